From an optimization exercise on the open Yosys and OpenROAD flow, aimed at small area, a short achievable clock period and few clock cycles; shortcuts taken in it are not production practice. In this exercise RTL edits were held to simulation tests only and were not proved equivalent to the original. Order is by start time. A run may have started before the one above it ended, and the first run may already hold edits. Not every run is shown, and edits may drop behaviour that the tests do not exercise.

==> flow/design.v <==
module prvhash_round (
    input  wire [63:0] seed_i,
    input  wire [63:0] acc_i,
    input  wire [63:0] word_i,
    output wire [63:0] seed_o,
    output wire [63:0] acc_o,
    output wire [63:0] word_o,
    output wire [63:0] out_o
);
    localparam [63:0] K1 = 64'hAAAAAAAAAAAAAAAA;
    localparam [63:0] K2 = 64'h5555555555555555;
    wire [63:0] m     = {acc_i[62:0], 1'b1};
    wire [63:0] seed1 = seed_i * m;
    wire [63:0] rs    = {seed1[31:0], seed1[63:32]};
    assign word_o = word_i + rs + K1;
    assign acc_o  = acc_i + seed1 + K2;
    assign seed_o = seed1 ^ word_o;
    assign out_o  = acc_o ^ rs;
endmodule
module tango_keystream (
    input  wire        clk,
    input  wire        rst,           
    input  wire        in_valid,
    output wire        in_ready,
    input  wire [1:0]  in_op,         
    input  wire [63:0] in_data,
    output reg         out_valid,
    input  wire        out_ready,
    output reg  [1:0]  out_status,    
    output reg  [63:0] out_data
);
    localparam OP_CINIT = 2'd0, OP_PAY = 2'd1, OP_CXOR = 2'd2, OP_CFIN = 2'd3;
    localparam ST_OK = 2'd0, ST_INVLEN = 2'd1, ST_ILLCMD = 2'd2, ST_ILLSTATE = 2'd3;
    localparam S_IDLE  = 3'd0,   
               S_KEY   = 3'd1,   
               S_WARM  = 3'd2,   
               S_IV    = 3'd3,   
               S_BLANK = 3'd4,   
               S_PRIME = 3'd5,   
               S_TURN  = 3'd6;   
    reg [2:0]  state;
    reg        keyed;
    reg [63:0] tseed, tacc;
    reg [63:0] tring [0:15];
    reg [3:0]  tpos;
    reg [63:0] fseed [0:3];
    reg [63:0] facc  [0:3];
    reg [63:0] sr    [0:4];
    reg [63:0] rw    [0:3];
    reg [2:0]  rc;                
    reg [3:0]  key_n;             
    reg [3:0]  iv_n;              
    reg [3:0]  cnt;
    reg [2:0]  sub;
    reg [63:0] pend;              
    integer i;
    wire out_free = !out_valid || out_ready;
    assign in_ready = ((state == S_IDLE) && out_free) || (state == S_KEY) || (state == S_IV);
    wire acc_cmd = in_valid && in_ready;
    wire [7:0] key_len = in_data[7:0];
    wire [7:0] iv_len  = in_data[15:8];
    wire len_ok = (key_len[2:0] == 3'd0) && (key_len >= 8'd16) && (key_len <= 8'd128) &&
                  (iv_len[2:0] == 3'd0) && (iv_len <= 8'd64);
    wire do_cinit = acc_cmd && (state == S_IDLE) && (in_op == OP_CINIT) && len_ok;
    wire do_cfin  = acc_cmd && (state == S_IDLE) && (in_op == OP_CFIN) && keyed;
    wire clear    = rst || do_cinit || do_cfin;
    wire [1:0] lane = (state == S_TURN) ? (sub[1:0] - 2'd2) : (sub[1:0] - 2'd1);
    wire       t2_step = ((state == S_TURN) && (sub >= 3'd2)) ||
                         ((state == S_PRIME) && (sub >= 3'd1));
    wire       iv_step = (state == S_IV) && in_valid;
    wire       t1_step = (state == S_WARM) || iv_step || (state == S_BLANK) ||
                         ((state == S_PRIME) && (sub == 3'd0)) ||
                         ((state == S_TURN) && (sub <= 3'd1));
    wire [63:0] ivx = iv_step ? in_data : 64'd0;
    wire [63:0] r_seed_i = t2_step ? fseed[lane] : (tseed ^ ivx);
    wire [63:0] r_acc_i  = t2_step ? facc[lane]  : (tacc ^ ivx);
    wire [63:0] r_word_i = t2_step ? sr[lane]    : tring[tpos];
    wire [63:0] r_seed_o, r_acc_o, r_word_o, r_out;
    prvhash_round u_round (
        .seed_i(r_seed_i), .acc_i(r_acc_i), .word_i(r_word_i),
        .seed_o(r_seed_o), .acc_o(r_acc_o), .word_o(r_word_o), .out_o(r_out)
    );
    wire last_lane = t2_step && (lane == 2'd3);
    always @(posedge clk) begin
        if (clear) begin
            tseed <= 64'd0;
            tacc  <= 64'd0;
            tpos  <= 4'd0;
            for (i = 0; i < 16; i = i + 1) tring[i] <= 64'd0;
            for (i = 0; i < 4; i = i + 1) begin
                fseed[i] <= 64'd0;
                facc[i]  <= 64'd0;
                rw[i]    <= 64'd0;
            end
            for (i = 0; i < 5; i = i + 1) sr[i] <= 64'd0;
            rc <= 3'd0;
        end else begin
            if ((state == S_KEY) && in_valid) begin
                if (cnt == 4'd0) tseed <= in_data;
                else             tring[cnt - 4'd1] <= in_data;
            end
            if (t1_step) begin
                tseed       <= r_seed_o;
                tacc        <= r_acc_o;
                tring[tpos] <= r_word_o;
                if (state != S_WARM) tpos <= tpos + 4'd1;
                if ((state == S_PRIME) || (state == S_TURN))
                    fseed[3] <= fseed[3] ^ r_out;
            end
            if (t2_step) begin
                fseed[lane] <= r_seed_o;
                facc[lane]  <= r_acc_o;
                if (state == S_TURN) rw[lane] <= r_out;
                if (last_lane) begin
                    sr[0] <= sr[1];
                    sr[1] <= sr[2];
                    sr[2] <= r_word_o;
                    sr[3] <= sr[4];
                    sr[4] <= sr[0];
                end else begin
                    sr[lane] <= r_word_o;
                end
            end
            if ((state == S_TURN) && last_lane)
                rc <= 3'd3;
            else if (acc_cmd && (state == S_IDLE) && (in_op == OP_CXOR) && keyed && (rc != 3'd0))
                rc <= rc - 3'd1;
        end
    end
    always @(posedge clk) begin
        if (rst) begin
            state      <= S_IDLE;
            keyed      <= 1'b0;
            cnt        <= 4'd0;
            sub        <= 3'd0;
            key_n      <= 4'd0;
            iv_n       <= 4'd0;
            pend       <= 64'd0;
            out_valid  <= 1'b0;
            out_status <= 2'd0;
            out_data   <= 64'd0;
        end else begin
            if (out_valid && out_ready) out_valid <= 1'b0;
            case (state)
            S_IDLE: if (acc_cmd) begin
                case (in_op)
                OP_CINIT: begin
                    if (len_ok) begin
                        key_n <= key_len[6:3] - 4'd1;
                        iv_n  <= iv_len[6:3];
                        cnt   <= 4'd0;
                        state <= S_KEY;
                    end else begin
                        out_valid  <= 1'b1;
                        out_status <= ST_INVLEN;
                        out_data   <= 64'd0;
                    end
                end
                OP_PAY: begin
                    out_valid  <= 1'b1;
                    out_status <= ST_ILLCMD;
                    out_data   <= 64'd0;
                end
                OP_CXOR: begin
                    if (!keyed) begin
                        out_valid  <= 1'b1;
                        out_status <= ST_ILLSTATE;
                        out_data   <= 64'd0;
                    end else if (rc != 3'd0) begin
                        out_valid  <= 1'b1;
                        out_status <= ST_OK;
                        out_data   <= in_data ^ rw[3'd4 - rc];
                    end else begin
                        pend  <= in_data;
                        sub   <= 3'd0;
                        state <= S_TURN;
                    end
                end
                default: begin  
                    out_valid  <= 1'b1;
                    out_status <= keyed ? ST_OK : ST_ILLSTATE;
                    out_data   <= 64'd0;
                    keyed      <= 1'b0;
                end
                endcase
            end
            S_KEY: if (in_valid) begin
                if (cnt == key_n) begin
                    cnt   <= 4'd0;
                    state <= S_WARM;
                end else begin
                    cnt <= cnt + 4'd1;
                end
            end
            S_WARM: begin
                if (cnt == 4'd4) begin
                    cnt   <= 4'd0;
                    state <= (iv_n == 4'd0) ? S_BLANK : S_IV;
                end else begin
                    cnt <= cnt + 4'd1;
                end
            end
            S_IV: if (in_valid) begin
                if (cnt == iv_n - 4'd1) begin
                    cnt   <= 4'd0;
                    state <= S_BLANK;
                end else begin
                    cnt <= cnt + 4'd1;
                end
            end
            S_BLANK: begin
                cnt <= cnt + 4'd1;
                if (cnt == 4'd15) begin
                    cnt   <= 4'd0;
                    sub   <= 3'd0;
                    state <= S_PRIME;
                end
            end
            S_PRIME: begin
                if (sub == 3'd4) begin
                    sub <= 3'd0;
                    if (cnt == 4'd14) begin
                        cnt        <= 4'd0;
                        state      <= S_IDLE;
                        keyed      <= 1'b1;
                        out_valid  <= 1'b1;
                        out_status <= ST_OK;
                        out_data   <= 64'd0;
                    end else begin
                        cnt <= cnt + 4'd1;
                    end
                end else begin
                    sub <= sub + 3'd1;
                end
            end
            S_TURN: begin
                if (sub == 3'd5) begin
                    sub        <= 3'd0;
                    state      <= S_IDLE;
                    out_valid  <= 1'b1;
                    out_status <= ST_OK;
                    out_data   <= pend ^ rw[0];
                end else begin
                    sub <= sub + 3'd1;
                end
            end
            default: state <= S_IDLE;
            endcase
        end
    end
endmodule
==> flow/run.sh <==
#!/bin/bash
# synth_recipe.tcl (not shown) runs the flow's synth.tcl, then flattens the netlist and writes it again
# the make line also repeats each setting of config.mk as NAME=value (left out here)
make -C /OpenROAD-flow-scripts/flow DESIGN_CONFIG=/design/flow/config.mk WORK_HOME=/design/flow/orfs CLKGATE_MAP_FILE= SYNTH_SCRIPT=/design/flow/synth_recipe.tcl finish
==> flow/config.mk <==
export PLATFORM = sky130hd
export DESIGN_NAME = tango_keystream
export DESIGN_NICKNAME = tango_keystream
export VERILOG_FILES = /design/flow/design.v
export SDC_FILE = /design/flow/constraint.sdc
export NUM_CORES = 4
export LEC_CHECK = 0
export CAP_MARGIN = 20
export CORE_MARGIN = 2
export CORE_UTILIZATION = 40
export SLEW_MARGIN = 20
==> flow/constraint.sdc <==
create_clock -name core_clock -period 17.0 [get_ports {clk}]
set_input_delay 3.4000 -clock core_clock [delete_from_list [all_inputs] [get_ports {clk}]]
set_output_delay 3.4000 -clock core_clock [all_outputs]
set_load 0.01 [all_outputs]
==> results of run 1 <==
==> worst register-to-register path, delay by kind of cell, from the launching register on <==
kind	cells	cell delay, ns
buf+inv	19	3.19
fa+ha+maj	13	5.40
flops	1	0.67
mux	1	0.20
simple gates	3	0.91
xor+xnor	3	0.99
compound gates	22	4.66
==> synthesized netlist by cell type (54+ instances only) <==
master	count	area, um2
a21oi_1	494	2472
a211oi_1	150	1126
buf_1	158	593.1
clkbuf_1	886	3326
dfxtp_1	289	5786
xor2_1	305	2671
fa_1	1833	36700
o22ai_1	227	1420
edfxtp_1	2112	63420
buf_2	89	445.4
nor3_1	124	620.6
nand2_1	1678	6299
o21ai_0	239	1196
and2_1	214	1339
a21o_1	188	1411
ha_1	574	7182
nand3_1	56	280.3
inv_1	2121	7961
nor2_1	3124	11730
a22oi_1	101	758.2
a22o_1	119	1042
and3_1	74	462.9
mux4_2	384	8648
xnor2_1	429	3757
nand4_1	54	337.8
mux2i_1	101	1011
==> logic make-up after synthesis <==
group           count (synthesis)
compound gates               2092
xor+xnor                      755
fa+ha+maj                    2407
buf+inv                      3331
flops                        2401
mux                           517
simple gates                 5527
==> sequential cells by signal (all words and copies together) (netlist names), 2 cells and up, named ones only <==
register and flops:
fseed 256, cnt 4, state 3, out_data 64
iv_n 4, out_status 2, facc 256, key_n 4
pend 64, rc 3, sr 320, tring 1024
tseed 64, tpos 4, sub 3, rw 256
tacc 64
==> timing repair <==
item	4_1_cts	5_1_grt
setup buffers	6	15
pin swaps	3	31
setup endpoints to repair	859	936
gates resized for setup	42	126
gates cloned	0	1
==> worst paths after layout <==
check | end | slack [ns] | from | cells past startpoint
hold reg to reg | pend[21] | 0.47 | pend[21] | 2
hold / removal | pend[21] | 0.47 | pend[21] | 2
setup reg to reg | fseed[2][47] | 0.85 | state[1] | 61
setup / recovery | fseed[3][61] | 0.35 | in_valid | 57
==> layout by cell type (no fill, tap or decap), types with 48 or more instances in the layout <==
| master | synthesis | routed |
|---|---|---|
| nor2_1 | 3124 | 3112 |
| edfxtp_1 | 2112 | 2112 |
| inv_1 | 2121 | 2108 |
| buf_4 | 29 | 2044 |
| fa_1 | 1833 | 1828 |
| nand2_1 | 1678 | 1625 |
| ha_1 | 574 | 569 |
| a21oi_1 | 494 | 471 |
| xnor2_1 | 429 | 398 |
| mux4_2 | 384 | 384 |
| buf_12 | 0 | 303 |
| xor2_1 | 305 | 296 |
| dfxtp_1 | 289 | 282 |
| clkbuf_16 | 0 | 272 |
| o22ai_1 | 227 | 226 |
| o21ai_0 | 239 | 224 |
| and2_1 | 214 | 213 |
| a21o_1 | 188 | 186 |
| a211oi_1 | 150 | 147 |
| clkdlybuf4s50_1 | 0 | 130 |
| nor3_1 | 124 | 121 |
| a22o_1 | 119 | 118 |
| a22oi_1 | 101 | 94 |
| mux2i_1 | 101 | 80 |
| and3_1 | 74 | 72 |
| clkbuf_1 | 886 | 72 |
| clkinv_1 | 23 | 58 |
| nand4_1 | 54 | 54 |
| nand3_1 | 56 | 53 |
| a221oi_1 | 52 | 49 |
| nand2_4 | 0 | 48 |
| o221ai_1 | 49 | 48 |
==> layer usage <==
metal / track usage (%) / vias up / part of all wire [%]
li1: - / 59490 / -
met1: 45.45 / 74250 / 37
met2: 53.42 / 9029 / 43
met3: 9.862 / 2129 / 11
met4: 25.46 / 50 / 8.7
met5: 0 / - / 0.041
==> cell type report <==
cell class | count | area, um2 | share of cell area (%)
antenna | 44 | 110.1 | 0.05099
clock buffer | 353 | 7201 | 3.335
clock inverter | 127 | 1349 | 0.6247
inverter | 2158 | 8120 | 3.761
multi-input combinational | 11300 | 99500 | 46.08
sequential | 2401 | 69230 | 32.06
tap | 5952 | 7447 | 3.449
timing repair buffer | 2501 | 22970 | 10.64
==> stage by stage <==
step | instances | setup slack [ns] | area, um2 | TNS, ns
floorplan | 17030 | 0.04412 | 179700 | 0
global placement | 24290 | -1.825 | 206200 | -1466.81
detailed placement | 24290 | -1.822 | 206200 | -1453.70
CTS | 24770 | 0.05954 | 215100 | 0
global route | 24800 | -0.02187 | 215800 | -0.02187
finish | 24830 | 0.3498 | 215900 | 0
==> flow_summary.yaml, run 1 <==
setup_path:
  critPathRequiredTime_ns: 17.60
  worstPathArrival_ns: 17.25
  crit_buf_inv: 18
  critPathCaptureType: "register"
  cpMostUsedCell: "fa_1"
  path_delay_family: "adder cells"
  cp_slowest_cell: "fa_1"
  cp-start-kind: "input pin"
  crit_type: "input pin to register"
  crit_fanout: 18
  slowest_delay_ns: 0.58
sta:
  period_needed_ns: 16.65
  slew_headroom_pct: 15.27
  timing.hold.ws_ns: 0.4680
  period_share_pct: 97.94
  finalHoldViolCount: 0
  setup_violations: 0
  slew_viol_final: 0
  clock_skew_ns: 0.08826
  fmax_mhz: 60.06
  worstMarginPinSlew_ns: 1.271
floorplanning:
  fp.dieH_um: 674.1
  rows: 246
  start_util_pct: 40.08
  dieArea_um2: 454400
  ios: 138
  die_x_um: 674.1
  core_area_um2: 448200
synth:
  synthXorXnorAreaFrac_pct: 3.833
  ys_seq_area_share_pct: 38.53
  synth_area_um2: 179600
  synth_cell_types: 107
  syn-num-nets: 19510
  avgSynthCellArea_um2: 10.55
  ys_warn_count: 1
  synth-adder-area-share_pct: 24.43
  synth_mux_area_share_pct: 5.584
  synth_cells: 17030
  synth-edff-count: 2112
  async_flop_share_pct: 0
  synth_compound_area_share_pct: 7.972
  ys.flop_type: "edfxtp_1"
  ys_ff_latch: 2401
  synth-simple-area-share_pct: 12.53
  synth_comb_area_leader: "adder cells"
drt:
  post_drt_wl_per_cell_um: 33.15
  drt_pass1_iterations: 7
  drt_iter0_drc: 18300
  viasPerCell: 5.837
  wl_mm: 823.2
  vias: 144900
  drc: 0
  ant_nets: 0
worst_hold_path:
  hp-class: "register to register"
clocking:
  cts.sinks: 2401
  cts_root_buffer: "clkbuf_16"
  insertion_delay_ns: 0.93
  numCtsBuffers: 265
  cts_tree: "built"
  clk_pin_slew_ns: 0.06
  cts_hold_buf: 0
  clockBufferDepth: 4
  htree_levels: 5
global_route:
  grt_overflow: 0
  grt_max_degree: 111
  gr-usage-all-layers_pct: 35.97
  grt_pass1_vias: 144300
  grt_first_pass_wirelength_mm: 1136
  antenna_found_initial: 79
outcome:
  status: "finished clean"
final_layout:
  fin_nets: 21100
  fillerInstances: 41500
  syn_to_final_growth_pct: 20.21
  drive_above_1_share_pct: 18.65
  final_util_pct: 48.18
flow_run:
  cap_violations: 0
placement:
  place.detailed.hpwl_mm: 627.6
  io_buffers: 137
  place.gp.congestion: 1.052
Testbench counts, summed over its fixed seeds: cycles 77,817.
Power of run 1 is not shown: the default activity estimate is doubtful for this run.
--- run 2: outline of the changes from run 1 ---
flow/design.v: 251 -> 3526 lines; modules unchanged: 0
  prvhash_round: edited, 19 -> 3166 lines, shown in part
  tango_keystream: edited, 232 -> 360 lines
==> module prvhash_round, changes in run 2, first 49 of 3165 lines <==
@@ -1,3 +1,4 @@
 module prvhash_round (
+    input  wire        clk,
     input  wire [63:0] seed_i,
     input  wire [63:0] acc_i,
@@ -10,9 +11,3155 @@
     localparam [63:0] K1 = 64'hAAAAAAAAAAAAAAAA;
     localparam [63:0] K2 = 64'h5555555555555555;
-    wire [63:0] m     = {acc_i[62:0], 1'b1};
-    wire [63:0] seed1 = seed_i * m;
+    wire neg0 = acc_i[0];
+    wire pp0_0 = seed_i[0] ^ neg0;
+    wire pp0_1 = seed_i[1] ^ neg0;
+    wire pp0_2 = seed_i[2] ^ neg0;
+    wire pp0_3 = seed_i[3] ^ neg0;
+    wire pp0_4 = seed_i[4] ^ neg0;
+    wire pp0_5 = seed_i[5] ^ neg0;
+    wire pp0_6 = seed_i[6] ^ neg0;
+    wire pp0_7 = seed_i[7] ^ neg0;
+    wire pp0_8 = seed_i[8] ^ neg0;
+    wire pp0_9 = seed_i[9] ^ neg0;
+    wire pp0_10 = seed_i[10] ^ neg0;
+    wire pp0_11 = seed_i[11] ^ neg0;
+    wire pp0_12 = seed_i[12] ^ neg0;
+    wire pp0_13 = seed_i[13] ^ neg0;
+    wire pp0_14 = seed_i[14] ^ neg0;
+    wire pp0_15 = seed_i[15] ^ neg0;
+    wire pp0_16 = seed_i[16] ^ neg0;
+    wire pp0_17 = seed_i[17] ^ neg0;
+    wire pp0_18 = seed_i[18] ^ neg0;
+    wire pp0_19 = seed_i[19] ^ neg0;
+    wire pp0_20 = seed_i[20] ^ neg0;
+    wire pp0_21 = seed_i[21] ^ neg0;
+    wire pp0_22 = seed_i[22] ^ neg0;
+    wire pp0_23 = seed_i[23] ^ neg0;
+    wire pp0_24 = seed_i[24] ^ neg0;
+    wire pp0_25 = seed_i[25] ^ neg0;
+    wire pp0_26 = seed_i[26] ^ neg0;
+    wire pp0_27 = seed_i[27] ^ neg0;
+    wire pp0_28 = seed_i[28] ^ neg0;
+    wire pp0_29 = seed_i[29] ^ neg0;
+    wire pp0_30 = seed_i[30] ^ neg0;
+    wire pp0_31 = seed_i[31] ^ neg0;
+    wire pp0_32 = seed_i[32] ^ neg0;
+    wire pp0_33 = seed_i[33] ^ neg0;
+    wire pp0_34 = seed_i[34] ^ neg0;
+    wire pp0_35 = seed_i[35] ^ neg0;
+    wire pp0_36 = seed_i[36] ^ neg0;
+    wire pp0_37 = seed_i[37] ^ neg0;
==> module tango_keystream as of run 2 <==
module tango_keystream (
    input  wire        clk,
    input  wire        rst,           
    input  wire        in_valid,
    output wire        in_ready,
    input  wire [1:0]  in_op,         
    input  wire [63:0] in_data,
    output reg         out_valid,
    input  wire        out_ready,
    output reg  [1:0]  out_status,    
    output reg  [63:0] out_data
);
    localparam OP_CINIT = 2'd0, OP_PAY = 2'd1, OP_CXOR = 2'd2, OP_CFIN = 2'd3;
    localparam ST_OK = 2'd0, ST_INVLEN = 2'd1, ST_ILLCMD = 2'd2, ST_ILLSTATE = 2'd3;
    localparam C_IDLE = 2'd0,    
               C_KEY  = 2'd1,    
               C_IV   = 2'd2;    
    localparam E_IDLE  = 3'd0,
               E_WARM  = 3'd1,   
               E_IV    = 3'd2,   
               E_BLANK = 3'd3,   
               E_PRIME = 3'd4,   
               E_TURN  = 3'd5;   
    localparam R_WARM = 2'd0,    
               R_ADV  = 2'd1,    
               R_ADVX = 2'd2,    
               R_LANE = 2'd3;    
    reg [1:0]  cst;
    reg [2:0]  eph;
    reg        keyed;
    reg [63:0] tseed, tacc;
    reg [63:0] tring [0:15];
    reg [63:0] fseed [0:3];
    reg [63:0] facc  [0:3];
    reg [63:0] sr    [0:4];
    reg [63:0] rw    [0:3];
    reg [3:0]  rfull;             
    reg [1:0]  ridx;              
    reg [4:0]  key_n;             
    reg [3:0]  iv_n;              
    reg [4:0]  kcnt;              
    reg [3:0]  ivcnt;             
    reg [3:0]  ecnt;
    reg [2:0]  slot;
    reg [4:0]  osel;              
    reg        iv_go;             
    reg        clr_q;             
    reg        pend_v;            
    reg [63:0] pend;
    reg        sk_v;              
    reg [1:0]  sk_st;
    reg        s2_v;
    reg [1:0]  s2_kind;
    reg [1:0]  s2_lane;
    reg        s2_turn;
    integer i;
    wire clear    = rst || clr_q;
    wire out_free = !out_valid || out_ready;
    wire key_done = (kcnt == key_n);
    wire s2_t1    = s2_v && (s2_kind != R_LANE);
    wire busy     = (eph != E_IDLE) && (eph != E_TURN);
    assign in_ready = (cst == C_KEY) ||
                      ((cst == C_IV) && (eph == E_IV) && !iv_go && !s2_t1) ||
                      ((cst == C_IDLE) && !busy && !pend_v && !sk_v);
    wire acc_cmd = in_valid && in_ready;
    wire idle_cmd = acc_cmd && (cst == C_IDLE);
    wire [7:0] key_len = in_data[7:0];
    wire [7:0] iv_len  = in_data[15:8];
    wire len_ok = (key_len[2:0] == 3'd0) && (key_len >= 8'd16) && (key_len <= 8'd128) &&
                  (iv_len[2:0] == 3'd0) && (iv_len <= 8'd64);
    wire do_cinit = idle_cmd && (in_op == OP_CINIT) && len_ok;
    wire do_cfin  = idle_cmd && (in_op == OP_CFIN) && keyed;
    wire do_cxor  = idle_cmd && (in_op == OP_CXOR) && keyed;
    wire key_take = acc_cmd && (cst == C_KEY);
    wire iv_take  = acc_cmd && (cst == C_IV);
    wire        kw_ready = rfull[ridx];
    wire        use_now  = do_cxor && kw_ready && out_free;
    wire        use_pend = pend_v && kw_ready && out_free;
    wire        kw_use   = use_now || use_pend;
    wire [63:0] kw_word  = rw[ridx];
    reg        iss;
    reg [1:0]  iss_kind;
    reg [1:0]  iss_lane;
    always @* begin
        iss      = 1'b0;
        iss_kind = R_WARM;
        iss_lane = 2'd0;
        case (eph)
        E_WARM:  if ((kcnt >= 5'd2) && !s2_t1) begin iss = 1'b1; iss_kind = R_WARM; end
        E_IV:    if (iv_go) begin iss = 1'b1; iss_kind = R_ADV; end
        E_BLANK: if (key_done && !s2_t1) begin iss = 1'b1; iss_kind = R_ADV; end
        E_PRIME: begin
            if (slot == 3'd0) begin
                if (!s2_t1) begin iss = 1'b1; iss_kind = R_ADVX; end
            end else begin
                iss = 1'b1; iss_kind = R_LANE; iss_lane = slot[1:0] - 2'd1;
            end
        end
        E_TURN: begin
            case (slot)
            3'd0, 3'd2: if (!s2_t1) begin iss = 1'b1; iss_kind = R_ADVX; end
            3'd1: if (!rfull[0]) begin iss = 1'b1; iss_kind = R_LANE; iss_lane = 2'd0; end
            3'd3: if (!rfull[1]) begin iss = 1'b1; iss_kind = R_LANE; iss_lane = 2'd1; end
            3'd4: if (!rfull[2]) begin iss = 1'b1; iss_kind = R_LANE; iss_lane = 2'd2; end
            default: if (!rfull[3]) begin iss = 1'b1; iss_kind = R_LANE; iss_lane = 2'd3; end
            endcase
        end
        default: ;
        endcase
    end
    wire [63:0] r_seed_i = ({64{osel[0]}} & tseed)    | ({64{osel[1]}} & fseed[0]) |
                           ({64{osel[2]}} & fseed[1]) | ({64{osel[3]}} & fseed[2]) |
                           ({64{osel[4]}} & fseed[3]);
    wire [63:0] r_acc_i  = ({64{osel[0]}} & tacc)     | ({64{osel[1]}} & facc[0]) |
                           ({64{osel[2]}} & facc[1])  | ({64{osel[3]}} & facc[2]) |
                           ({64{osel[4]}} & facc[3]);
    wire [63:0] r_word_i = ({64{osel[0]}} & tring[0]) | ({64{osel[1]}} & sr[0]) |
                           ({64{osel[2]}} & sr[1])    | ({64{osel[3]}} & sr[2]) |
                           ({64{osel[4]}} & sr[3]);
    wire [63:0] r_seed_o, r_acc_o, r_word_o, r_out;
    prvhash_round u_round (
        .clk(clk),
        .seed_i(r_seed_i), .acc_i(r_acc_i), .word_i(r_word_i),
        .seed_o(r_seed_o), .acc_o(r_acc_o), .word_o(r_word_o), .out_o(r_out)
    );
    wire wb_t1   = s2_v && (s2_kind != R_LANE);
    wire wb_adv  = s2_v && ((s2_kind == R_ADV) || (s2_kind == R_ADVX));
    wire wb_warm = s2_v && (s2_kind == R_WARM);
    wire wb_x    = s2_v && (s2_kind == R_ADVX);
    wire wb_t2   = s2_v && (s2_kind == R_LANE);
    always @(posedge clk) begin
        if (clear) begin
            tacc <= 64'd0;
            for (i = 0; i < 16; i = i + 1) tring[i] <= 64'd0;
            for (i = 0; i < 4; i = i + 1) begin
                fseed[i] <= 64'd0;
                facc[i]  <= 64'd0;
                rw[i]    <= 64'd0;
            end
            for (i = 0; i < 5; i = i + 1) sr[i] <= 64'd0;
            rfull <= 4'd0;
            ridx  <= 2'd0;
        end else begin
            for (i = 0; i < 15; i = i + 1)
                if (key_take && (kcnt == i + 1)) tring[i] <= in_data;
            if (iv_take) tacc <= tacc ^ in_data;
            if (wb_t1) tacc <= r_acc_o;
            if (wb_warm) tring[0] <= r_word_o;
            if (wb_adv) begin
                for (i = 0; i < 15; i = i + 1) tring[i] <= tring[i + 1];
                tring[15] <= r_word_o;
            end
            if (wb_t2) begin
                fseed[s2_lane] <= r_seed_o;
                facc[s2_lane]  <= r_acc_o;
                if (s2_turn) rw[s2_lane] <= r_out;
                if (s2_lane == 2'd3) begin
                    sr[0] <= sr[1];
                    sr[1] <= sr[2];
                    sr[2] <= r_word_o;
                    sr[3] <= sr[4];
                    sr[4] <= sr[0];
                end else begin
                    sr[s2_lane] <= r_word_o;
                end
            end
            if (wb_x) fseed[3] <= fseed[3] ^ r_out;
            if (wb_t2 && s2_turn) rfull[s2_lane] <= 1'b1;
            if (kw_use) begin
                rfull[ridx] <= 1'b0;
                ridx <= ridx + 2'd1;
            end
        end
    end
    always @(posedge clk) begin
        if (key_take && (kcnt == 5'd0)) tseed <= in_data;
        else if (clear)                 tseed <= 64'd0;
        else if (iv_take)               tseed <= tseed ^ in_data;
        else if (wb_t1)                 tseed <= r_seed_o;
    end
    reg [2:0] eph_n, slot_n;
    reg [3:0] ecnt_n;
    always @* begin
        eph_n  = eph;
        slot_n = slot;
        ecnt_n = ecnt;
        if (do_cinit) begin
            eph_n  = E_WARM;
            ecnt_n = 4'd0;
            slot_n = 3'd0;
        end else if (do_cfin) begin
            eph_n  = E_IDLE;
            slot_n = 3'd0;
        end else if (iss) begin
            case (eph)
            E_WARM: begin
                ecnt_n = ecnt + 4'd1;
                if (ecnt == 4'd4) begin
                    ecnt_n = 4'd0;
                    eph_n  = (iv_n == 4'd0) ? E_BLANK : E_IV;
                end
            end
            E_IV: begin
                ecnt_n = ecnt + 4'd1;
                if (ecnt == iv_n - 4'd1) begin
                    ecnt_n = 4'd0;
                    eph_n  = E_BLANK;
                end
            end
            E_BLANK: begin
                ecnt_n = ecnt + 4'd1;
                if (ecnt == 4'd15) begin
                    ecnt_n = 4'd0;
                    slot_n = 3'd0;
                    eph_n  = E_PRIME;
                end
            end
            E_PRIME: begin
                slot_n = slot + 3'd1;
                if (slot == 3'd4) begin
                    slot_n = 3'd0;
                    ecnt_n = ecnt + 4'd1;
                    if (ecnt == 4'd14) begin
                        ecnt_n = 4'd0;
                        eph_n  = E_TURN;
                    end
                end
            end
            default: begin  
                slot_n = (slot == 3'd5) ? 3'd0 : slot + 3'd1;
            end
            endcase
        end
        if (rst) begin
            eph_n  = E_IDLE;
            slot_n = 3'd0;
            ecnt_n = 4'd0;
        end
    end
    reg [4:0] osel_n;
    always @* begin
        osel_n = 5'b00001;
        if (eph_n == E_PRIME) begin
            case (slot_n)
            3'd1: osel_n = 5'b00010;
            3'd2: osel_n = 5'b00100;
            3'd3: osel_n = 5'b01000;
            3'd4: osel_n = 5'b10000;
            default: ;
            endcase
        end else if (eph_n == E_TURN) begin
            case (slot_n)
            3'd1: osel_n = 5'b00010;
            3'd3: osel_n = 5'b00100;
            3'd4: osel_n = 5'b01000;
            3'd5: osel_n = 5'b10000;
            default: ;
            endcase
        end
    end
    reg       rsp;                    
    reg [1:0] rsp_st;
    always @* begin
        rsp    = 1'b0;
        rsp_st = ST_OK;
        if (idle_cmd) begin
            case (in_op)
            OP_CINIT: if (!len_ok) begin rsp = 1'b1; rsp_st = ST_INVLEN; end
            OP_PAY:   begin rsp = 1'b1; rsp_st = ST_ILLCMD; end
            OP_CXOR:  if (!keyed) begin rsp = 1'b1; rsp_st = ST_ILLSTATE; end
            default:  begin rsp = 1'b1; rsp_st = keyed ? ST_OK : ST_ILLSTATE; end
            endcase
        end
        if ((eph == E_PRIME) && iss && (slot == 3'd4) && (ecnt == 4'd14)) begin
            rsp    = 1'b1;
            rsp_st = ST_OK;
        end
    end
    always @(posedge clk) begin
        if (rst) begin
            cst       <= C_IDLE;
            eph       <= E_IDLE;
            osel      <= 5'b00001;
            keyed     <= 1'b0;
            key_n     <= 5'd0;
            iv_n      <= 4'd0;
            kcnt      <= 5'd0;
            ivcnt     <= 4'd0;
            ecnt      <= 4'd0;
            slot      <= 3'd0;
            iv_go     <= 1'b0;
            clr_q     <= 1'b0;
            pend_v    <= 1'b0;
            pend      <= 64'd0;
            sk_v      <= 1'b0;
            sk_st     <= 2'd0;
            s2_v      <= 1'b0;
            s2_kind   <= 2'd0;
            s2_lane   <= 2'd0;
            s2_turn   <= 1'b0;
            out_valid <= 1'b0;
            out_status<= 2'd0;
            out_data  <= 64'd0;
        end else begin
            clr_q <= do_cinit || do_cfin;
            s2_v    <= iss && !clr_q;
            s2_kind <= iss_kind;
            s2_lane <= iss_lane;
            s2_turn <= (eph == E_TURN);
            if (do_cinit) begin
                key_n <= key_len[7:3];
                iv_n  <= iv_len[6:3];
                kcnt  <= 5'd0;
                ivcnt <= 4'd0;
                keyed <= 1'b0;
                cst   <= C_KEY;
            end
            if (do_cfin) keyed <= 1'b0;
            if (key_take) begin
                kcnt <= kcnt + 5'd1;
                if (kcnt == key_n - 5'd1) cst <= (iv_n == 4'd0) ? C_IDLE : C_IV;
            end
            if (iv_take) begin
                ivcnt <= ivcnt + 4'd1;
                iv_go <= 1'b1;
                if (ivcnt == iv_n - 4'd1) cst <= C_IDLE;
            end
            eph  <= eph_n;
            slot <= slot_n;
            ecnt <= ecnt_n;
            osel <= osel_n;
            if (iss && (eph == E_IV)) iv_go <= 1'b0;
            if (iss && (eph == E_PRIME) && (slot == 3'd4) && (ecnt == 4'd14)) keyed <= 1'b1;
            if (out_valid && out_ready) out_valid <= 1'b0;
            if (kw_use) begin
                out_valid  <= 1'b1;
                out_status <= ST_OK;
                out_data   <= (pend_v ? pend : in_data) ^ kw_word;
                pend_v     <= 1'b0;
            end else if (do_cxor) begin
                pend_v <= 1'b1;
                pend   <= in_data;
            end else if (rsp) begin
                if (out_free) begin
                    out_valid  <= 1'b1;
                    out_status <= rsp_st;
                    out_data   <= 64'd0;
                end else begin
                    sk_v  <= 1'b1;
                    sk_st <= rsp_st;
                end
            end else if (sk_v && out_free) begin
                out_valid  <= 1'b1;
                out_status <= sk_st;
                out_data   <= 64'd0;
                sk_v       <= 1'b0;
            end
        end
    end
endmodule
--- a/flow/config.mk
+++ b/flow/config.mk
@@ -6,6 +6,7 @@
 export NUM_CORES = 4
 export LEC_CHECK = 0
+export ABC_AREA = 1
 export CAP_MARGIN = 20
 export CORE_MARGIN = 2
-export CORE_UTILIZATION = 40
+export CORE_UTILIZATION = 45
 export SLEW_MARGIN = 20
==> flow_summary.yaml, run 2 <==
flow_run:
  cap_violations: 0
synth:
  ys_seq_area_share_pct: 37.44
  synth_top_cell_by_area: "edfxtp_1"
  ys_top_cells_by_area: "edfxtp_1 20%, dfxtp_1 18%, fa_1 11%, nand2_1 9.0%, xor2_1 7.0%"
  synth.top_cell.area_share_pct: 19.86
  async_flop_share_pct: 0
  yosys-top-cells-count: "4167 x nand2_1, 2359 x inv_1, 1795 x o21ai_0"
  ys_warn_count: 3
  ys.flop_type: "dfxtp_1"
  synth_area_um2: 174200
  synth_cell_types: 79
  synth.most_common_cell: "nand2_1"
  synth_cells: 21410
  synth-edff-count: 1152
  ys_ff_latch: 2681
  syn-num-nets: 22720
  avgSynthCellArea_um2: 8.135
final_layout:
  final_area_um2: 191100
  mostFrequentLayoutCell: "nand2_1"
  ff_latch_area_um2: 65230
  syn_to_final_growth_pct: 9.730
  reg_top3: "tring: 1024 flops, sr: 320 flops"
  drive_above_1_share_pct: 6.620
  fillerInstances: 37780
  largest_register_ffs: 1024
  final_cell_mix: "4134 x nand2_1, 2324 x inv_1, 1790 x o21ai_0"
  top_register: "tring"
  fin_nets: 22230
  multi_input_area_um2: 94290
placement:
  io_buffers: 137
  place.detailed.hpwl_mm: 633.2
  dpl_cell_area_um2: 180500
  place.gp.congestion: 1.108
setup_path:
  cp-start-kind: "register"
  cpMostUsedCell: "fa_1"
  crit_cells: 22
  cp_slowest_cell: "fa_1"
  crit_type: "register to register"
  critPathRequiredTime_ns: 17.79
  crit_buf_inv: 8
  critical_path.startpoint: "osel[4]"
  cp-endpoint: "u_round.ra_q[40]"
  rr_endpoint: "u_round.ra_q[40]"
  crit_fanout: 34
  r2r_start: "osel[4]"
  cp_cell_sequence: "buf_4 > buf_4 > nand2_1 > nand2_1 > nand3b_1 > nand2_1 > nand2_2 > buf_4 > o22ai_1 > xor2_1 > fa_1 > inv_1 > fa_1 > fa_1 > inv_1 > fa_1 > inv_1 > fa_1 > inv_1 > fa_1 > inv_1 > fa_1"
  r2r_setup_slack_ns: 8.15
  slowest_delay_ns: 0.81
  worstPathArrival_ns: 9.64
  reg2regPathDepth: 22
  path_delay_family: "adder cells"
  critPathCaptureType: "register"
floorplanning:
  start_util_pct: 45.19
  fp.dieH_um: 626.1
  dieArea_um2: 392000
  core_area_um2: 385400
  ios: 138
  die_x_um: 626.1
  rows: 228
sta:
  fmax_mhz: 113.0
  slew_headroom_pct: 12.70
  setup_tns_ns: 0
  setup_violations: 0
  rsz0062_at_grt: "false"
  clock_skew_ns: 0.07479
  slew_viol_final: 0
  finalHoldViolCount: 0
  worstMarginPinSlew_ns: 1.306
  period_needed_ns: 8.851
  period_share_pct: 52.06
drt:
  drt_pass1_iterations: 9
  ant_nets: 0
  wl_mm: 862.7
  post_drt_wl_per_cell_um: 32.69
  drt_iter0_drc: 22220
  vias: 162300
  drc: 0
  viasPerCell: 6.152
clocking:
  clockBufferDepth: 4
  cts.sinks: 2681
  cts_resized: 0
  cts_tree: "built"
  cts_root_buffer: "clkbuf_16"
  insertion_delay_ns: 0.99
  htree_levels: 5
  postCtsSetupBuffers: 0
  clk_pin_slew_ns: 0.06
  numCtsBuffers: 312
  cts_hold_buf: 0
global_route:
  antenna_found_initial: 89
  gr-usage-all-layers_pct: 42.95
  grt_max_degree: 230
  grt_pass1_vias: 153000
  grt_first_pass_wirelength_mm: 1191
  grt_overflow: 0
worst_hold_path:
  hp-class: "register to register"
  whs_path_depth: 2
outcome:
  status: "finished clean"
[run 2: logic make-up (layout without fill, tap and decap cells)]
group,count (synthesis),after routing,synth area share (%)
AO/OA/AOI/OAI,4958,4958,16.27
XOR/XNOR,1513,1513,7.635
adder cells (fa/ha/maj),1241,1241,13.07
buffers and inverters,3903,3673,8.793
flip-flops,2681,2681,37.44
other,0,36,0
AND/OR/NAND/NOR,7112,7112,16.79
[run 2: layout make-up]
class / count / area share (%)
multi-input combinational: 14820 / 49.34
sequential: 2681 / 34.13
inverter: 2460 / 4.863
clock buffer: 454 / 4.729
tap: 5175 / 3.388
timing repair buffer: 638 / 2.739
clock inverter: 121 / 0.7602
antenna: 36 / 0.04714
[run 2: how the worst min path moves through the flow]
stage                     slack (ns)         start            to
after CTS                       0.46  tring[2][61]  tring[1][61]
after global placement          0.45  out_data[31]  out_data[31]
after detailed placement        0.45         keyed         keyed
after global routing            0.48  out_data[47]  out_data[47]
final                           0.46  out_data[48]  out_data[48]
after floorplan                 0.43         keyed         keyed
[run 2: metrics by stage]
step	hold slack, ns	worst slack (ns)	utilization, %	instances
after floorplan	0.4281	9.500	-	21410
after global placement	0.4478	8.399	46.81	25780
after detailed placement	0.4533	8.534	46.83	25780
after CTS	0.4556	8.498	49.55	26350
after global routing	0.4777	8.149	49.56	26350
final	0.4611	8.149	49.58	26390
[run 2: per-layer routing]
| layer | global-route usage (%) | share of wire (%) |
|---|---|---|
| met3 | 14.36 | 12 |
| met2 | 63.16 | 42 |
| met4 | 31.72 | 9.0 |
| met5 | 0 | 0.058 |
| met1 | 52.31 | 37 |
[run 2: worst register-to-register path: cells and delay by family (launching register included)]
kind / cells / cell delay [ns]
buffers and inverters: 8 / 1.99
DFF: 1 / 0.61
and+or+nand+nor: 5 / 1.72
adders and majority gates: 7 / 4.01
AOI/OAI and AO/OA: 1 / 0.18
xor gates and xnor gates: 1 / 0.19
Testbench counts for the RTL of run 2, summed over its fixed seeds: cycles 72,834.
Power of run 2 is not shown: the default activity estimate is doubtful for this run.
## Run 3: large edit since run 2, in outline
flow/design.v: 3526 -> 3556 lines; modules unchanged: 0
  prvhash_round: edited, 3166 -> 3168 lines, shown in part
  tango_keystream: edited, 360 -> 388 lines
==> module prvhash_round as of run 3, first 51 of 3168 lines <==
module prvhash_round (
    input  wire        clk,
    input  wire [63:0] seed_i,
    input  wire [63:0] acc_i,
    input  wire [63:0] word_i,
    output wire [63:0] seed_o,
    output wire [63:0] acc_o,
    output wire [63:0] word_o,
    output wire [63:0] out_o
);
    localparam [63:0] K1 = 64'hAAAAAAAAAAAAAAAA;
    localparam [63:0] K2 = 64'h5555555555555555;
    wire neg0 = acc_i[0];
    wire pp0_0 = seed_i[0] ^ neg0;
    wire pp0_1 = seed_i[1] ^ neg0;
    wire pp0_2 = seed_i[2] ^ neg0;
    wire pp0_3 = seed_i[3] ^ neg0;
    wire pp0_4 = seed_i[4] ^ neg0;
    wire pp0_5 = seed_i[5] ^ neg0;
    wire pp0_6 = seed_i[6] ^ neg0;
    wire pp0_7 = seed_i[7] ^ neg0;
    wire pp0_8 = seed_i[8] ^ neg0;
    wire pp0_9 = seed_i[9] ^ neg0;
    wire pp0_10 = seed_i[10] ^ neg0;
    wire pp0_11 = seed_i[11] ^ neg0;
    wire pp0_12 = seed_i[12] ^ neg0;
    wire pp0_13 = seed_i[13] ^ neg0;
    wire pp0_14 = seed_i[14] ^ neg0;
    wire pp0_15 = seed_i[15] ^ neg0;
    wire pp0_16 = seed_i[16] ^ neg0;
    wire pp0_17 = seed_i[17] ^ neg0;
    wire pp0_18 = seed_i[18] ^ neg0;
    wire pp0_19 = seed_i[19] ^ neg0;
    wire pp0_20 = seed_i[20] ^ neg0;
    wire pp0_21 = seed_i[21] ^ neg0;
    wire pp0_22 = seed_i[22] ^ neg0;
    wire pp0_23 = seed_i[23] ^ neg0;
    wire pp0_24 = seed_i[24] ^ neg0;
    wire pp0_25 = seed_i[25] ^ neg0;
    wire pp0_26 = seed_i[26] ^ neg0;
    wire pp0_27 = seed_i[27] ^ neg0;
    wire pp0_28 = seed_i[28] ^ neg0;
    wire pp0_29 = seed_i[29] ^ neg0;
    wire pp0_30 = seed_i[30] ^ neg0;
    wire pp0_31 = seed_i[31] ^ neg0;
    wire pp0_32 = seed_i[32] ^ neg0;
    wire pp0_33 = seed_i[33] ^ neg0;
    wire pp0_34 = seed_i[34] ^ neg0;
    wire pp0_35 = seed_i[35] ^ neg0;
    wire pp0_36 = seed_i[36] ^ neg0;
    wire pp0_37 = seed_i[37] ^ neg0;
==> module tango_keystream, changes in run 3 <==
@@ -43,5 +43,8 @@
     reg [3:0]  ecnt;
     reg [2:0]  slot;
-    reg [4:0]  osel;              
+    reg [63:0] op_seed, op_acc, op_word;    
+    reg [2:0]  eph_n, slot_n;
+    reg [3:0]  ecnt_n;
+    reg [4:0]  osel_n;            
     reg        iv_go;             
     reg        clr_q;             
@@ -61,5 +64,5 @@
     wire busy     = (eph != E_IDLE) && (eph != E_TURN);
     assign in_ready = (cst == C_KEY) ||
-                      ((cst == C_IV) && (eph == E_IV) && !iv_go && !s2_t1) ||
+                      ((cst == C_IV) && (eph == E_IV) && !iv_go) ||
                       ((cst == C_IDLE) && !busy && !pend_v && !sk_v);
     wire acc_cmd = in_valid && in_ready;
@@ -74,4 +77,5 @@
     wire key_take = acc_cmd && (cst == C_KEY);
     wire iv_take  = acc_cmd && (cst == C_IV);
+    wire [63:0] ivx = iv_take ? in_data : 64'd0;
     wire        kw_ready = rfull[ridx];
     wire        use_now  = do_cxor && kw_ready && out_free;
@@ -109,17 +113,8 @@
         endcase
     end
-    wire [63:0] r_seed_i = ({64{osel[0]}} & tseed)    | ({64{osel[1]}} & fseed[0]) |
-                           ({64{osel[2]}} & fseed[1]) | ({64{osel[3]}} & fseed[2]) |
-                           ({64{osel[4]}} & fseed[3]);
-    wire [63:0] r_acc_i  = ({64{osel[0]}} & tacc)     | ({64{osel[1]}} & facc[0]) |
-                           ({64{osel[2]}} & facc[1])  | ({64{osel[3]}} & facc[2]) |
-                           ({64{osel[4]}} & facc[3]);
-    wire [63:0] r_word_i = ({64{osel[0]}} & tring[0]) | ({64{osel[1]}} & sr[0]) |
-                           ({64{osel[2]}} & sr[1])    | ({64{osel[3]}} & sr[2]) |
-                           ({64{osel[4]}} & sr[3]);
     wire [63:0] r_seed_o, r_acc_o, r_word_o, r_out;
     prvhash_round u_round (
         .clk(clk),
-        .seed_i(r_seed_i), .acc_i(r_acc_i), .word_i(r_word_i),
+        .seed_i(op_seed), .acc_i(op_acc), .word_i(op_word),
         .seed_o(r_seed_o), .acc_o(r_acc_o), .word_o(r_word_o), .out_o(r_out)
     );
@@ -129,42 +124,75 @@
     wire wb_x    = s2_v && (s2_kind == R_ADVX);
     wire wb_t2   = s2_v && (s2_kind == R_LANE);
-    always @(posedge clk) begin
+    reg [63:0] tseed_d, tacc_d;
+    reg [63:0] tring_d [0:15];
+    reg [63:0] fseed_d [0:3];
+    reg [63:0] facc_d  [0:3];
+    reg [63:0] sr_d    [0:4];
+    always @* begin
+        tseed_d = tseed;
+        tacc_d  = tacc;
+        for (i = 0; i < 16; i = i + 1) tring_d[i] = tring[i];
+        for (i = 0; i < 4; i = i + 1) begin
+            fseed_d[i] = fseed[i];
+            facc_d[i]  = facc[i];
+        end
+        for (i = 0; i < 5; i = i + 1) sr_d[i] = sr[i];
+        for (i = 0; i < 15; i = i + 1)
+            if (key_take && (kcnt == i + 1)) tring_d[i] = in_data;
+        if (wb_t1 || iv_take) begin
+            tseed_d = (wb_t1 ? r_seed_o : tseed) ^ ivx;
+            tacc_d  = (wb_t1 ? r_acc_o  : tacc)  ^ ivx;
+        end
+        if (wb_warm) tring_d[0] = r_word_o;
+        if (wb_adv) begin
+            for (i = 0; i < 15; i = i + 1) tring_d[i] = tring[i + 1];
+            tring_d[15] = r_word_o;
+        end
+        if (wb_t2) begin
+            fseed_d[s2_lane] = r_seed_o;
+            facc_d[s2_lane]  = r_acc_o;
+            if (s2_lane == 2'd3) begin
+                sr_d[0] = sr[1];
+                sr_d[1] = sr[2];
+                sr_d[2] = r_word_o;
+                sr_d[3] = sr[4];
+                sr_d[4] = sr[0];
+            end else begin
+                sr_d[s2_lane] = r_word_o;
+            end
+        end
+        if (wb_x) fseed_d[3] = fseed[3] ^ r_out;
         if (clear) begin
-            tacc <= 64'd0;
-            for (i = 0; i < 16; i = i + 1) tring[i] <= 64'd0;
+            tseed_d = 64'd0;
+            tacc_d  = 64'd0;
+            for (i = 0; i < 16; i = i + 1) tring_d[i] = 64'd0;
             for (i = 0; i < 4; i = i + 1) begin
-                fseed[i] <= 64'd0;
-                facc[i]  <= 64'd0;
-                rw[i]    <= 64'd0;
+                fseed_d[i] = 64'd0;
+                facc_d[i]  = 64'd0;
             end
-            for (i = 0; i < 5; i = i + 1) sr[i] <= 64'd0;
+            for (i = 0; i < 5; i = i + 1) sr_d[i] = 64'd0;
+        end
+        if (key_take && (kcnt == 5'd0) && !rst) tseed_d = in_data;
+    end
+    always @(posedge clk) begin
+        tseed <= tseed_d;
+        tacc  <= tacc_d;
+        for (i = 0; i < 16; i = i + 1) tring[i] <= tring_d[i];
+        for (i = 0; i < 4; i = i + 1) begin
+            fseed[i] <= fseed_d[i];
+            facc[i]  <= facc_d[i];
+        end
+        for (i = 0; i < 5; i = i + 1) sr[i] <= sr_d[i];
+    end
+    always @(posedge clk) begin
+        if (clear) begin
+            for (i = 0; i < 4; i = i + 1) rw[i] <= 64'd0;
             rfull <= 4'd0;
             ridx  <= 2'd0;
         end else begin
-            for (i = 0; i < 15; i = i + 1)
-                if (key_take && (kcnt == i + 1)) tring[i] <= in_data;
-            if (iv_take) tacc <= tacc ^ in_data;
-            if (wb_t1) tacc <= r_acc_o;
-            if (wb_warm) tring[0] <= r_word_o;
-            if (wb_adv) begin
-                for (i = 0; i < 15; i = i + 1) tring[i] <= tring[i + 1];
-                tring[15] <= r_word_o;
-            end
-            if (wb_t2) begin
-                fseed[s2_lane] <= r_seed_o;
-                facc[s2_lane]  <= r_acc_o;
-                if (s2_turn) rw[s2_lane] <= r_out;
-                if (s2_lane == 2'd3) begin
-                    sr[0] <= sr[1];
-                    sr[1] <= sr[2];
-                    sr[2] <= r_word_o;
-                    sr[3] <= sr[4];
-                    sr[4] <= sr[0];
-                end else begin
-                    sr[s2_lane] <= r_word_o;
-                end
+            if (wb_t2 && s2_turn) begin
+                rw[s2_lane]    <= r_out;
+                rfull[s2_lane] <= 1'b1;
             end
-            if (wb_x) fseed[3] <= fseed[3] ^ r_out;
-            if (wb_t2 && s2_turn) rfull[s2_lane] <= 1'b1;
             if (kw_use) begin
                 rfull[ridx] <= 1'b0;
@@ -174,11 +202,14 @@
     end
     always @(posedge clk) begin
-        if (key_take && (kcnt == 5'd0)) tseed <= in_data;
-        else if (clear)                 tseed <= 64'd0;
-        else if (iv_take)               tseed <= tseed ^ in_data;
-        else if (wb_t1)                 tseed <= r_seed_o;
+        op_seed <= ({64{osel_n[0]}} & tseed_d)    | ({64{osel_n[1]}} & fseed_d[0]) |
+                   ({64{osel_n[2]}} & fseed_d[1]) | ({64{osel_n[3]}} & fseed_d[2]) |
+                   ({64{osel_n[4]}} & fseed_d[3]);
+        op_acc  <= ({64{osel_n[0]}} & tacc_d)     | ({64{osel_n[1]}} & facc_d[0]) |
+                   ({64{osel_n[2]}} & facc_d[1])  | ({64{osel_n[3]}} & facc_d[2]) |
+                   ({64{osel_n[4]}} & facc_d[3]);
+        op_word <= ({64{osel_n[0]}} & tring_d[0]) | ({64{osel_n[1]}} & sr_d[0]) |
+                   ({64{osel_n[2]}} & sr_d[1])    | ({64{osel_n[3]}} & sr_d[2]) |
+                   ({64{osel_n[4]}} & sr_d[3]);
     end
-    reg [2:0] eph_n, slot_n;
-    reg [3:0] ecnt_n;
     always @* begin
         eph_n  = eph;
@@ -238,5 +269,4 @@
         end
     end
-    reg [4:0] osel_n;
     always @* begin
         osel_n = 5'b00001;
@@ -281,5 +311,4 @@
             cst       <= C_IDLE;
             eph       <= E_IDLE;
-            osel      <= 5'b00001;
             keyed     <= 1'b0;
             key_n     <= 5'd0;
@@ -329,5 +358,4 @@
             slot <= slot_n;
             ecnt <= ecnt_n;
-            osel <= osel_n;
             if (iss && (eph == E_IV)) iv_go <= 1'b0;
             if (iss && (eph == E_PRIME) && (slot == 3'd4) && (ecnt == 4'd14)) keyed <= 1'b1;
==> flow_summary.yaml, run 3 <==
final_layout:
  largest_register_ffs: 1024
  fillerInstances: 39760
  syn_to_final_growth_pct: 9.184
  fin_nets: 24690
  top_register: "tring"
  final_cell_mix: "4883 x nand2_1, 2692 x inv_1, 2607 x dfxtp_1"
  reg_top3: "tring: 1024 flops, sr: 320 flops"
  drive_above_1_share_pct: 6.014
  mostFrequentLayoutCell: "nand2_1"
setup_path:
  path_delay_family: "buffers and inverters"
  critPathCaptureType: "register"
  crit_buf_inv: 4
  crit_type: "input pin to register"
  cp-start-kind: "input pin"
  worstPathArrival_ns: 9.13
  crit_fanout: 52
  cp_slowest_cell: "buf_4"
  slowest_delay_ns: 0.81
  r2r_setup_slack_ns: 9.08
  critPathRequiredTime_ns: 17.86
  cp_cell_sequence: "clkdlybuf4s50_1 > nor2_1 > nand3_1 > nand2_1 > nand4_1 > nor2_1 > nand2_4 > nand2_2 > nor2_8 > nand3_1 > nand2_1 > nor2_1 > nand2_1 > o21ai_4 > buf_4 > buf_4 > buf_4 > nand2_1 > o21ai_1 > nand3b_1"
  cpMostUsedCell: "nand2_1"
synth:
  ys.flop_type: "dfxtp_1"
  ys_ff_latch: 2869
  synth_top_cell_by_area: "dfxtp_1"
  synth_cell_types: 67
  syn-num-nets: 25410
  synth.most_common_cell: "nand2_1"
  yosys-top-cells-count: "4909 x nand2_1, 2727 x inv_1, 2613 x dfxtp_1"
  ys_seq_area_share_pct: 33.33
  avgSynthCellArea_um2: 7.474
  async_flop_share_pct: 0
  synth_area_um2: 180000
  ys_top_cells_by_area: "dfxtp_1 29%, fa_1 11%, nand2_1 10%, xor2_1 6.0%, o21ai_0 5.8%"
  ys_warn_count: 10
  synth_cells: 24090
  synth.top_cell.area_share_pct: 29.06
  synth-edff-count: 256
sta:
  worstMarginPinSlew_ns: 1.312
  slew_headroom_pct: 11.94
  rsz0062_at_grt: "false"
  period_share_pct: 48.70
  period_needed_ns: 8.279
  fmax_mhz: 120.8
  finalHoldViolCount: 0
  setup_violations: 0
  slew_viol_final: 0
  clock_skew_ns: 0.09637
  setup_tns_ns: 0
clocking:
  cts_hold_buf: 0
  postCtsSetupBuffers: 0
  cts_tree: "built"
  cts_root_buffer: "clkbuf_16"
  htree_levels: 5
  insertion_delay_ns: 0.98
  clk_pin_slew_ns: 0.06
  numCtsBuffers: 319
  clockBufferDepth: 4
  cts.sinks: 2869
  cts_resized: 0
global_route:
  gr-usage-all-layers_pct: 41.17
  grt_first_pass_wirelength_mm: 1212
  grt_pass1_vias: 163000
  grt_max_degree: 254
  grt_overflow: 0
  antenna_found_initial: 70
floorplanning:
  rows: 232
  start_util_pct: 45.13
  core_area_um2: 398800
  ios: 138
  die_x_um: 636.5
  fp.dieH_um: 636.5
  dieArea_um2: 405100
placement:
  place.detailed.hpwl_mm: 628.2
  place.gp.congestion: 1.061
  io_buffers: 137
drt:
  post_drt_wl_per_cell_um: 29.77
  wl_mm: 861.7
  viasPerCell: 6.077
  drt_pass1_iterations: 7
  vias: 175900
  ant_nets: 0
  drc: 0
  drt_iter0_drc: 22200
flow_run:
  cap_violations: 0
worst_hold_path:
  hp-class: "register to register"
outcome:
  status: "finished clean"
==> run 3: cell type report <==
class | instances | area (um2) | share of cell area (%)
tap | 5265 | 6588 | 3.352
inverter | 2800 | 10590 | 5.389
antenna | 48 | 120.1 | 0.06112
clock inverter | 115 | 1269 | 0.6456
clock buffer | 462 | 9205 | 4.684
sequential | 2869 | 60010 | 30.54
timing repair buffer | 601 | 5055 | 2.572
multi-input combinational | 16780 | 103700 | 52.76
==> run 3: through the flow <==
step                      std cells  util (%)  area, um2  hold WS (ns)  setup WS [ns]
after global routing          28900     49.25     196400        0.3550          8.576
after CTS                     28890     49.23     196300        0.3449          8.918
final                         28940     49.28     196500        0.3569          8.721
after floorplan               24090         -     180000        0.3096          10.26
after detailed placement      28310     46.60     185900        0.3295          7.927
after global placement        28310     46.60     185900        0.3409          7.911
==> run 3: path summary, 6_finish.rpt <==
kind | depth (start not counted) | end | start
hold reg to reg | 0 | u_round.acc_q[63] | op_acc[63]
hold / removal | 0 | u_round.acc_q[63] | op_acc[63]
setup reg to reg | 25 | rw[2][58] | u_round.ra_q[0]
setup / recovery | 20 | op_word[49] | in_data[4]
==> run 3: cells by family (layout without fill, tap and decap cells) <==
| kind of cell | count (synthesis) | in the layout | share of synthesized area (%) |
|---|---|---|---|
| AO/OA/AOI/OAI | 5901 | 5901 | 18.92 |
| XOR/XNOR | 1407 | 1407 | 6.854 |
| adder cells (fa/ha/maj) | 1251 | 1251 | 12.71 |
| buffers and inverters | 4436 | 3978 | 9.336 |
| flip-flops | 2869 | 2869 | 33.33 |
| other | 0 | 48 | 0 |
| AND/OR/NAND/NOR | 8221 | 8221 | 18.84 |
==> run 3: per-layer routing <==
layer,GRT usage [%],wire length (um)
met1,51.41,325700
met2,60.71,359700
met3,11.12,97050
met4,30.94,78970
met5,0,261
Testbench counts for the RTL of run 3, summed over its fixed seeds: cycles 71,407.
Power of run 3 is not shown: the default activity estimate is doubtful for this run.
==> run 4: changes to the inputs <==
--- a/flow/design.v
+++ b/flow/design.v
@@ -3,4 +3,5 @@
     input  wire [63:0] seed_i,
     input  wire [63:0] acc_i,
+    input  wire [95:0] benc_i,        
     input  wire [63:0] word_i,
     output wire [63:0] seed_o,
@@ -11,5 +12,5 @@
     localparam [63:0] K1 = 64'hAAAAAAAAAAAAAAAA;
     localparam [63:0] K2 = 64'h5555555555555555;
-    wire neg0 = acc_i[0];
+    wire neg0 = benc_i[64];
     wire pp0_0 = seed_i[0] ^ neg0;
     wire pp0_1 = seed_i[1] ^ neg0;
@@ -76,7 +77,7 @@
     wire pp0_62 = seed_i[62] ^ neg0;
     wire pp0_63 = seed_i[63] ^ neg0;
-    wire one1 = acc_i[1] ^ acc_i[0];
-    wire two1 = (acc_i[2] & ~acc_i[1] & ~acc_i[0]) | (~acc_i[2] & acc_i[1] & acc_i[0]);
-    wire neg1 = acc_i[2];
+    wire one1 = benc_i[1];
+    wire two1 = benc_i[33];
+    wire neg1 = benc_i[65];
     wire pp1_0 = (one1 & seed_i[0]) ^ neg1;
     wire pp1_1 = ((one1 & seed_i[1]) | (two1 & seed_i[0])) ^ neg1;
@@ -141,7 +142,7 @@
     wire pp1_60 = ((one1 & seed_i[60]) | (two1 & seed_i[59])) ^ neg1;
     wire pp1_61 = ((one1 & seed_i[61]) | (two1 & seed_i[60])) ^ neg1;
-    wire one2 = acc_i[3] ^ acc_i[2];
-    wire two2 = (acc_i[4] & ~acc_i[3] & ~acc_i[2]) | (~acc_i[4] & acc_i[3] & acc_i[2]);
-    wire neg2 = acc_i[4];
+    wire one2 = benc_i[2];
+    wire two2 = benc_i[34];
+    wire neg2 = benc_i[66];
     wire pp2_0 = (one2 & seed_i[0]) ^ neg2;
     wire pp2_1 = ((one2 & seed_i[1]) | (two2 & seed_i[0])) ^ neg2;
@@ -204,7 +205,7 @@
     wire pp2_58 = ((one2 & seed_i[58]) | (two2 & seed_i[57])) ^ neg2;
     wire pp2_59 = ((one2 & seed_i[59]) | (two2 & seed_i[58])) ^ neg2;
-    wire one3 = acc_i[5] ^ acc_i[4];
-    wire two3 = (acc_i[6] & ~acc_i[5] & ~acc_i[4]) | (~acc_i[6] & acc_i[5] & acc_i[4]);
-    wire neg3 = acc_i[6];
+    wire one3 = benc_i[3];
+    wire two3 = benc_i[35];
+    wire neg3 = benc_i[67];
     wire pp3_0 = (one3 & seed_i[0]) ^ neg3;
     wire pp3_1 = ((one3 & seed_i[1]) | (two3 & seed_i[0])) ^ neg3;
@@ -265,7 +266,7 @@
     wire pp3_56 = ((one3 & seed_i[56]) | (two3 & seed_i[55])) ^ neg3;
     wire pp3_57 = ((one3 & seed_i[57]) | (two3 & seed_i[56])) ^ neg3;
-    wire one4 = acc_i[7] ^ acc_i[6];
-    wire two4 = (acc_i[8] & ~acc_i[7] & ~acc_i[6]) | (~acc_i[8] & acc_i[7] & acc_i[6]);
-    wire neg4 = acc_i[8];
+    wire one4 = benc_i[4];
+    wire two4 = benc_i[36];
+    wire neg4 = benc_i[68];
     wire pp4_0 = (one4 & seed_i[0]) ^ neg4;
     wire pp4_1 = ((one4 & seed_i[1]) | (two4 & seed_i[0])) ^ neg4;
@@ -324,7 +325,7 @@
     wire pp4_54 = ((one4 & seed_i[54]) | (two4 & seed_i[53])) ^ neg4;
     wire pp4_55 = ((one4 & seed_i[55]) | (two4 & seed_i[54])) ^ neg4;
-    wire one5 = acc_i[9] ^ acc_i[8];
-    wire two5 = (acc_i[10] & ~acc_i[9] & ~acc_i[8]) | (~acc_i[10] & acc_i[9] & acc_i[8]);
-    wire neg5 = acc_i[10];
+    wire one5 = benc_i[5];
+    wire two5 = benc_i[37];
+    wire neg5 = benc_i[69];
     wire pp5_0 = (one5 & seed_i[0]) ^ neg5;
     wire pp5_1 = ((one5 & seed_i[1]) | (two5 & seed_i[0])) ^ neg5;
@@ -381,7 +382,7 @@
     wire pp5_52 = ((one5 & seed_i[52]) | (two5 & seed_i[51])) ^ neg5;
     wire pp5_53 = ((one5 & seed_i[53]) | (two5 & seed_i[52])) ^ neg5;
-    wire one6 = acc_i[11] ^ acc_i[10];
-    wire two6 = (acc_i[12] & ~acc_i[11] & ~acc_i[10]) | (~acc_i[12] & acc_i[11] & acc_i[10]);
-    wire neg6 = acc_i[12];
+    wire one6 = benc_i[6];
+    wire two6 = benc_i[38];
+    wire neg6 = benc_i[70];
     wire pp6_0 = (one6 & seed_i[0]) ^ neg6;
     wire pp6_1 = ((one6 & seed_i[1]) | (two6 & seed_i[0])) ^ neg6;
@@ -436,7 +437,7 @@
     wire pp6_50 = ((one6 & seed_i[50]) | (two6 & seed_i[49])) ^ neg6;
     wire pp6_51 = ((one6 & seed_i[51]) | (two6 & seed_i[50])) ^ neg6;
-    wire one7 = acc_i[13] ^ acc_i[12];
-    wire two7 = (acc_i[14] & ~acc_i[13] & ~acc_i[12]) | (~acc_i[14] & acc_i[13] & acc_i[12]);
-    wire neg7 = acc_i[14];
+    wire one7 = benc_i[7];
+    wire two7 = benc_i[39];
+    wire neg7 = benc_i[71];
     wire pp7_0 = (one7 & seed_i[0]) ^ neg7;
     wire pp7_1 = ((one7 & seed_i[1]) | (two7 & seed_i[0])) ^ neg7;
@@ -489,7 +490,7 @@
     wire pp7_48 = ((one7 & seed_i[48]) | (two7 & seed_i[47])) ^ neg7;
     wire pp7_49 = ((one7 & seed_i[49]) | (two7 & seed_i[48])) ^ neg7;
-    wire one8 = acc_i[15] ^ acc_i[14];
-    wire two8 = (acc_i[16] & ~acc_i[15] & ~acc_i[14]) | (~acc_i[16] & acc_i[15] & acc_i[14]);
-    wire neg8 = acc_i[16];
+    wire one8 = benc_i[8];
+    wire two8 = benc_i[40];
+    wire neg8 = benc_i[72];
     wire pp8_0 = (one8 & seed_i[0]) ^ neg8;
     wire pp8_1 = ((one8 & seed_i[1]) | (two8 & seed_i[0])) ^ neg8;
@@ -540,7 +541,7 @@
     wire pp8_46 = ((one8 & seed_i[46]) | (two8 & seed_i[45])) ^ neg8;
     wire pp8_47 = ((one8 & seed_i[47]) | (two8 & seed_i[46])) ^ neg8;
-    wire one9 = acc_i[17] ^ acc_i[16];
-    wire two9 = (acc_i[18] & ~acc_i[17] & ~acc_i[16]) | (~acc_i[18] & acc_i[17] & acc_i[16]);
-    wire neg9 = acc_i[18];
+    wire one9 = benc_i[9];
+    wire two9 = benc_i[41];
+    wire neg9 = benc_i[73];
     wire pp9_0 = (one9 & seed_i[0]) ^ neg9;
     wire pp9_1 = ((one9 & seed_i[1]) | (two9 & seed_i[0])) ^ neg9;
@@ -589,7 +590,7 @@
     wire pp9_44 = ((one9 & seed_i[44]) | (two9 & seed_i[43])) ^ neg9;
     wire pp9_45 = ((one9 & seed_i[45]) | (two9 & seed_i[44])) ^ neg9;
-    wire one10 = acc_i[19] ^ acc_i[18];
-    wire two10 = (acc_i[20] & ~acc_i[19] & ~acc_i[18]) | (~acc_i[20] & acc_i[19] & acc_i[18]);
-    wire neg10 = acc_i[20];
+    wire one10 = benc_i[10];
+    wire two10 = benc_i[42];
+    wire neg10 = benc_i[74];
     wire pp10_0 = (one10 & seed_i[0]) ^ neg10;
     wire pp10_1 = ((one10 & seed_i[1]) | (two10 & seed_i[0])) ^ neg10;
@@ -636,7 +637,7 @@
     wire pp10_42 = ((one10 & seed_i[42]) | (two10 & seed_i[41])) ^ neg10;
     wire pp10_43 = ((one10 & seed_i[43]) | (two10 & seed_i[42])) ^ neg10;
-    wire one11 = acc_i[21] ^ acc_i[20];
-    wire two11 = (acc_i[22] & ~acc_i[21] & ~acc_i[20]) | (~acc_i[22] & acc_i[21] & acc_i[20]);
-    wire neg11 = acc_i[22];
+    wire one11 = benc_i[11];
+    wire two11 = benc_i[43];
+    wire neg11 = benc_i[75];
     wire pp11_0 = (one11 & seed_i[0]) ^ neg11;
     wire pp11_1 = ((one11 & seed_i[1]) | (two11 & seed_i[0])) ^ neg11;
@@ -681,7 +682,7 @@
     wire pp11_40 = ((one11 & seed_i[40]) | (two11 & seed_i[39])) ^ neg11;
     wire pp11_41 = ((one11 & seed_i[41]) | (two11 & seed_i[40])) ^ neg11;
-    wire one12 = acc_i[23] ^ acc_i[22];
-    wire two12 = (acc_i[24] & ~acc_i[23] & ~acc_i[22]) | (~acc_i[24] & acc_i[23] & acc_i[22]);
-    wire neg12 = acc_i[24];
+    wire one12 = benc_i[12];
+    wire two12 = benc_i[44];
+    wire neg12 = benc_i[76];
     wire pp12_0 = (one12 & seed_i[0]) ^ neg12;
     wire pp12_1 = ((one12 & seed_i[1]) | (two12 & seed_i[0])) ^ neg12;
@@ -724,7 +725,7 @@
     wire pp12_38 = ((one12 & seed_i[38]) | (two12 & seed_i[37])) ^ neg12;
     wire pp12_39 = ((one12 & seed_i[39]) | (two12 & seed_i[38])) ^ neg12;
-    wire one13 = acc_i[25] ^ acc_i[24];
-    wire two13 = (acc_i[26] & ~acc_i[25] & ~acc_i[24]) | (~acc_i[26] & acc_i[25] & acc_i[24]);
-    wire neg13 = acc_i[26];
+    wire one13 = benc_i[13];
+    wire two13 = benc_i[45];
+    wire neg13 = benc_i[77];
     wire pp13_0 = (one13 & seed_i[0]) ^ neg13;
     wire pp13_1 = ((one13 & seed_i[1]) | (two13 & seed_i[0])) ^ neg13;
@@ -765,7 +766,7 @@
     wire pp13_36 = ((one13 & seed_i[36]) | (two13 & seed_i[35])) ^ neg13;
     wire pp13_37 = ((one13 & seed_i[37]) | (two13 & seed_i[36])) ^ neg13;
-    wire one14 = acc_i[27] ^ acc_i[26];
-    wire two14 = (acc_i[28] & ~acc_i[27] & ~acc_i[26]) | (~acc_i[28] & acc_i[27] & acc_i[26]);
-    wire neg14 = acc_i[28];
+    wire one14 = benc_i[14];
+    wire two14 = benc_i[46];
+    wire neg14 = benc_i[78];
     wire pp14_0 = (one14 & seed_i[0]) ^ neg14;
     wire pp14_1 = ((one14 & seed_i[1]) | (two14 & seed_i[0])) ^ neg14;
@@ -804,7 +805,7 @@
     wire pp14_34 = ((one14 & seed_i[34]) | (two14 & seed_i[33])) ^ neg14;
     wire pp14_35 = ((one14 & seed_i[35]) | (two14 & seed_i[34])) ^ neg14;
-    wire one15 = acc_i[29] ^ acc_i[28];
-    wire two15 = (acc_i[30] & ~acc_i[29] & ~acc_i[28]) | (~acc_i[30] & acc_i[29] & acc_i[28]);
-    wire neg15 = acc_i[30];
+    wire one15 = benc_i[15];
+    wire two15 = benc_i[47];
+    wire neg15 = benc_i[79];
     wire pp15_0 = (one15 & seed_i[0]) ^ neg15;
     wire pp15_1 = ((one15 & seed_i[1]) | (two15 & seed_i[0])) ^ neg15;
@@ -841,7 +842,7 @@
     wire pp15_32 = ((one15 & seed_i[32]) | (two15 & seed_i[31])) ^ neg15;
     wire pp15_33 = ((one15 & seed_i[33]) | (two15 & seed_i[32])) ^ neg15;
-    wire one16 = acc_i[31] ^ acc_i[30];
-    wire two16 = (acc_i[32] & ~acc_i[31] & ~acc_i[30]) | (~acc_i[32] & acc_i[31] & acc_i[30]);
-    wire neg16 = acc_i[32];
+    wire one16 = benc_i[16];
+    wire two16 = benc_i[48];
+    wire neg16 = benc_i[80];
     wire pp16_0 = (one16 & seed_i[0]) ^ neg16;
     wire pp16_1 = ((one16 & seed_i[1]) | (two16 & seed_i[0])) ^ neg16;
@@ -876,7 +877,7 @@
     wire pp16_30 = ((one16 & seed_i[30]) | (two16 & seed_i[29])) ^ neg16;
     wire pp16_31 = ((one16 & seed_i[31]) | (two16 & seed_i[30])) ^ neg16;
-    wire one17 = acc_i[33] ^ acc_i[32];
-    wire two17 = (acc_i[34] & ~acc_i[33] & ~acc_i[32]) | (~acc_i[34] & acc_i[33] & acc_i[32]);
-    wire neg17 = acc_i[34];
+    wire one17 = benc_i[17];
+    wire two17 = benc_i[49];
+    wire neg17 = benc_i[81];
     wire pp17_0 = (one17 & seed_i[0]) ^ neg17;
     wire pp17_1 = ((one17 & seed_i[1]) | (two17 & seed_i[0])) ^ neg17;
@@ -909,7 +910,7 @@
     wire pp17_28 = ((one17 & seed_i[28]) | (two17 & seed_i[27])) ^ neg17;
     wire pp17_29 = ((one17 & seed_i[29]) | (two17 & seed_i[28])) ^ neg17;
-    wire one18 = acc_i[35] ^ acc_i[34];
-    wire two18 = (acc_i[36] & ~acc_i[35] & ~acc_i[34]) | (~acc_i[36] & acc_i[35] & acc_i[34]);
-    wire neg18 = acc_i[36];
+    wire one18 = benc_i[18];
+    wire two18 = benc_i[50];
+    wire neg18 = benc_i[82];
     wire pp18_0 = (one18 & seed_i[0]) ^ neg18;
     wire pp18_1 = ((one18 & seed_i[1]) | (two18 & seed_i[0])) ^ neg18;
@@ -940,7 +941,7 @@
     wire pp18_26 = ((one18 & seed_i[26]) | (two18 & seed_i[25])) ^ neg18;
     wire pp18_27 = ((one18 & seed_i[27]) | (two18 & seed_i[26])) ^ neg18;
-    wire one19 = acc_i[37] ^ acc_i[36];
-    wire two19 = (acc_i[38] & ~acc_i[37] & ~acc_i[36]) | (~acc_i[38] & acc_i[37] & acc_i[36]);
-    wire neg19 = acc_i[38];
+    wire one19 = benc_i[19];
+    wire two19 = benc_i[51];
+    wire neg19 = benc_i[83];
     wire pp19_0 = (one19 & seed_i[0]) ^ neg19;
     wire pp19_1 = ((one19 & seed_i[1]) | (two19 & seed_i[0])) ^ neg19;
@@ -969,7 +970,7 @@
     wire pp19_24 = ((one19 & seed_i[24]) | (two19 & seed_i[23])) ^ neg19;
     wire pp19_25 = ((one19 & seed_i[25]) | (two19 & seed_i[24])) ^ neg19;
-    wire one20 = acc_i[39] ^ acc_i[38];
-    wire two20 = (acc_i[40] & ~acc_i[39] & ~acc_i[38]) | (~acc_i[40] & acc_i[39] & acc_i[38]);
-    wire neg20 = acc_i[40];
+    wire one20 = benc_i[20];
+    wire two20 = benc_i[52];
+    wire neg20 = benc_i[84];
     wire pp20_0 = (one20 & seed_i[0]) ^ neg20;
     wire pp20_1 = ((one20 & seed_i[1]) | (two20 & seed_i[0])) ^ neg20;
@@ -996,7 +997,7 @@
     wire pp20_22 = ((one20 & seed_i[22]) | (two20 & seed_i[21])) ^ neg20;
     wire pp20_23 = ((one20 & seed_i[23]) | (two20 & seed_i[22])) ^ neg20;
-    wire one21 = acc_i[41] ^ acc_i[40];
-    wire two21 = (acc_i[42] & ~acc_i[41] & ~acc_i[40]) | (~acc_i[42] & acc_i[41] & acc_i[40]);
-    wire neg21 = acc_i[42];
+    wire one21 = benc_i[21];
+    wire two21 = benc_i[53];
+    wire neg21 = benc_i[85];
     wire pp21_0 = (one21 & seed_i[0]) ^ neg21;
     wire pp21_1 = ((one21 & seed_i[1]) | (two21 & seed_i[0])) ^ neg21;
@@ -1021,7 +1022,7 @@
     wire pp21_20 = ((one21 & seed_i[20]) | (two21 & seed_i[19])) ^ neg21;
     wire pp21_21 = ((one21 & seed_i[21]) | (two21 & seed_i[20])) ^ neg21;
-    wire one22 = acc_i[43] ^ acc_i[42];
-    wire two22 = (acc_i[44] & ~acc_i[43] & ~acc_i[42]) | (~acc_i[44] & acc_i[43] & acc_i[42]);
-    wire neg22 = acc_i[44];
+    wire one22 = benc_i[22];
+    wire two22 = benc_i[54];
+    wire neg22 = benc_i[86];
     wire pp22_0 = (one22 & seed_i[0]) ^ neg22;
     wire pp22_1 = ((one22 & seed_i[1]) | (two22 & seed_i[0])) ^ neg22;
@@ -1044,7 +1045,7 @@
     wire pp22_18 = ((one22 & seed_i[18]) | (two22 & seed_i[17])) ^ neg22;
     wire pp22_19 = ((one22 & seed_i[19]) | (two22 & seed_i[18])) ^ neg22;
-    wire one23 = acc_i[45] ^ acc_i[44];
-    wire two23 = (acc_i[46] & ~acc_i[45] & ~acc_i[44]) | (~acc_i[46] & acc_i[45] & acc_i[44]);
-    wire neg23 = acc_i[46];
+    wire one23 = benc_i[23];
+    wire two23 = benc_i[55];
+    wire neg23 = benc_i[87];
     wire pp23_0 = (one23 & seed_i[0]) ^ neg23;
     wire pp23_1 = ((one23 & seed_i[1]) | (two23 & seed_i[0])) ^ neg23;
@@ -1065,7 +1066,7 @@
     wire pp23_16 = ((one23 & seed_i[16]) | (two23 & seed_i[15])) ^ neg23;
     wire pp23_17 = ((one23 & seed_i[17]) | (two23 & seed_i[16])) ^ neg23;
-    wire one24 = acc_i[47] ^ acc_i[46];
-    wire two24 = (acc_i[48] & ~acc_i[47] & ~acc_i[46]) | (~acc_i[48] & acc_i[47] & acc_i[46]);
-    wire neg24 = acc_i[48];
+    wire one24 = benc_i[24];
+    wire two24 = benc_i[56];
+    wire neg24 = benc_i[88];
     wire pp24_0 = (one24 & seed_i[0]) ^ neg24;
     wire pp24_1 = ((one24 & seed_i[1]) | (two24 & seed_i[0])) ^ neg24;
@@ -1084,7 +1085,7 @@
     wire pp24_14 = ((one24 & seed_i[14]) | (two24 & seed_i[13])) ^ neg24;
     wire pp24_15 = ((one24 & seed_i[15]) | (two24 & seed_i[14])) ^ neg24;
-    wire one25 = acc_i[49] ^ acc_i[48];
-    wire two25 = (acc_i[50] & ~acc_i[49] & ~acc_i[48]) | (~acc_i[50] & acc_i[49] & acc_i[48]);
-    wire neg25 = acc_i[50];
+    wire one25 = benc_i[25];
+    wire two25 = benc_i[57];
+    wire neg25 = benc_i[89];
     wire pp25_0 = (one25 & seed_i[0]) ^ neg25;
     wire pp25_1 = ((one25 & seed_i[1]) | (two25 & seed_i[0])) ^ neg25;
@@ -1101,7 +1102,7 @@
     wire pp25_12 = ((one25 & seed_i[12]) | (two25 & seed_i[11])) ^ neg25;
     wire pp25_13 = ((one25 & seed_i[13]) | (two25 & seed_i[12])) ^ neg25;
-    wire one26 = acc_i[51] ^ acc_i[50];
-    wire two26 = (acc_i[52] & ~acc_i[51] & ~acc_i[50]) | (~acc_i[52] & acc_i[51] & acc_i[50]);
-    wire neg26 = acc_i[52];
+    wire one26 = benc_i[26];
+    wire two26 = benc_i[58];
+    wire neg26 = benc_i[90];
     wire pp26_0 = (one26 & seed_i[0]) ^ neg26;
     wire pp26_1 = ((one26 & seed_i[1]) | (two26 & seed_i[0])) ^ neg26;
@@ -1116,7 +1117,7 @@
     wire pp26_10 = ((one26 & seed_i[10]) | (two26 & seed_i[9])) ^ neg26;
     wire pp26_11 = ((one26 & seed_i[11]) | (two26 & seed_i[10])) ^ neg26;
-    wire one27 = acc_i[53] ^ acc_i[52];
-    wire two27 = (acc_i[54] & ~acc_i[53] & ~acc_i[52]) | (~acc_i[54] & acc_i[53] & acc_i[52]);
-    wire neg27 = acc_i[54];
+    wire one27 = benc_i[27];
+    wire two27 = benc_i[59];
+    wire neg27 = benc_i[91];
     wire pp27_0 = (one27 & seed_i[0]) ^ neg27;
     wire pp27_1 = ((one27 & seed_i[1]) | (two27 & seed_i[0])) ^ neg27;
@@ -1129,7 +1130,7 @@
     wire pp27_8 = ((one27 & seed_i[8]) | (two27 & seed_i[7])) ^ neg27;
     wire pp27_9 = ((one27 & seed_i[9]) | (two27 & seed_i[8])) ^ neg27;
-    wire one28 = acc_i[55] ^ acc_i[54];
-    wire two28 = (acc_i[56] & ~acc_i[55] & ~acc_i[54]) | (~acc_i[56] & acc_i[55] & acc_i[54]);
-    wire neg28 = acc_i[56];
+    wire one28 = benc_i[28];
+    wire two28 = benc_i[60];
+    wire neg28 = benc_i[92];
     wire pp28_0 = (one28 & seed_i[0]) ^ neg28;
     wire pp28_1 = ((one28 & seed_i[1]) | (two28 & seed_i[0])) ^ neg28;
@@ -1140,7 +1141,7 @@
     wire pp28_6 = ((one28 & seed_i[6]) | (two28 & seed_i[5])) ^ neg28;
     wire pp28_7 = ((one28 & seed_i[7]) | (two28 & seed_i[6])) ^ neg28;
-    wire one29 = acc_i[57] ^ acc_i[56];
-    wire two29 = (acc_i[58] & ~acc_i[57] & ~acc_i[56]) | (~acc_i[58] & acc_i[57] & acc_i[56]);
-    wire neg29 = acc_i[58];
+    wire one29 = benc_i[29];
+    wire two29 = benc_i[61];
+    wire neg29 = benc_i[93];
     wire pp29_0 = (one29 & seed_i[0]) ^ neg29;
     wire pp29_1 = ((one29 & seed_i[1]) | (two29 & seed_i[0])) ^ neg29;
@@ -1149,14 +1150,14 @@
     wire pp29_4 = ((one29 & seed_i[4]) | (two29 & seed_i[3])) ^ neg29;
     wire pp29_5 = ((one29 & seed_i[5]) | (two29 & seed_i[4])) ^ neg29;
-    wire one30 = acc_i[59] ^ acc_i[58];
-    wire two30 = (acc_i[60] & ~acc_i[59] & ~acc_i[58]) | (~acc_i[60] & acc_i[59] & acc_i[58]);
-    wire neg30 = acc_i[60];
+    wire one30 = benc_i[30];
+    wire two30 = benc_i[62];
+    wire neg30 = benc_i[94];
     wire pp30_0 = (one30 & seed_i[0]) ^ neg30;
     wire pp30_1 = ((one30 & seed_i[1]) | (two30 & seed_i[0])) ^ neg30;
     wire pp30_2 = ((one30 & seed_i[2]) | (two30 & seed_i[1])) ^ neg30;
     wire pp30_3 = ((one30 & seed_i[3]) | (two30 & seed_i[2])) ^ neg30;
-    wire one31 = acc_i[61] ^ acc_i[60];
-    wire two31 = (acc_i[62] & ~acc_i[61] & ~acc_i[60]) | (~acc_i[62] & acc_i[61] & acc_i[60]);
-    wire neg31 = acc_i[62];
+    wire one31 = benc_i[31];
+    wire two31 = benc_i[63];
+    wire neg31 = benc_i[95];
     wire pp31_0 = (one31 & seed_i[0]) ^ neg31;
     wire pp31_1 = ((one31 & seed_i[1]) | (two31 & seed_i[0])) ^ neg31;
@@ -2961,210 +2962,109 @@
     wire fs1799 = fs1679 ^ fs1681 ^ fc1676;
     wire fc1800 = (fs1679 & fs1681) | (fs1679 & fc1676) | (fs1681 & fc1676);
-    wire hs1801 = pp0_2 ^ neg1;
-    wire hc1802 = pp0_2 & neg1;
-    wire hs1803 = pp0_3 ^ pp1_1;
-    wire hc1804 = pp0_3 & pp1_1;
-    wire fs1805 = pp1_2 ^ pp2_0 ^ hs1683;
-    wire fc1806 = (pp1_2 & pp2_0) | (pp1_2 & hs1683) | (pp2_0 & hs1683);
-    wire fs1807 = pp2_1 ^ hs1685 ^ hc1684;
-    wire fc1808 = (pp2_1 & hs1685) | (pp2_1 & hc1684) | (hs1685 & hc1684);
-    wire fs1809 = hs1459 ^ fs1687 ^ hc1686;
-    wire fc1810 = (hs1459 & fs1687) | (hs1459 & hc1686) | (fs1687 & hc1686);
-    wire fs1811 = hc1460 ^ fs1689 ^ fc1688;
-    wire fc1812 = (hc1460 & fs1689) | (hc1460 & fc1688) | (fs1689 & fc1688);
-    wire fs1813 = hc1462 ^ fs1691 ^ fc1690;
-    wire fc1814 = (hc1462 & fs1691) | (hc1462 & fc1690) | (fs1691 & fc1690);
-    wire fs1815 = hc1466 ^ fs1693 ^ fc1692;
-    wire fc1816 = (hc1466 & fs1693) | (hc1466 & fc1692) | (fs1693 & fc1692);
-    wire fs1817 = hc1470 ^ fs1695 ^ fc1694;
-    wire fc1818 = (hc1470 & fs1695) | (hc1470 & fc1694) | (fs1695 & fc1694);
-    wire fs1819 = fc1474 ^ fs1697 ^ fc1696;
-    wire fc1820 = (fc1474 & fs1697) | (fc1474 & fc1696) | (fs1697 & fc1696);
-    wire fs1821 = fc1478 ^ fs1699 ^ fc1698;
-    wire fc1822 = (fc1478 & fs1699) | (fc1478 & fc1698) | (fs1699 & fc1698);
-    wire fs1823 = fc1482 ^ fs1701 ^ fc1700;
-    wire fc1824 = (fc1482 & fs1701) | (fc1482 & fc1700) | (fs1701 & fc1700);
-    wire fs1825 = fc1486 ^ fs1703 ^ fc1702;
-    wire fc1826 = (fc1486 & fs1703) | (fc1486 & fc1702) | (fs1703 & fc1702);
-    wire fs1827 = fc1490 ^ fs1705 ^ fc1704;
-    wire fc1828 = (fc1490 & fs1705) | (fc1490 & fc1704) | (fs1705 & fc1704);
-    wire fs1829 = fc1494 ^ fs1707 ^ fc1706;
-    wire fc1830 = (fc1494 & fs1707) | (fc1494 & fc1706) | (fs1707 & fc1706);
-    wire fs1831 = fc1498 ^ fs1709 ^ fc1708;
-    wire fc1832 = (fc1498 & fs1709) | (fc1498 & fc1708) | (fs1709 & fc1708);
-    wire fs1833 = fc1502 ^ fs1711 ^ fc1710;
-    wire fc1834 = (fc1502 & fs1711) | (fc1502 & fc1710) | (fs1711 & fc1710);
-    wire fs1835 = fc1506 ^ fs1713 ^ fc1712;
-    wire fc1836 = (fc1506 & fs1713) | (fc1506 & fc1712) | (fs1713 & fc1712);
-    wire fs1837 = fc1510 ^ fs1715 ^ fc1714;
-    wire fc1838 = (fc1510 & fs1715) | (fc1510 & fc1714) | (fs1715 & fc1714);
-    wire fs1839 = fc1514 ^ fs1717 ^ fc1716;
-    wire fc1840 = (fc1514 & fs1717) | (fc1514 & fc1716) | (fs1717 & fc1716);
-    wire fs1841 = fc1518 ^ fs1719 ^ fc1718;
-    wire fc1842 = (fc1518 & fs1719) | (fc1518 & fc1718) | (fs1719 & fc1718);
-    wire fs1843 = fc1522 ^ fs1721 ^ fc1720;
-    wire fc1844 = (fc1522 & fs1721) | (fc1522 & fc1720) | (fs1721 & fc1720);
-    wire fs1845 = fc1526 ^ fs1723 ^ fc1722;
-    wire fc1846 = (fc1526 & fs1723) | (fc1526 & fc1722) | (fs1723 & fc1722);
-    wire fs1847 = fc1530 ^ fs1725 ^ fc1724;
-    wire fc1848 = (fc1530 & fs1725) | (fc1530 & fc1724) | (fs1725 & fc1724);
-    wire fs1849 = fc1534 ^ fs1727 ^ fc1726;
-    wire fc1850 = (fc1534 & fs1727) | (fc1534 & fc1726) | (fs1727 & fc1726);
-    wire fs1851 = fc1538 ^ fs1729 ^ fc1728;
-    wire fc1852 = (fc1538 & fs1729) | (fc1538 & fc1728) | (fs1729 & fc1728);
-    wire fs1853 = fc1542 ^ fs1731 ^ fc1730;
-    wire fc1854 = (fc1542 & fs1731) | (fc1542 & fc1730) | (fs1731 & fc1730);
-    wire fs1855 = fc1546 ^ fs1733 ^ fc1732;
-    wire fc1856 = (fc1546 & fs1733) | (fc1546 & fc1732) | (fs1733 & fc1732);
-    wire fs1857 = fc1550 ^ fs1735 ^ fc1734;
-    wire fc1858 = (fc1550 & fs1735) | (fc1550 & fc1734) | (fs1735 & fc1734);
-    wire fs1859 = fc1554 ^ fs1737 ^ fc1736;
-    wire fc1860 = (fc1554 & fs1737) | (fc1554 & fc1736) | (fs1737 & fc1736);
-    wire fs1861 = fc1558 ^ fs1739 ^ fc1738;
-    wire fc1862 = (fc1558 & fs1739) | (fc1558 & fc1738) | (fs1739 & fc1738);
-    wire fs1863 = fc1562 ^ fs1741 ^ fc1740;
-    wire fc1864 = (fc1562 & fs1741) | (fc1562 & fc1740) | (fs1741 & fc1740);
-    wire fs1865 = fc1566 ^ fs1743 ^ fc1742;
-    wire fc1866 = (fc1566 & fs1743) | (fc1566 & fc1742) | (fs1743 & fc1742);
-    wire fs1867 = fc1570 ^ fs1745 ^ fc1744;
-    wire fc1868 = (fc1570 & fs1745) | (fc1570 & fc1744) | (fs1745 & fc1744);
-    wire fs1869 = fc1574 ^ fs1747 ^ fc1746;
-    wire fc1870 = (fc1574 & fs1747) | (fc1574 & fc1746) | (fs1747 & fc1746);
-    wire fs1871 = fc1578 ^ fs1749 ^ fc1748;
-    wire fc1872 = (fc1578 & fs1749) | (fc1578 & fc1748) | (fs1749 & fc1748);
-    wire fs1873 = fc1582 ^ fs1751 ^ fc1750;
-    wire fc1874 = (fc1582 & fs1751) | (fc1582 & fc1750) | (fs1751 & fc1750);
-    wire fs1875 = fc1586 ^ fs1753 ^ fc1752;
-    wire fc1876 = (fc1586 & fs1753) | (fc1586 & fc1752) | (fs1753 & fc1752);
-    wire fs1877 = fc1590 ^ fs1755 ^ fc1754;
-    wire fc1878 = (fc1590 & fs1755) | (fc1590 & fc1754) | (fs1755 & fc1754);
-    wire fs1879 = fc1594 ^ fs1757 ^ fc1756;
-    wire fc1880 = (fc1594 & fs1757) | (fc1594 & fc1756) | (fs1757 & fc1756);
-    wire fs1881 = fc1598 ^ fs1759 ^ fc1758;
-    wire fc1882 = (fc1598 & fs1759) | (fc1598 & fc1758) | (fs1759 & fc1758);
-    wire fs1883 = fc1602 ^ fs1761 ^ fc1760;
-    wire fc1884 = (fc1602 & fs1761) | (fc1602 & fc1760) | (fs1761 & fc1760);
-    wire fs1885 = fc1606 ^ fs1763 ^ fc1762;
-    wire fc1886 = (fc1606 & fs1763) | (fc1606 & fc1762) | (fs1763 & fc1762);
-    wire fs1887 = fc1610 ^ fs1765 ^ fc1764;
-    wire fc1888 = (fc1610 & fs1765) | (fc1610 & fc1764) | (fs1765 & fc1764);
-    wire fs1889 = fc1614 ^ fs1767 ^ fc1766;
-    wire fc1890 = (fc1614 & fs1767) | (fc1614 & fc1766) | (fs1767 & fc1766);
-    wire fs1891 = fc1618 ^ fs1769 ^ fc1768;
-    wire fc1892 = (fc1618 & fs1769) | (fc1618 & fc1768) | (fs1769 & fc1768);
-    wire fs1893 = fc1622 ^ fs1771 ^ fc1770;
-    wire fc1894 = (fc1622 & fs1771) | (fc1622 & fc1770) | (fs1771 & fc1770);
-    wire fs1895 = fc1626 ^ fs1773 ^ fc1772;
-    wire fc1896 = (fc1626 & fs1773) | (fc1626 & fc1772) | (fs1773 & fc1772);
-    wire fs1897 = fc1630 ^ fs1775 ^ fc1774;
-    wire fc1898 = (fc1630 & fs1775) | (fc1630 & fc1774) | (fs1775 & fc1774);
-    wire fs1899 = fc1634 ^ fs1777 ^ fc1776;
-    wire fc1900 = (fc1634 & fs1777) | (fc1634 & fc1776) | (fs1777 & fc1776);
-    wire fs1901 = fc1638 ^ fs1779 ^ fc1778;
-    wire fc1902 = (fc1638 & fs1779) | (fc1638 & fc1778) | (fs1779 & fc1778);
-    wire fs1903 = fc1642 ^ fs1781 ^ fc1780;
-    wire fc1904 = (fc1642 & fs1781) | (fc1642 & fc1780) | (fs1781 & fc1780);
-    wire fs1905 = fc1646 ^ fs1783 ^ fc1782;
-    wire fc1906 = (fc1646 & fs1783) | (fc1646 & fc1782) | (fs1783 & fc1782);
-    wire fs1907 = fc1650 ^ fs1785 ^ fc1784;
-    wire fc1908 = (fc1650 & fs1785) | (fc1650 & fc1784) | (fs1785 & fc1784);
-    wire fs1909 = fc1654 ^ fs1787 ^ fc1786;
-    wire fc1910 = (fc1654 & fs1787) | (fc1654 & fc1786) | (fs1787 & fc1786);
-    wire fs1911 = fc1658 ^ fs1789 ^ fc1788;
-    wire fc1912 = (fc1658 & fs1789) | (fc1658 & fc1788) | (fs1789 & fc1788);
-    wire fs1913 = fc1662 ^ fs1791 ^ fc1790;
-    wire fc1914 = (fc1662 & fs1791) | (fc1662 & fc1790) | (fs1791 & fc1790);
-    wire fs1915 = fc1666 ^ fs1793 ^ fc1792;
-    wire fc1916 = (fc1666 & fs1793) | (fc1666 & fc1792) | (fs1793 & fc1792);
-    wire fs1917 = fc1670 ^ fs1795 ^ fc1794;
-    wire fc1918 = (fc1670 & fs1795) | (fc1670 & fc1794) | (fs1795 & fc1794);
-    wire fs1919 = fc1674 ^ fs1797 ^ fc1796;
-    wire fc1920 = (fc1674 & fs1797) | (fc1674 & fc1796) | (fs1797 & fc1796);
-    wire fs1921 = fc1678 ^ fs1799 ^ fc1798;
-    wire fc1922 = (fc1678 & fs1799) | (fc1678 & fc1798) | (fs1799 & fc1798);
-    wire px1923 = pp0_63 ^ pp1_61;
-    wire px1924 = pp2_59 ^ pp3_57;
-    wire px1925 = pp4_55 ^ pp5_53;
-    wire px1926 = pp6_51 ^ pp7_49;
-    wire px1927 = pp8_47 ^ pp9_45;
-    wire px1928 = pp10_43 ^ pp11_41;
-    wire px1929 = pp12_39 ^ pp13_37;
-    wire px1930 = pp14_35 ^ pp15_33;
-    wire px1931 = pp16_31 ^ pp17_29;
-    wire px1932 = pp18_27 ^ pp19_25;
-    wire px1933 = pp20_23 ^ pp21_21;
-    wire px1934 = pp22_19 ^ pp23_17;
-    wire px1935 = pp24_15 ^ pp25_13;
-    wire px1936 = pp26_11 ^ pp27_9;
-    wire px1937 = pp28_7 ^ pp29_5;
-    wire px1938 = pp30_3 ^ pp31_1;
-    wire px1939 = fc42 ^ fc44;
-    wire px1940 = fc46 ^ fc48;
-    wire px1941 = hc50 ^ fc376;
-    wire px1942 = fc378 ^ fc380;
-    wire px1943 = fc382 ^ fc384;
-    wire px1944 = fc386 ^ fc388;
-    wire px1945 = fc390 ^ fc392;
-    wire px1946 = fc790 ^ fc792;
-    wire px1947 = fc794 ^ fc796;
-    wire px1948 = fc798 ^ fc800;
-    wire px1949 = fc1146 ^ fc1148;
-    wire px1950 = fc1150 ^ fc1152;
-    wire px1951 = fc1454 ^ fc1456;
-    wire px1952 = fc1458 ^ fc1680;
-    wire px1953 = fc1682 ^ px1923;
-    wire px1954 = px1924 ^ px1925;
-    wire px1955 = px1926 ^ px1927;
-    wire px1956 = px1928 ^ px1929;
-    wire px1957 = px1930 ^ px1931;
-    wire px1958 = px1932 ^ px1933;
-    wire px1959 = px1934 ^ px1935;
-    wire px1960 = px1936 ^ px1937;
-    wire px1961 = px1938 ^ px1939;
-    wire px1962 = px1940 ^ px1941;
-    wire px1963 = px1942 ^ px1943;
-    wire px1964 = px1944 ^ px1945;
-    wire px1965 = px1946 ^ px1947;
-    wire px1966 = px1948 ^ px1949;
-    wire px1967 = px1950 ^ px1951;
-    wire px1968 = px1952 ^ px1953;
-    wire px1969 = px1954 ^ px1955;
-    wire px1970 = px1956 ^ px1957;
-    wire px1971 = px1958 ^ px1959;
-    wire px1972 = px1960 ^ px1961;
-    wire px1973 = px1962 ^ px1963;
-    wire px1974 = px1964 ^ px1965;
-    wire px1975 = px1966 ^ px1967;
-    wire px1976 = px1968 ^ px1969;
-    wire px1977 = px1970 ^ px1971;
-    wire px1978 = px1972 ^ px1973;
-    wire px1979 = px1974 ^ px1975;
-    wire px1980 = px1976 ^ px1977;
-    wire px1981 = px1978 ^ px1979;
-    wire px1982 = px1980 ^ px1981;
-    wire [63:0] row_a = {px1982, fs1921, fs1919, fs1917, fs1915, fs1913, fs1911, fs1909, fs1907, fs1905, fs1903, fs1901, fs1899, fs1897, fs1895, fs1893, fs1891, fs1889, fs1887, fs1885, fs1883, fs1881, fs1879, fs1877, fs1875, fs1873, fs1871, fs1869, fs1867, fs1865, fs1863, fs1861, fs1859, fs1857, fs1855, fs1853, fs1851, fs1849, fs1847, fs1845, fs1843, fs1841, fs1839, fs1837, fs1835, fs1833, fs1831, fs1829, fs1827, fs1825, fs1823, fs1821, fs1819, fs1817, fs1815, fs1813, fs1811, fs1809, fs1807, fs1805, hs1803, pp1_0, pp0_1, neg0};
-    wire [63:0] row_b = {fc1800, fc1920, fc1918, fc1916, fc1914, fc1912, fc1910, fc1908, fc1906, fc1904, fc1902, fc1900, fc1898, fc1896, fc1894, fc1892, fc1890, fc1888, fc1886, fc1884, fc1882, fc1880, fc1878, fc1876, fc1874, fc1872, fc1870, fc1868, fc1866, fc1864, fc1862, fc1860, fc1858, fc1856, fc1854, fc1852, fc1850, fc1848, fc1846, fc1844, fc1842, fc1840, fc1838, fc1836, fc1834, fc1832, fc1830, fc1828, fc1826, fc1824, fc1822, fc1820, fc1818, fc1816, fc1814, fc1812, fc1810, fc1808, fc1806, hc1804, hc1802, hs1801, 1'b0, pp0_0};
-    wire        rc63  = fc1922;
+    wire px1801 = pp0_63 ^ pp1_61;
+    wire px1802 = pp2_59 ^ pp3_57;
+    wire px1803 = pp4_55 ^ pp5_53;
+    wire px1804 = pp6_51 ^ pp7_49;
+    wire px1805 = pp8_47 ^ pp9_45;
+    wire px1806 = pp10_43 ^ pp11_41;
+    wire px1807 = pp12_39 ^ pp13_37;
+    wire px1808 = pp14_35 ^ pp15_33;
+    wire px1809 = pp16_31 ^ pp17_29;
+    wire px1810 = pp18_27 ^ pp19_25;
+    wire px1811 = pp20_23 ^ pp21_21;
+    wire px1812 = pp22_19 ^ pp23_17;
+    wire px1813 = pp24_15 ^ pp25_13;
+    wire px1814 = pp26_11 ^ pp27_9;
+    wire px1815 = pp28_7 ^ pp29_5;
+    wire px1816 = pp30_3 ^ pp31_1;
+    wire px1817 = fc42 ^ fc44;
+    wire px1818 = fc46 ^ fc48;
+    wire px1819 = hc50 ^ fc376;
+    wire px1820 = fc378 ^ fc380;
+    wire px1821 = fc382 ^ fc384;
+    wire px1822 = fc386 ^ fc388;
+    wire px1823 = fc390 ^ fc392;
+    wire px1824 = fc790 ^ fc792;
+    wire px1825 = fc794 ^ fc796;
+    wire px1826 = fc798 ^ fc800;
+    wire px1827 = fc1146 ^ fc1148;
+    wire px1828 = fc1150 ^ fc1152;
+    wire px1829 = fc1454 ^ fc1456;
+    wire px1830 = fc1458 ^ px1801;
+    wire px1831 = px1802 ^ px1803;
+    wire px1832 = px1804 ^ px1805;
+    wire px1833 = px1806 ^ px1807;
+    wire px1834 = px1808 ^ px1809;
+    wire px1835 = px1810 ^ px1811;
+    wire px1836 = px1812 ^ px1813;
+    wire px1837 = px1814 ^ px1815;
+    wire px1838 = px1816 ^ px1817;
+    wire px1839 = px1818 ^ px1819;
+    wire px1840 = px1820 ^ px1821;
+    wire px1841 = px1822 ^ px1823;
+    wire px1842 = px1824 ^ px1825;
+    wire px1843 = px1826 ^ px1827;
+    wire px1844 = px1828 ^ px1829;
+    wire px1845 = px1830 ^ px1831;
+    wire px1846 = px1832 ^ px1833;
+    wire px1847 = px1834 ^ px1835;
+    wire px1848 = px1836 ^ px1837;
+    wire px1849 = px1838 ^ px1839;
+    wire px1850 = px1840 ^ px1841;
+    wire px1851 = px1842 ^ px1843;
+    wire px1852 = px1844 ^ px1845;
+    wire px1853 = px1846 ^ px1847;
+    wire px1854 = px1848 ^ px1849;
+    wire px1855 = px1850 ^ px1851;
+    wire px1856 = px1852 ^ px1853;
+    wire px1857 = px1854 ^ px1855;
+    wire px1858 = px1856 ^ px1857;
+    wire px1859 = fc1680 ^ fc1682;
+    wire [63:0] row_a = {px1858, fc1678, fc1674, fc1670, fc1666, fc1662, fc1658, fc1654, fc1650, fc1646, fc1642, fc1638, fc1634, fc1630, fc1626, fc1622, fc1618, fc1614, fc1610, fc1606, fc1602, fc1598, fc1594, fc1590, fc1586, fc1582, fc1578, fc1574, fc1570, fc1566, fc1562, fc1558, fc1554, fc1550, fc1546, fc1542, fc1538, fc1534, fc1530, fc1526, fc1522, fc1518, fc1514, fc1510, fc1506, fc1502, fc1498, fc1494, fc1490, fc1486, fc1482, fc1478, fc1474, hc1470, hc1466, hc1462, hc1460, hs1459, pp2_1, pp1_2, pp0_3, pp0_2, pp0_1, neg0};
+    wire [63:0] row_b = {px1859, fs1799, fs1797, fs1795, fs1793, fs1791, fs1789, fs1787, fs1785, fs1783, fs1781, fs1779, fs1777, fs1775, fs1773, fs1771, fs1769, fs1767, fs1765, fs1763, fs1761, fs1759, fs1757, fs1755, fs1753, fs1751, fs1749, fs1747, fs1745, fs1743, fs1741, fs1739, fs1737, fs1735, fs1733, fs1731, fs1729, fs1727, fs1725, fs1723, fs1721, fs1719, fs1717, fs1715, fs1713, fs1711, fs1709, fs1707, fs1705, fs1703, fs1701, fs1699, fs1697, fs1695, fs1693, fs1691, fs1689, fs1687, hs1685, pp2_0, pp1_1, neg1, 1'b0, pp0_0};
+    wire [63:0] row_c = {1'b0, fc1798, fc1796, fc1794, fc1792, fc1790, fc1788, fc1786, fc1784, fc1782, fc1780, fc1778, fc1776, fc1774, fc1772, fc1770, fc1768, fc1766, fc1764, fc1762, fc1760, fc1758, fc1756, fc1754, fc1752, fc1750, fc1748, fc1746, fc1744, fc1742, fc1740, fc1738, fc1736, fc1734, fc1732, fc1730, fc1728, fc1726, fc1724, fc1722, fc1720, fc1718, fc1716, fc1714, fc1712, fc1710, fc1708, fc1706, fc1704, fc1702, fc1700, fc1698, fc1696, fc1694, fc1692, fc1690, fc1688, hc1686, hc1684, hs1683, 1'b0, pp1_0, 1'b0, 1'b0};
+    wire        rc63  = fc1800;
     wire [63:0] wk    = word_i + K1;
     reg  [63:0] ra_q, rb_q, acc_q, wk_q;
     reg         rc_q;
+    reg  [63:0] rcr_q;
     always @(posedge clk) begin
         ra_q  <= row_a;
         rc_q  <= rc63;
         rb_q  <= row_b;
+        rcr_q <= row_c;
         acc_q <= acc_i;
         wk_q  <= wk;
     end
     wire [63:0] ra_x  = {ra_q[63] ^ rc_q, ra_q[62:0]};
-    wire [63:0] seed1 = ra_x + rb_q;
+    wire [63:0] r3_s  = ra_x ^ rb_q ^ rcr_q;
+    wire [63:0] r3_c  = (ra_x & rb_q) | (ra_x & rcr_q) | (rb_q & rcr_q);
+    wire [63:0] r3_b  = {r3_c[62:0], 1'b0};
+    wire [63:0] seed1 = r3_s + r3_b;
     wire [63:0] rs    = {seed1[31:0], seed1[63:32]};
     assign word_o = wk_q + rs;
     wire [63:0] acc_k = acc_q + K2;
-    wire [63:0] cs_s  = acc_k ^ ra_x ^ rb_q;
-    wire [63:0] cs_c  = (acc_k & ra_x) | (acc_k & rb_q) | (ra_x & rb_q);
+    wire [63:0] cs_s  = acc_k ^ r3_s ^ r3_b;
+    wire [63:0] cs_c  = (acc_k & r3_s) | (acc_k & r3_b) | (r3_s & r3_b);
     assign acc_o  = cs_s + {cs_c[62:0], 1'b0};
     assign seed_o = seed1 ^ word_o;
     assign out_o  = acc_o ^ rs;
 endmodule
+module prvhash_benc (
+    input  wire [63:0] acc_i,
+    output wire [95:0] benc_o
+);
+    wire [64:0] m = {acc_i, 1'b1};    
+    wire [65:0] mx = {m, 1'b0};      
+    genvar i;
+    generate
+        for (i = 0; i < 32; i = i + 1) begin : g_dig
+            wire b2 = mx[2*i+2], b1 = mx[2*i+1], b0 = mx[2*i];
+            assign benc_o[i]      = b1 ^ b0;
+            assign benc_o[32 + i] = (b2 & ~b1 & ~b0) | (~b2 & b1 & b0);
+            assign benc_o[64 + i] = b2;
+        end
+    endgenerate
+endmodule
 module tango_keystream (
     input  wire        clk,
@@ -3212,4 +3112,5 @@
     reg [2:0]  slot;
     reg [63:0] op_seed, op_acc, op_word;    
+    reg [95:0] op_benc;           
     reg [2:0]  eph_n, slot_n;
     reg [3:0]  ecnt_n;
@@ -3226,12 +3127,10 @@
     reg        s2_turn;
     integer i;
-    wire clear    = rst || clr_q;
+    wire clear    = clr_q;
     wire out_free = !out_valid || out_ready;
     wire key_done = (kcnt == key_n);
     wire s2_t1    = s2_v && (s2_kind != R_LANE);
-    wire busy     = (eph != E_IDLE) && (eph != E_TURN);
-    assign in_ready = (cst == C_KEY) ||
-                      ((cst == C_IV) && (eph == E_IV) && !iv_go) ||
-                      ((cst == C_IDLE) && !busy && !pend_v && !sk_v);
+    reg  rdy;                     
+    assign in_ready = rdy;
     wire acc_cmd = in_valid && in_ready;
     wire idle_cmd = acc_cmd && (cst == C_IDLE);
@@ -3284,5 +3183,5 @@
     prvhash_round u_round (
         .clk(clk),
-        .seed_i(op_seed), .acc_i(op_acc), .word_i(op_word),
+        .seed_i(op_seed), .acc_i(op_acc), .benc_i(op_benc), .word_i(op_word),
         .seed_o(r_seed_o), .acc_o(r_acc_o), .word_o(r_word_o), .out_o(r_out)
     );
@@ -3341,5 +3240,5 @@
             for (i = 0; i < 5; i = i + 1) sr_d[i] = 64'd0;
         end
-        if (key_take && (kcnt == 5'd0) && !rst) tseed_d = in_data;
+        if (key_take && (kcnt == 5'd0)) tseed_d = in_data;
     end
     always @(posedge clk) begin
@@ -3369,11 +3268,15 @@
         end
     end
+    wire [63:0] op_acc_n = ({64{osel_n[0]}} & tacc_d)     | ({64{osel_n[1]}} & facc_d[0]) |
+                           ({64{osel_n[2]}} & facc_d[1])  | ({64{osel_n[3]}} & facc_d[2]) |
+                           ({64{osel_n[4]}} & facc_d[3]);
+    wire [95:0] op_benc_n;
+    prvhash_benc u_benc (.acc_i(op_acc_n), .benc_o(op_benc_n));
     always @(posedge clk) begin
         op_seed <= ({64{osel_n[0]}} & tseed_d)    | ({64{osel_n[1]}} & fseed_d[0]) |
                    ({64{osel_n[2]}} & fseed_d[1]) | ({64{osel_n[3]}} & fseed_d[2]) |
                    ({64{osel_n[4]}} & fseed_d[3]);
-        op_acc  <= ({64{osel_n[0]}} & tacc_d)     | ({64{osel_n[1]}} & facc_d[0]) |
-                   ({64{osel_n[2]}} & facc_d[1])  | ({64{osel_n[3]}} & facc_d[2]) |
-                   ({64{osel_n[4]}} & facc_d[3]);
+        op_acc  <= op_acc_n;
+        op_benc <= op_benc_n;
         op_word <= ({64{osel_n[0]}} & tring_d[0]) | ({64{osel_n[1]}} & sr_d[0]) |
                    ({64{osel_n[2]}} & sr_d[1])    | ({64{osel_n[3]}} & sr_d[2]) |
@@ -3475,7 +3378,40 @@
         end
     end
+    reg [1:0] cst_n;
+    reg       iv_go_n, pend_v_n, sk_v_n;
+    always @* begin
+        cst_n = cst;
+        if (do_cinit) cst_n = C_KEY;
+        if (key_take && (kcnt == key_n - 5'd1)) cst_n = (iv_n == 4'd0) ? C_IDLE : C_IV;
+        if (iv_take && (ivcnt == iv_n - 4'd1)) cst_n = C_IDLE;
+        iv_go_n = iv_go;
+        if (iv_take) iv_go_n = 1'b1;
+        else if (iss && (eph == E_IV)) iv_go_n = 1'b0;
+        pend_v_n = pend_v;
+        sk_v_n   = sk_v;
+        if (kw_use)                   pend_v_n = 1'b0;
+        else if (do_cxor)             pend_v_n = 1'b1;
+        else if (rsp)                 sk_v_n   = !out_free;
+        else if (sk_v && out_free)    sk_v_n   = 1'b0;
+        if (rst) begin
+            cst_n    = C_IDLE;
+            iv_go_n  = 1'b0;
+            pend_v_n = 1'b0;
+            sk_v_n   = 1'b0;
+        end
+    end
+    wire busy_n = (eph_n != E_IDLE) && (eph_n != E_TURN);
+    wire rdy_n  = (cst_n == C_KEY) ||
+                  ((cst_n == C_IV) && (eph_n == E_IV) && !iv_go_n) ||
+                  ((cst_n == C_IDLE) && !busy_n && !pend_v_n && !sk_v_n);
+    always @(posedge clk) begin
+        rdy    <= rdy_n;
+        cst    <= cst_n;
+        iv_go  <= iv_go_n;
+        pend_v <= pend_v_n;
+        sk_v   <= sk_v_n;
+    end
     always @(posedge clk) begin
         if (rst) begin
-            cst       <= C_IDLE;
             eph       <= E_IDLE;
             keyed     <= 1'b0;
@@ -3486,9 +3422,6 @@
             ecnt      <= 4'd0;
             slot      <= 3'd0;
-            iv_go     <= 1'b0;
-            clr_q     <= 1'b0;
-            pend_v    <= 1'b0;
+            clr_q     <= 1'b1;
             pend      <= 64'd0;
-            sk_v      <= 1'b0;
             sk_st     <= 2'd0;
             s2_v      <= 1'b0;
@@ -3511,20 +3444,15 @@
                 ivcnt <= 4'd0;
                 keyed <= 1'b0;
-                cst   <= C_KEY;
             end
             if (do_cfin) keyed <= 1'b0;
             if (key_take) begin
                 kcnt <= kcnt + 5'd1;
-                if (kcnt == key_n - 5'd1) cst <= (iv_n == 4'd0) ? C_IDLE : C_IV;
             end
             if (iv_take) begin
                 ivcnt <= ivcnt + 4'd1;
-                iv_go <= 1'b1;
-                if (ivcnt == iv_n - 4'd1) cst <= C_IDLE;
             end
             eph  <= eph_n;
             slot <= slot_n;
             ecnt <= ecnt_n;
-            if (iss && (eph == E_IV)) iv_go <= 1'b0;
             if (iss && (eph == E_PRIME) && (slot == 3'd4) && (ecnt == 4'd14)) keyed <= 1'b1;
             if (out_valid && out_ready) out_valid <= 1'b0;
@@ -3533,7 +3461,5 @@
                 out_status <= ST_OK;
                 out_data   <= (pend_v ? pend : in_data) ^ kw_word;
-                pend_v     <= 1'b0;
             end else if (do_cxor) begin
-                pend_v <= 1'b1;
                 pend   <= in_data;
             end else if (rsp) begin
@@ -3543,5 +3469,4 @@
                     out_data   <= 64'd0;
                 end else begin
-                    sk_v  <= 1'b1;
                     sk_st <= rsp_st;
                 end
@@ -3550,5 +3475,4 @@
                 out_status <= sk_st;
                 out_data   <= 64'd0;
-                sk_v       <= 1'b0;
             end
         end
==> flow/flow/run.sh (new file) <==
#!/bin/bash
set -euo pipefail
MARGIN=11.5
bash standard.sh SETUP_SLACK_MARGIN=$MARGIN finish > standard.log 2>&1
==> flow/standard.sh (new file) <==
#!/bin/bash
# synth_recipe.tcl (not shown) runs the flow's synth.tcl, then flattens the netlist and writes it again
# the make line also repeats each setting of config.mk as NAME=value (left out here)
make -C /OpenROAD-flow-scripts/flow DESIGN_CONFIG=/design/flow/config.mk WORK_HOME=/design/flow/orfs CLKGATE_MAP_FILE= SYNTH_SCRIPT=/design/flow/synth_recipe.tcl "${@:-finish}"
--- a/flow/config.mk
+++ b/flow/config.mk
@@ -9,4 +9,4 @@
 export CAP_MARGIN = 20
 export CORE_MARGIN = 2
-export CORE_UTILIZATION = 45
+export CORE_UTILIZATION = 38
 export SLEW_MARGIN = 20
removed: flow/run.sh
==> flow_summary.yaml, run 4 <==
synth:
  synth.top_cell.area_share_pct: 29.74
  ys_top_cells_by_area: "dfxtp_1 30%, fa_1 10%, nand2_1 10%, xor2_1 6.2%, inv_1 6.1%"
  syn-num-nets: 25820
  synth_top_cell_by_area: "dfxtp_1"
  avgSynthCellArea_um2: 7.512
  ys.flop_type: "dfxtp_1"
  async_flop_share_pct: 0
  synth_cell_types: 67
  ys_seq_area_share_pct: 33.91
  synth.most_common_cell: "nand2_1"
  yosys-top-cells-count: "4993 x nand2_1, 2982 x inv_1, 2735 x dfxtp_1"
  ys_ff_latch: 2991
  synth_area_um2: 184100
  ys_warn_count: 10
  synth_cells: 24510
  synth-edff-count: 256
sta:
  slew_headroom_pct: 1.079
  period_needed_ns: 5.570
  finalHoldViolCount: 0
  slew_viol_final: 0
  period_share_pct: 32.77
  rsz0062_at_grt: "true"
  setup_tns_ns: 0
  clock_skew_ns: 0.1033
  worstMarginPinSlew_ns: 1.479
  setup_violations: 0
  fmax_mhz: 179.5
setup_path:
  cpMostUsedCell: "fa_1"
  cp-start-kind: "register"
  critPathRequiredTime_ns: 17.94
  crit_cells: 14
  cp_cell_sequence: "clkinv_2 > buf_4 > buf_6 > o22ai_1 > xor2_1 > fa_1 > inv_1 > fa_1 > fa_1 > inv_1 > fa_1 > inv_1 > fa_1 > fa_1"
  crit_buf_inv: 6
  r2r_setup_slack_ns: 11.43
  worstPathArrival_ns: 6.51
  critPathCaptureType: "register"
  crit_type: "register to register"
  slowest_delay_ns: 0.68
  cp_slowest_cell: "fa_1"
  rr_endpoint: "u_round.rb_q[50]"
  r2r_start: "op_benc[38]"
  crit_fanout: 27
  cp-endpoint: "u_round.rb_q[50]"
  reg2regPathDepth: 14
  critical_path.startpoint: "op_benc[38]"
  path_delay_family: "adder cells"
clocking:
  htree_levels: 5
  cts_hold_buf: 0
  insertion_delay_ns: 1.04
  clockBufferDepth: 4
  cts.sinks: 2991
  numCtsBuffers: 342
  cts_root_buffer: "clkbuf_16"
  clk_pin_slew_ns: 0.06
  cts_tree: "built"
floorplanning:
  ios: 138
  start_util_pct: 38.17
  core_area_um2: 482400
  rows: 255
  dieArea_um2: 490100
  fp.dieH_um: 700.1
  die_x_um: 700.1
placement:
  io_buffers: 137
  place.gp.congestion: 1.108
  place.detailed.hpwl_mm: 651.0
global_route:
  gr-usage-all-layers_pct: 36.59
  antenna_found_initial: 74
  grt_overflow: 0
  grt_first_pass_wirelength_mm: 1293
  grt_max_degree: 201
  grt_pass1_vias: 171000
final_layout:
  syn_to_final_growth_pct: 19.02
  final_cell_mix: "4406 x nand2_1, 2794 x inv_1, 2686 x dfxtp_1"
  drive_above_1_share_pct: 15.60
  largest_register_ffs: 1024
  mostFrequentLayoutCell: "nand2_1"
  fin_nets: 25640
  fillerInstances: 47960
  reg_top3: "tring: 1024 flops, sr: 320 flops"
  top_register: "tring"
drt:
  vias: 186300
  drt_pass1_iterations: 13
  post_drt_wl_per_cell_um: 30.23
  drt_iter0_drc: 27370
  drc: 0
  viasPerCell: 5.992
  wl_mm: 939.6
  ant_nets: 0
worst_hold_path:
  hp-class: "register to register"
outcome:
  status: "finished clean"
flow_run:
  cap_violations: 0
-- run 4: what timing repair did --
item	CTS	global route
endpoints found under the setup margin	1633	1216
pin swaps	269	406
setup buffers	273	210
cloned	28	7
gates resized for setup	1770	1178
-- run 4: cells by family (layout without fill, tap and decap cells) --
family,after synthesis,after routing,share of synthesized area (%)
AOI/OAI and AO/OA,5732,5732,18.17
xor gates and xnor gates,1493,1493,7.102
adders and majority gates,1242,1242,12.31
buffers and inverters,4729,4814,9.749
DFF,2991,2991,33.91
muxes,2,2,0.01087
other,0,59,0
and+or+nand+nor,8321,8327,18.74
-- run 4: worst min path at each step --
stage                from                 to  cells after the start
2_1_floorplan  op_acc[11]  u_round.acc_q[11]                      0
3_3_place_gp   op_acc[39]  u_round.acc_q[39]                      0
3_5_place_dp   op_acc[39]  u_round.acc_q[39]                      0
4_1_cts        op_acc[35]  u_round.acc_q[35]                      0
5_1_grt        op_acc[51]  u_round.acc_q[51]                      0
6_report       op_acc[51]  u_round.acc_q[51]                      0
-- run 4: area by class of cell --
type,instances,area [um2],share of cell area (%)
Clock inverter,111,1366,0.6235
Inverter,3094,12040,5.493
Sequential cell,2991,62520,28.53
Tap cell,6425,8039,3.668
Timing Repair inverter,3,33.78,0.01542
Timing Repair Buffer,1095,10580,4.829
Clock buffer,511,10070,4.597
Multi-Input combinational cell,16800,114300,52.18
Antenna cell,59,147.6,0.06737
-- run 4: layer usage --
layer / vias up / part of all wire, % / track usage, %
met4: 40 / 10 / 29.92
met5: - / 0.038 / 0.1765
met1: 89390 / 37 / 45.55
met2: 12890 / 40 / 51.01
met3: 3740 / 13 / 12.36
li1: 80220 / - / -
-- run 4: metrics by stage --
stage                     cells  hold slack [ns]  worst slack [ns]  instance area, um2  utilization, %
after floorplan           24510           0.3096             11.50              184100               -
after CTS                 30810           0.3266             11.44              213000           44.15
after global placement    29890           0.3126             8.176              191200           39.64
final                     31090           0.3278             11.43              219100           45.43
after detailed placement  29890           0.3128             8.195              191300           39.65
after global routing      31030           0.3361             11.36              219000           45.40
Testbench counts for the RTL of run 4, summed over its fixed seeds: cycles 71,407.
Power of run 4 is not shown: the default activity estimate is doubtful for this run.

## separate check: timing with driven ports
In the flow no input, the clock included, has a driving cell. The finished layouts below were timed again as built, in two steps. Step 1 (the two cells are an assumption about what drives the block):
set clk [get_ports {clk}]
set_driving_cell -lib_cell sky130_fd_sc_hd__clkbuf_16 $clk
set_driving_cell -lib_cell sky130_fd_sc_hd__buf_2 [delete_from_list [all_inputs] $clk]
Step 2 moves the port delays by t, midway between the first and last clock arrival at a register: inputs arrive t later, outputs are due t later. That takes back most of the time a late clock gives input paths. Slacks: no drivers / after step 1 / after step 2; pairs: no drivers / after step 1.
run | t, ns | slack for setup (ns) | cell pins on the clock port's net
run 1 | 0.981 | 0.350 / 0.324 / -0.657 | 1
run 2 | 1.067 | 8.149 / 8.149 / 8.149 | 1
run 3 | 1.045 | 8.721 / 8.798 / 7.753 | 1
run 4 | 1.112 | 11.430 / 11.430 / 10.465 | 1
Met with ideal ports but missed after step 2: setup timing in run 1. For run 1, which loses most, drivers alone change the setup slack by -0.026 ns; drivers and shift together by -1.007 ns.
